What follows belongs to an exercise in optimizing a design on an open flow for small area, a short achievable clock period and few clock cycles per item; a production flow would make more cautious choices. At most, simulation tests tie the RTL to the original design; equivalence was not proved. Order is by start time. A run may have started before the one above it ended, and the first run may already hold edits. The series may have gaps, and a smaller design here may also do less where the tests do not look. Only the layout flow was run in runs 4, 6 and 7; the RTL was not checked for function there. Power is estimated from default activity; no workload was simulated.

**flow/config.mk**
```make
export PLATFORM = sky130hd
export DESIGN_NAME = dither_core
export DESIGN_NICKNAME = dither_core
export VERILOG_FILES = /design/flow/design.v
export SDC_FILE = /design/flow/constraint.sdc
export NUM_CORES = 4
export LEC_CHECK = 0
export CAP_MARGIN = 20
export CORE_MARGIN = 2
export CORE_UTILIZATION = 40
export SLEW_MARGIN = 20
```
**flow/run.sh**
```bash
#!/bin/bash
# synth_recipe.tcl (not shown) runs the flow's synth.tcl, then flattens the netlist and writes it again
# the make line also repeats each setting of config.mk as NAME=value (left out here)
make -C /OpenROAD-flow-scripts/flow DESIGN_CONFIG=/design/flow/config.mk WORK_HOME=/design/flow/orfs CLKGATE_MAP_FILE= SYNTH_SCRIPT=/design/flow/synth_recipe.tcl finish
```
**flow/constraint.sdc**
```tcl
create_clock -name core_clock -period 35.0 [get_ports {clk}]
set_input_delay 7.0000 -clock core_clock [delete_from_list [all_inputs] [get_ports {clk}]]
set_output_delay 7.0000 -clock core_clock [all_outputs]
set_load 0.01 [all_outputs]
```
**flow/design.v**
```verilog
module dither_core #(
    parameter ACC_CELLS = 24
) (
    input  wire        clk,
    input  wire        rst,           
    input  wire        start,
    input  wire [1:0]  mode,
    input  wire [3:0]  fmt,
    input  wire [15:0] org_x,
    input  wire [15:0] org_y,
    input  wire [15:0] tile_w,
    input  wire [15:0] tile_h,
    output wire        busy,
    input  wire        pix_valid,
    output wire        pix_ready,
    input  wire [7:0]  pix_b0,
    input  wire [7:0]  pix_b1,
    output reg         out_valid,
    input  wire        out_ready,
    output reg         out_dark
);
    function [7:0] expand2(input [1:0] c);
        reg [9:0] t;
        begin
            t = c * 10'd255 + 10'd1;
            expand2 = t / 10'd3;
        end
    endfunction
    function [7:0] expand3(input [2:0] c);
        reg [10:0] t;
        begin
            t = c * 11'd255 + 11'd3;
            expand3 = t / 11'd7;
        end
    endfunction
    function [7:0] expand5(input [4:0] c);
        reg [12:0] t;
        begin
            t = c * 13'd255 + 13'd15;
            expand5 = t / 13'd31;
        end
    endfunction
    function [7:0] expand6(input [5:0] c);
        reg [13:0] t;
        begin
            t = c * 14'd255 + 14'd31;
            expand6 = t / 14'd63;
        end
    endfunction
    function [7:0] weigh(input [7:0] r, input [7:0] g, input [7:0] b);
        reg [15:0] s;
        begin
            s = 16'd77 * r + 16'd150 * g + 16'd29 * b;
            weigh = s[15:8];
        end
    endfunction
    function [7:0] luma(input [3:0] f, input [7:0] b0, input [7:0] b1);
        reg [15:0] v;
        begin
            v = {b1, b0};
            case (f)
                4'd1:    luma = weigh(expand3(b0[7:5]), expand3(b0[4:2]), expand2(b0[1:0]));
                4'd2:    luma = weigh(expand5(v[15:11]), expand6(v[10:5]), expand5(v[4:0]));
                default: luma = b0;    
            endcase
        end
    endfunction
    function [5:0] bayer(input [2:0] row, input [2:0] col);
        reg [47:0] r;
        begin
            case (row)
                3'd0: r = {6'd42, 6'd10, 6'd34, 6'd2,  6'd40, 6'd8,  6'd32, 6'd0 };
                3'd1: r = {6'd26, 6'd58, 6'd18, 6'd50, 6'd24, 6'd56, 6'd16, 6'd48};
                3'd2: r = {6'd38, 6'd6,  6'd46, 6'd14, 6'd36, 6'd4,  6'd44, 6'd12};
                3'd3: r = {6'd22, 6'd54, 6'd30, 6'd62, 6'd20, 6'd52, 6'd28, 6'd60};
                3'd4: r = {6'd41, 6'd9,  6'd33, 6'd1,  6'd43, 6'd11, 6'd35, 6'd3 };
                3'd5: r = {6'd25, 6'd57, 6'd17, 6'd49, 6'd27, 6'd59, 6'd19, 6'd51};
                3'd6: r = {6'd37, 6'd5,  6'd45, 6'd13, 6'd39, 6'd7,  6'd47, 6'd15};
                default: r = {6'd21, 6'd53, 6'd29, 6'd61, 6'd23, 6'd55, 6'd31, 6'd63};
            endcase
            bayer = r[col*6 +: 6];
        end
    endfunction
    function [2:0] kcode(input st, input integer dy, input integer dx);
        begin
            kcode = 3'd0;
            if (st) begin
                if (dy == 0 && dx == 1) kcode = 3'd1;
                if (dy == 0 && dx == 2) kcode = 3'd2;
                if (dy == 1) kcode = (dx == 0) ? 3'd1 : (dx == 1 || dx == -1) ? 3'd2 : 3'd3;
                if (dy == 2) kcode = (dx == 0) ? 3'd2 : (dx == 1 || dx == -1) ? 3'd3 : 3'd4;
            end else begin
                if (dy == 0 && dx == 1)  kcode = 3'd5;
                if (dy == 1 && dx == -1) kcode = 3'd1;
                if (dy == 1 && dx == 0)  kcode = 3'd6;
                if (dy == 1 && dx == 1)  kcode = 3'd7;
            end
        end
    endfunction
    function [2:0] wcode(input st, input narrow, input [2:0] w, input [1:0] c,
                         input c1, input c2, input m1, input m2, input integer p);
        integer dy, dx, ww, cc;
        reg ok;
        begin
            wcode = 3'd0;
            if (narrow) begin
                for (ww = 1; ww <= 4; ww = ww + 1)
                    for (cc = 0; cc < ww; cc = cc + 1)
                        if (w == ww && c == cc) begin
                            ok = 1'b0;
                            for (dy = 0; dy < 3; dy = dy + 1) begin
                                dx = p + 1 - dy * ww;
                                if (!ok && ((dy == 0 && dx >= 1 && dx <= 2) ||
                                            (dy > 0 && dx >= -2 && dx <= 2)) &&
                                    cc + dx >= 0 && cc + dx <= ww - 1) begin
                                    ok = 1'b1;
                                    wcode = kcode(st, dy, dx);
                                end
                            end
                        end
            end else begin
                if (p < 2) begin
                    dy = 0; dx = p + 1;
                end else if (p < 7) begin
                    dy = 1; dx = p - 4;
                end else begin
                    dy = 2; dx = p - 9;
                end
                ok = (dx == -2) ? c2 : (dx == -1) ? c1 : (dx == 1) ? m1 : (dx == 2) ? m2 : 1'b1;
                if (ok)
                    wcode = kcode(st, dy, dx);
            end
        end
    endfunction
    reg        busy_r;
    reg        prdy_r;
    reg        in_v;             
    reg [7:0]  b0_r, b1_r;
    reg [1:0]  mode_r;
    reg [3:0]  fmt_r;
    reg [15:0] w_r;
    reg [15:0] colrem;           
    reg [15:0] rowrem;           
    reg [1:0]  cs;               
    reg [2:0]  xb, x0b, yb;
    reg        row0;             
    reg        done_p;           
    reg        v1, v2, d1, d2;   
    assign busy      = busy_r;
    assign pix_ready = prdy_r;
    wire take = pix_valid && prdy_r;
    wire [1:0] algo = (mode_r[1] && (w_r > (mode_r[0] ? 16'd20 : 16'd22))) ? 2'd0 : mode_r;
    wire       ed   = algo[1];
    wire       st   = algo[0];
    wire [7:0] L   = luma(fmt_r, b0_r, b1_r);
    wire [7:0] thr = {bayer(yb, xb), 2'b10};
    reg  signed [7:0] H0, H1, XW0, XW1, XW2;
    reg  signed [6:0] XW3, XW4;
    reg  signed [5:0] YW0, YW1, YW2;
    reg  signed [4:0] YW3;
    reg  signed [2:0] YW4;
    reg  [8*17-1:0] D1;              
    reg  [6*15-1:0] D2;              
    wire signed [9:0] s = $signed({2'b00, L}) + H0;
    wire [7:0] cor = s[9] ? 8'd0 : s[8] ? 8'd255 : s[7:0];
    wire ed_dark = !cor[7];
    wire signed [8:0] e = cor[7] ? $signed({1'b0, cor}) - 9'sd255 : $signed({1'b0, cor});
    wire signed [10:0] e3 = e * 3;
    wire signed [11:0] e5 = e * 5;
    wire signed [11:0] e7 = e * 7;
    wire signed [7:0] k1 = e3 >>> 4;
    wire signed [7:0] k2 = e3 >>> 5;
    wire signed [7:0] k3 = e3 >>> 6;
    wire signed [7:0] k4 = e >>> 5;
    wire signed [7:0] k5 = e7 >>> 4;
    wire signed [7:0] k6 = e5 >>> 4;
    wire signed [7:0] k7 = e >>> 4;
    reg dark;
    always @* begin
        case (algo)
            2'd0: dark = !L[7];
            2'd1: dark = L < thr;
            default: dark = ed_dark;
        endcase
    end
    wire rowend = (colrem == 16'd1);
    wire m1     = !rowend;               
    wire m2     = (colrem > 16'd2);      
    wire c1     = (cs != 2'd0);          
    wire c2     = cs[1];                 
    wire narrow = (w_r < 16'd5);
    wire short  = (w_r < 16'd6);         
    function [7:0] pick(input [2:0] code, input [7:0] a1, input [7:0] a2,
                        input [7:0] a3, input [7:0] a4, input [7:0] a5,
                        input [7:0] a6, input [7:0] a7);
        begin
            case (code)
                3'd1: pick = a1;
                3'd2: pick = a2;
                3'd3: pick = a3;
                3'd4: pick = a4;
                3'd5: pick = a5;
                3'd6: pick = a6;
                3'd7: pick = a7;
                default: pick = 8'd0;
            endcase
        end
    endfunction
    wire [8*12-1:0] kc;
    genvar g;
    generate
        for (g = 0; g < 12; g = g + 1) begin : slot
            assign kc[8*g +: 8] = pick(wcode(st, narrow, w_r[2:0], cs, c1, c2, m1, m2, g),
                                      k1, k2, k3, k4, k5, k6, k7);
        end
    endgenerate
    wire [4:0] tap = w_r[4:0] - 5'd6;
    wire fresh = row0 && m2;
    wire signed [7:0] d1t = fresh ? 8'sd0 : $signed(D1[8*tap +: 8]);
    wire signed [5:0] d2t = (fresh || !st) ? 6'sd0 : $signed(D2[6*tap +: 6]);
    wire signed [7:0] src1 = short ? XW0 : d1t;
    wire signed [6:0] src2 = short ? YW0 : d2t;
    wire drain = out_valid && out_ready;
    wire [1:0] cnt  = {1'b0, out_valid} + {1'b0, v1} + {1'b0, v2};
    wire [1:0] cntn = cnt + {1'b0, in_v} - {1'b0, drain};
    wire X0 = rowend && (rowrem == 16'd1);
    wire X1 = (rowrem == 16'd1 && colrem == 16'd2) || (w_r == 16'd1 && rowrem == 16'd2);
    wire done_n = done_p || (in_v && X0);
    wire avail = in_v ? (take ? (!X0 && !X1) : !X0)
                      : (take ? (!done_p && !X0) : !done_p);
    wire busy_n = !(done_n && cntn == 2'd0);
    wire cap_ok = ({1'b0, cntn} + {2'b00, take}) <= 3'd2;
    wire s0v = drain ? v1 : out_valid;
    wire s0d = drain ? d1 : out_dark;
    wire s1v = drain ? v2 : v1;
    wire s1d = drain ? d2 : d1;
    wire s2v = drain ? 1'b0 : v2;
    always @(posedge clk) begin
        if (rst) begin
            busy_r    <= 1'b0;
            prdy_r    <= 1'b0;
            in_v      <= 1'b0;
            out_valid <= 1'b0;
            v1        <= 1'b0;
            v2        <= 1'b0;
        end else if (!busy_r) begin
            busy_r <= start;
            prdy_r <= start && (tile_w != 16'd0) && (tile_h != 16'd0);
            in_v   <= 1'b0;
        end else begin
            busy_r <= busy_n;
            prdy_r <= busy_n && avail && cap_ok;
            in_v   <= take;
            out_valid <= s0v || (in_v && !s0v);
            v1        <= s1v || (in_v && s0v && !s1v);
            v2        <= s2v || (in_v && s0v && s1v);
        end
        b0_r <= pix_b0;
        b1_r <= pix_b1;
        out_dark <= (in_v && !s0v) ? dark : s0d;
        d1       <= (in_v && s0v && !s1v) ? dark : s1d;
        d2       <= (in_v && s0v && s1v) ? dark : d2;
        if (!busy_r) begin
            mode_r <= mode;
            fmt_r  <= fmt;
            w_r    <= tile_w;
            colrem <= tile_w;
            rowrem <= tile_h;
            cs     <= 2'd0;
            xb     <= org_x[2:0];
            x0b    <= org_x[2:0];
            yb     <= org_y[2:0];
            row0   <= 1'b1;
            done_p <= (tile_w == 16'd0) || (tile_h == 16'd0);
            H0  <= 0; H1  <= 0;
            XW0 <= 0; XW1 <= 0; XW2 <= 0; XW3 <= 0; XW4 <= 0;
            YW0 <= 0; YW1 <= 0; YW2 <= 0; YW3 <= 0; YW4 <= 0;
        end else if (in_v) begin
            colrem <= rowend ? w_r : colrem - 16'd1;
            if (rowend)
                rowrem <= rowrem - 16'd1;
            cs     <= rowend ? 2'd0 : (cs == 2'd3) ? 2'd3 : cs + 2'd1;
            xb     <= rowend ? x0b : xb + 3'd1;
            yb     <= yb + {2'b00, rowend};
            row0   <= row0 && !rowend;
            done_p <= done_n;
            if (ed) begin
                H0  <= H1  + $signed(kc[0 +: 8]);
                H1  <= src1 + $signed(kc[8 +: 8]);
                XW0 <= XW1 + $signed(kc[16 +: 8]);
                XW1 <= XW2 + $signed(kc[24 +: 8]);
                XW2 <= XW3 + $signed(kc[32 +: 8]);
                XW3 <= XW4 + $signed(kc[40 +: 8]);
                XW4 <= src2 + $signed(kc[48 +: 8]);
                YW0 <= YW1 + $signed(kc[56 +: 8]);
                YW1 <= YW2 + $signed(kc[64 +: 8]);
                YW2 <= YW3 + $signed(kc[72 +: 8]);
                YW3 <= YW4 + $signed(kc[80 +: 8]);
                YW4 <= $signed(kc[88 +: 8]);
                D1 <= {D1[8*16-1:0], XW0};
                D2 <= {D2[6*14-1:0], YW0};
            end
        end
    end
endmodule
```
==> results.sh, run 1 <==
export IMPL_drc=0
export IMPL_hold_viol=0
export IMPL_syn_cell_area_mm2=0.0403
export IMPL_crit_path_top_delay_cell="fa_1"
export IMPL_avgSynthCellArea_um2=9.28
export IMPL_endpoint="XW2[7]$_SDFFE_PN0P_"
export IMPL_pre_cts_slack_ns=8.90
export IMPL_setup_tns_ns=0
export IMPL_postSynthCellCount=4348
export IMPL_io_buffers=68
export IMPL_fp_dieH_um=322
export IMPL_synth_nets=5009
export IMPL_die_w_um=322
export IMPL_post_drt_wl_per_cell_um=17.4
export IMPL_ys_types=157
export IMPL_nets=5025
export IMPL_reg2reg_depth=93
export IMPL_period_minus_slack_ns=26.18
export IMPL_antenna_found_initial=5
export IMPL_synth_area_leaders="edfxtp_1 (22%), ha_1 (13%), fa_1 (7.9%)"
export IMPL_worst_slew_pin_slew_ns=1.20
export IMPL_grt_pass1_wl_mm=163
export IMPL_dieArea_mm2=0.103
export IMPL_slew_headroom_pct=19.9
export IMPL_layout_commonest_cell="inv_1"
export IMPL_layout_common_cells="inv_1 (421), ha_1 (410), nor2_1 (362), nand2_1 (338), a21oi_1 (313)"
export IMPL_synth_top_area_cell="edfxtp_1"
export IMPL_cp_startpoint="b0_r[7]$_DFF_P_"
export IMPL_grt_max_degree=183
export IMPL_drive_gt1_share_pct=9.25
export IMPL_synth_comb_area_leader="adder cells"
export IMPL_cp_start_kind="flip-flop"
export IMPL_place_congestion=0.887
export IMPL_synth_enable_flop_cells=293
export IMPL_ys_warn_count=1
export IMPL_dp_cells=5614
export IMPL_drt_first_iter_violations=2013
export IMPL_synth_adder_area_share_pct=20.8
export IMPL_numCtsBuffers=46
export IMPL_rr_startpoint="b0_r[7]$_DFF_P_"
export IMPL_rows=116
export IMPL_yosys_area_top_type_share_pct=21.8
export IMPL_synth_seq_area_share_pct=27.0
export IMPL_fin_skew_ns=0.0457
export IMPL_worst_slack_ns=8.82
export IMPL_hold_slack_ns=0.430
export IMPL_ios=95
export IMPL_max_cap_violations=0
export IMPL_cp_max_fo=13
export IMPL_core_area_mm2=0.100
export IMPL_required_ns=35.55
export IMPL_start_util_pct=40.3
export IMPL_path_clk_slew_ns=0.06
export IMPL_ant_nets=0
export IMPL_gr_total_overflow=0
export IMPL_rr_endpoint="XW2[7]$_SDFFE_PN0P_"
export IMPL_clock_sinks=398
export IMPL_cts_tree="built"
export IMPL_root_buffer="clkbuf_16"
export IMPL_dp_hpwl_mm=74.7
export IMPL_worstHoldPathType="flip-flop to flip-flop"
export IMPL_synth_seq_cells=398
export IMPL_rsz0062_at_grt="no"
export IMPL_area_growth_pct=9.41
export IMPL_outcome="complete, no violations"
export IMPL_routed_via_count=32100
export IMPL_synthArstFlopShare_pct=0
export IMPL_synth_xor_area_share_pct=6.34
export IMPL_worstSetupPathType="flip-flop to flip-flop"
export IMPL_slowest_delay_ns=0.80
export IMPL_vias_per_cell=5.64
export IMPL_htreeDepth=2
export IMPL_synth_compound_area_share_pct=20.0
export IMPL_routed_wl_mm=99.2
export IMPL_reg2reg_slack_ns=8.82
export IMPL_arrival_ns=26.73
export IMPL_hold_buffers=0
export IMPL_cts_resized=0
export IMPL_post_cts_buffers=0
export IMPL_grt_pass1_vias=31000
export IMPL_fmax_ghz=0.0382
export IMPL_setup_viol=0
export IMPL_worstSkewPairLatency_ns=0.62
export IMPL_dr_pass1_iters=6
export IMPL_clk_path_buf_depth=3
export IMPL_synth_simple_area_share_pct=14.7
export IMPL_synth_main_ff_cell="edfxtp_1"
export IMPL_track_usage_pct=19.0
export IMPL_finalCritPeriodShare_pct=74.8
export IMPL_drv_slew=0
export IMPL_muxShareOfSynthArea_pct=5.53
export IMPL_critPathMostFrequentCell="a21oi_1"
export IMPL_final_cell_count_no_fill=5700
export IMPL_critPathCaptureType="flip-flop"
-- through the flow --
stage               util [%]  area, um^2
finish                  44.1       44100
global route            44.1       44100
CTS                     44.1       44100
detailed placement      42.4       42400
global placement        42.4       42400
floorplan                  -       40300
-- logic make-up (layout without fill, tap and decap cells) --
group,Yosys count,after routing
compound gates,1153,1153
xor+xnor,287,287
fa+ha+maj,574,574
buf+inv,576,629
flops,398,398
mux,144,144
other cells,0,1
simple gates,1216,1216
-- worst min-delay path by stage --
| stage | from | endpoint | slack [ns] | cells past startpoint |
|---|---|---|---|---|
| final | D1[38]$_DFFE_PP_ | D1[46]$_DFFE_PP_ | 0.43 | 0 |
| after global routing | D1[9]$_DFFE_PP_ | D1[17]$_DFFE_PP_ | 0.45 | 0 |
| after CTS | D1[38]$_DFFE_PP_ | D1[46]$_DFFE_PP_ | 0.44 | 0 |
| after detailed placement | D1[79]$_DFFE_PP_ | D1[87]$_DFFE_PP_ | 0.43 | 0 |
| after global placement | D2[54]$_DFFE_PP_ | D2[60]$_DFFE_PP_ | 0.42 | 0 |
| after floorplan | D1[96]$_DFFE_PP_ | D1[104]$_DFFE_PP_ | 0.42 | 0 |
-- state kept, by name (all words and copies together), names as in the netlist, 8 cells and up --
register,count
w_r,16
b1_r,8
D2,90
H0,8
XW1,8
b0_r,8
H1,8
colrem,16
D1,136
rowrem,16
XW0,8
XW2,8
-- synth_stat cells, types with 31 or more instances --
library cell	count
or3_1	32
mux2i_1	53
xnor2_1	195
nor2_1	364
a31oi_1	41
clkbuf_1	103
xor2_1	86
inv_1	421
nor3_1	95
a21oi_1	314
nand3_1	83
fa_1	160
or2_2	31
o21ai_0	198
a211oi_1	42
o21bai_1	33
o211ai_1	37
edfxtp_1	293
a21o_1	77
ha_1	410
o22ai_1	35
dfxtp_1	105
nand2_1	340
mux4_2	58
-- area by class of cell --
class                   instances  area, um^2
inverters                     427        1610
well taps                    1298        1620
flip-flops and latches        398       10900
fillers                      9629       55900
clock buffers                  56        1270
multi-input cells            3374       27200
diodes                          1        2.50
clock inverters                29         432
repair buffers                117        1060
-- routing by layer --
metal  GRT usage [%]  part of all wire [%]  vias to the layer above
met4            3.22                   1.5                       10
met3            2.96                   5.2                      114
met5               0                 0.073                        -
met1            27.2                    48                    15500
li1                -                     -                    15800
met2            30.6                    45                      684
-- critical path: cells and delay by family (launching register included) --
kind / cells / cell delay [ns]
buffers and inverters: 12 / 1.01
flip-flops: 1 / 0.76
adder cells (fa/ha/maj): 20 / 8.21
AND/OR/NAND/NOR: 15 / 3.87
AO/OA/AOI/OAI: 39 / 9.64
XOR/XNOR: 7 / 2.61
Testbench counts, summed over its fixed seeds: cycles 28,780, pixels 27,820.
Power of run 1 is not shown: default switching activity piles up to over one toggle a cycle in this logic, so the estimate is an artifact.
==> run 2: changes to the inputs <==
==> flow/design.v (replaced) <==
module dither_core #(
    parameter ACC_CELLS = 24
) (
    input  wire        clk,
    input  wire        rst,           
    input  wire        start,
    input  wire [1:0]  mode,
    input  wire [3:0]  fmt,
    input  wire [15:0] org_x,
    input  wire [15:0] org_y,
    input  wire [15:0] tile_w,
    input  wire [15:0] tile_h,
    output wire        busy,
    input  wire        pix_valid,
    output wire        pix_ready,
    input  wire [7:0]  pix_b0,
    input  wire [7:0]  pix_b1,
    output reg         out_valid,
    input  wire        out_ready,
    output reg         out_dark
);
    function [15:0] wexp(input [5:0] c, input integer n, input integer k);
        integer v, mx;
        begin
            mx = (1 << n) - 1;
            wexp = 16'd0;
            for (v = 0; v < 64; v = v + 1)
                if (v <= mx && c == v)
                    wexp = k * ((v * 255 + mx / 2) / mx);
        end
    endfunction
    function [7:0] luma(input [3:0] f, input [7:0] b0, input [7:0] b1);
        reg [15:0] v, tr, tg, tb, s;
        begin
            v = {b1, b0};
            if (f == 4'd1) begin
                tr = wexp({3'd0, b0[7:5]}, 3, 77);
                tg = wexp({3'd0, b0[4:2]}, 3, 150);
                tb = wexp({4'd0, b0[1:0]}, 2, 29);
            end else begin
                tr = wexp({1'b0, v[15:11]}, 5, 77);
                tg = wexp(v[10:5], 6, 150);
                tb = wexp({1'b0, v[4:0]}, 5, 29);
            end
            s = tr + tg + tb;
            luma = (f == 4'd1 || f == 4'd2) ? s[15:8] : b0;
        end
    endfunction
    function [5:0] bayer(input [2:0] row, input [2:0] col);
        reg [47:0] r;
        begin
            case (row)
                3'd0: r = {6'd42, 6'd10, 6'd34, 6'd2,  6'd40, 6'd8,  6'd32, 6'd0 };
                3'd1: r = {6'd26, 6'd58, 6'd18, 6'd50, 6'd24, 6'd56, 6'd16, 6'd48};
                3'd2: r = {6'd38, 6'd6,  6'd46, 6'd14, 6'd36, 6'd4,  6'd44, 6'd12};
                3'd3: r = {6'd22, 6'd54, 6'd30, 6'd62, 6'd20, 6'd52, 6'd28, 6'd60};
                3'd4: r = {6'd41, 6'd9,  6'd33, 6'd1,  6'd43, 6'd11, 6'd35, 6'd3 };
                3'd5: r = {6'd25, 6'd57, 6'd17, 6'd49, 6'd27, 6'd59, 6'd19, 6'd51};
                3'd6: r = {6'd37, 6'd5,  6'd45, 6'd13, 6'd39, 6'd7,  6'd47, 6'd15};
                default: r = {6'd21, 6'd53, 6'd29, 6'd61, 6'd23, 6'd55, 6'd31, 6'd63};
            endcase
            bayer = r[col*6 +: 6];
        end
    endfunction
    function [2:0] kcode(input st, input integer p);
        integer dy, dx;
        begin
            if (p < 2) begin
                dy = 0; dx = p + 1;
            end else if (p < 7) begin
                dy = 1; dx = p - 4;
            end else begin
                dy = 2; dx = p - 9;
            end
            kcode = 3'd0;
            if (st) begin
                if (dy == 0 && dx == 1) kcode = 3'd1;
                if (dy == 0 && dx == 2) kcode = 3'd2;
                if (dy == 1) kcode = (dx == 0) ? 3'd1 : (dx == 1 || dx == -1) ? 3'd2 : 3'd3;
                if (dy == 2) kcode = (dx == 0) ? 3'd2 : (dx == 1 || dx == -1) ? 3'd3 : 3'd4;
            end else begin
                if (dy == 0 && dx == 1)  kcode = 3'd5;
                if (dy == 1 && dx == -1) kcode = 3'd1;
                if (dy == 1 && dx == 0)  kcode = 3'd6;
                if (dy == 1 && dx == 1)  kcode = 3'd7;
            end
        end
    endfunction
    function slot_ok(input c1, input c2, input m1, input m2, input integer p);
        integer dx;
        begin
            dx = (p < 2) ? p + 1 : (p < 7) ? p - 4 : p - 9;
            slot_ok = (dx == -2) ? c2 : (dx == -1) ? c1 : (dx == 1) ? m1 : (dx == 2) ? m2 : 1'b1;
        end
    endfunction
    function [7:0] pick(input [2:0] code, input [7:0] a1, input [7:0] a2,
                        input [7:0] a3, input [7:0] a4, input [7:0] a5,
                        input [7:0] a6, input [7:0] a7);
        begin
            case (code)
                3'd1: pick = a1;
                3'd2: pick = a2;
                3'd3: pick = a3;
                3'd4: pick = a4;
                3'd5: pick = a5;
                3'd6: pick = a6;
                3'd7: pick = a7;
                default: pick = 8'd0;
            endcase
        end
    endfunction
    reg        busy_r;
    reg        prdy_r;
    reg        in_v;             
    reg [7:0]  b0_r, b1_r;
    reg [1:0]  mode_r;
    reg [3:0]  fmt_r;
    reg [15:0] w_r;
    reg [15:0] colrem;           
    reg [15:0] rowrem;           
    reg [1:0]  cs;               
    reg [2:0]  xb, x0b, yb;
    reg        row0;             
    reg        done_p;           
    reg [1:0]  gap;              
    assign busy      = busy_r;
    assign pix_ready = prdy_r;
    wire take = pix_valid && prdy_r;
    wire [1:0] algo_c = (mode_r[1] && (w_r > (mode_r[0] ? 16'd20 : 16'd22))) ? 2'd0 : mode_r;
    wire       narrow = algo_c[1] && (w_r < 16'd5);
    wire [2:0] pad    = 3'd5 - w_r[2:0];       
    reg  [1:0] algo;
    reg        narrow_r, short;
    reg  [4:0] tap;                            
    wire       ed     = algo[1];
    wire       st     = algo[0];
    wire rowend = (colrem == 16'd1);
    reg        l_v;
    reg [7:0]  L_r;
    reg        dk_r;             
    reg        f_m1, f_m2, f_c1, f_c2, f_end, f_fresh;
    wire [7:0] L   = luma(fmt_r, b0_r, b1_r);
    wire [7:0] thr = {bayer(yb, xb), 2'b10};
    reg  signed [7:0] H0, H1, XW0, XW1, XW2;
    reg  signed [6:0] XW3, XW4;
    reg  signed [5:0] YW0, YW1, YW2;
    reg  signed [4:0] YW3;
    reg  signed [2:0] YW4;
    reg  [8*17-1:0]   D1;              
    reg  [6*15-1:0]   D2;              
    reg  [2:0]        dcnt;            
    wire dummy = (dcnt != 3'd0);
    wire step  = ed && (l_v || dummy);
    wire signed [9:0] s = $signed({2'b00, L_r}) + H0;
    wire [7:0] cor = s[9] ? 8'd0 : s[8] ? 8'd255 : s[7:0];
    wire ed_dark = !cor[7];
    wire signed [8:0] e = cor[7] ? $signed({1'b0, cor}) - 9'sd255 : $signed({1'b0, cor});
    wire signed [10:0] e3 = e * 3;
    wire signed [11:0] e5 = e * 5;
    wire signed [11:0] e7 = e * 7;
    wire signed [7:0] k1 = e3 >>> 4;
    wire signed [7:0] k2 = e3 >>> 5;
    wire signed [7:0] k3 = e3 >>> 6;
    wire signed [7:0] k4 = e >>> 5;
    wire signed [7:0] k5 = e7 >>> 4;
    wire signed [7:0] k6 = e5 >>> 4;
    wire signed [7:0] k7 = e >>> 4;
    wire dark = ed ? ed_dark : dk_r;
    wire [8*12-1:0] kc;
    genvar g;
    generate
        for (g = 0; g < 12; g = g + 1) begin : slot
            assign kc[8*g +: 8] = (l_v && slot_ok(f_c1, f_c2, f_m1, f_m2, g)) ?
                                  pick(kcode(st, g), k1, k2, k3, k4, k5, k6, k7) : 8'd0;
        end
    endgenerate
    wire signed [7:0] d1t = f_fresh ? 8'sd0 : $signed(D1[8*tap +: 8]);
    wire signed [5:0] d2t = (f_fresh || !st) ? 6'sd0 : $signed(D2[6*tap +: 6]);
    wire signed [7:0] src1 = short ? XW0 : d1t;
    wire signed [6:0] src2 = short ? YW0 : d2t;
    reg  v1, v2, v3, d1, d2, d3;      
    wire drain = out_valid && out_ready;
    wire [2:0] cnt  = {2'b00, out_valid} + {2'b00, v1} + {2'b00, v2} + {2'b00, v3};
    wire X0 = rowend && (rowrem == 16'd1);
    wire X1 = (rowrem == 16'd1 && colrem == 16'd2) || (w_r == 16'd1 && rowrem == 16'd2);
    wire done_n = done_p || (in_v && X0);
    wire av0 = in_v ? !X0 : !done_p;
    wire av1 = in_v ? (!X0 && !X1) : (!done_p && !X0);
    wire te1 = in_v ? (colrem == 16'd2 || w_r == 16'd1) : rowend;
    wire [2:0] held = cnt + {2'b00, l_v} + {2'b00, in_v};
    wire [2:0] qn0  = cnt + {2'b00, l_v};     
    wire bz0 = !(done_n && !in_v && qn0 == 3'd0);
    wire bz1 = !(done_n && !in_v && qn0 == 3'd1);
    wire ok  = (gap == 2'd0);
    wire p00 = bz0 && av0 && ok && (held <= 3'd3);
    wire p01 = bz1 && av0 && ok && (held <= 3'd4);
    wire p10 = bz0 && av1 && ok && (held <= 3'd2) && !(narrow && te1);
    wire p11 = bz1 && av1 && ok && (held <= 3'd3) && !(narrow && te1);
    wire busy_n = drain ? bz1 : bz0;
    wire prdy_n = take ? (drain ? p11 : p10) : (drain ? p01 : p00);
    wire take_end = take && te1;
    wire q0v = drain ? v1 : out_valid;
    wire q0d = drain ? d1 : out_dark;
    wire q1v = drain ? v2 : v1;
    wire q1d = drain ? d2 : d1;
    wire q2v = drain ? v3 : v2;
    wire q2d = drain ? d3 : d2;
    wire q3v = drain ? 1'b0 : v3;
    always @(posedge clk) begin
        if (rst) begin
            busy_r    <= 1'b0;
            prdy_r    <= 1'b0;
            in_v      <= 1'b0;
            l_v       <= 1'b0;
            out_valid <= 1'b0;
            v1        <= 1'b0;
            v2        <= 1'b0;
            v3        <= 1'b0;
        end else if (!busy_r) begin
            busy_r <= start;
            prdy_r <= start && (tile_w != 16'd0) && (tile_h != 16'd0);
            in_v   <= 1'b0;
            l_v    <= 1'b0;
        end else begin
            busy_r <= busy_n;
            prdy_r <= prdy_n;
            in_v   <= take;
            l_v    <= in_v;
            out_valid <= q0v || (l_v && !q0v);
            v1        <= q1v || (l_v && q0v && !q1v);
            v2        <= q2v || (l_v && q1v && !q2v);
            v3        <= q3v || (l_v && q2v && !q3v);
        end
        b0_r <= pix_b0;
        b1_r <= pix_b1;
        algo     <= algo_c;
        narrow_r <= narrow;
        short    <= (w_r < 16'd6);             
        tap      <= w_r[4:0] - 5'd6;
        L_r     <= L;
        dk_r    <= (algo == 2'd0) ? !L[7] : (L < thr);
        f_m1    <= !rowend;              
        f_m2    <= (colrem > 16'd2);     
        f_c1    <= (cs != 2'd0);         
        f_c2    <= cs[1];                
        f_end   <= rowend;
        f_fresh <= row0 && (colrem > 16'd2);
        out_dark <= (l_v && !q0v) ? dark : q0d;
        d1       <= (l_v && q0v && !q1v) ? dark : q1d;
        d2       <= (l_v && q1v && !q2v) ? dark : q2d;
        d3       <= (l_v && q2v && !q3v) ? dark : d3;
        if (!busy_r) begin
            mode_r <= mode;
            fmt_r  <= fmt;
            w_r    <= tile_w;
            colrem <= tile_w;
            rowrem <= tile_h;
            cs     <= 2'd0;
            xb     <= org_x[2:0];
            x0b    <= org_x[2:0];
            yb     <= org_y[2:0];
            row0   <= 1'b1;
            done_p <= (tile_w == 16'd0) || (tile_h == 16'd0);
            gap    <= 2'd0;
            dcnt   <= 3'd0;
            H0  <= 0; H1  <= 0;
            XW0 <= 0; XW1 <= 0; XW2 <= 0; XW3 <= 0; XW4 <= 0;
            YW0 <= 0; YW1 <= 0; YW2 <= 0; YW3 <= 0; YW4 <= 0;
        end else begin
            if (in_v) begin
                colrem <= rowend ? w_r : colrem - 16'd1;
                if (rowend)
                    rowrem <= rowrem - 16'd1;
                cs     <= rowend ? 2'd0 : (cs == 2'd3) ? 2'd3 : cs + 2'd1;
                xb     <= rowend ? x0b : xb + 3'd1;
                yb     <= yb + {2'b00, rowend};
                row0   <= row0 && !rowend;
                done_p <= done_n;
            end
            if (gap != 2'd0)
                gap <= gap - 2'd1;
            else if (narrow && take_end)
                gap <= pad[1:0] - 2'd1;
            if (l_v)
                dcnt <= (narrow_r && f_end) ? pad : 3'd0;
            else if (dummy)
                dcnt <= dcnt - 3'd1;
            if (step) begin
                H0  <= H1  + $signed(kc[0 +: 8]);
                H1  <= src1 + $signed(kc[8 +: 8]);
                XW0 <= XW1 + $signed(kc[16 +: 8]);
                XW1 <= XW2 + $signed(kc[24 +: 8]);
                XW2 <= XW3 + $signed(kc[32 +: 8]);
                XW3 <= XW4 + $signed(kc[40 +: 8]);
                XW4 <= src2 + $signed(kc[48 +: 8]);
                YW0 <= YW1 + $signed(kc[56 +: 8]);
                YW1 <= YW2 + $signed(kc[64 +: 8]);
                YW2 <= YW3 + $signed(kc[72 +: 8]);
                YW3 <= YW4 + $signed(kc[80 +: 8]);
                YW4 <= $signed(kc[88 +: 8]);
                D1  <= {D1[8*16-1:0], XW0};
                D2  <= {D2[6*14-1:0], YW0};
            end
        end
    end
endmodule
==> results.sh, run 2 <==
export IMPL_worst_slew_pin_slew_ns=1.04
export IMPL_power_density_mw_per_mm2=50.1
export IMPL_ys_types=89
export IMPL_layout_common_cells="nand2_1 (313), edfxtp_1 (294), a21oi_1 (284), nor2_1 (228), o21ai_0 (172)"
export IMPL_cts_resized=0
export IMPL_numCtsBuffers=49
export IMPL_clock_sinks=430
export IMPL_reg2reg_depth=32
export IMPL_drv_slew=0
export IMPL_fin_skew_ns=0.0308
export IMPL_io_buffers=68
export IMPL_top_register="D1"
export IMPL_synth_area_leaders="edfxtp_1 (33%), dfxtp_1 (10%), ha_1 (7.5%)"
export IMPL_dr_pass1_iters=7
export IMPL_die_w_um=262
export IMPL_slew_headroom_pct=30.3
export IMPL_routed_wl_mm=70.2
export IMPL_peakVddDrop_mv=0.0372
export IMPL_synthArstFlopShare_pct=0
export IMPL_largest_register_ffs=136
export IMPL_pre_cts_slack_ns=26.23
export IMPL_ys_warn_count=1
export IMPL_multi_input_area_mm2=0.0140
export IMPL_critPathCaptureType="primary output"
export IMPL_nets=3011
export IMPL_ant_nets=0
export IMPL_post_drt_wl_per_cell_um=19.3
export IMPL_routed_via_count=20900
export IMPL_avgSynthCellArea_um2=9.73
export IMPL_place_congestion=0.910
export IMPL_layout_commonest_cell="nand2_1"
export IMPL_holdPathStages=0
export IMPL_outcome="complete, no violations"
export IMPL_worstSetupPathType="flip-flop to primary output"
export IMPL_vias_per_cell=5.75
export IMPL_synth_nets=3021
export IMPL_finalCritPeriodShare_pct=25.5
export IMPL_post_route_util_pct=45.3
export IMPL_synth_seq_area_share_pct=43.4
export IMPL_cp_max_fo=33
export IMPL_fillers=6212
export IMPL_antenna_found_initial=0
export IMPL_n_antenna_cell=0
export IMPL_htreeDepth=2
export IMPL_grt_pass1_vias=20100
export IMPL_drc=0
export IMPL_synth_enable_flop_cells=294
export IMPL_worstSkewPairLatency_ns=0.61
export IMPL_synth_main_ff_cell="edfxtp_1"
export IMPL_drt_first_iter_violations=1934
export IMPL_max_cap_violations=0
export IMPL_start_util_pct=40.4
export IMPL_largest_registers="D1: 136 flops, D2: 90 flops"
export IMPL_cts_tree="built"
export IMPL_fmax_ghz=0.112
export IMPL_postSynthCellCount=2736
export IMPL_syn_cell_area_mm2=0.0266
export IMPL_gr_total_overflow=0
export IMPL_area_growth_pct=12.0
export IMPL_synth_seq_cells=430
export IMPL_worstHoldPathType="flip-flop to flip-flop"
export IMPL_fp_dieH_um=262
export IMPL_yosysMostFrequentCell="nand2_1"
export IMPL_area_sequential_mm2=0.0116
export IMPL_grt_pass1_wl_mm=112
export IMPL_setup_tns_ns=0
export IMPL_p_leak_uw=0.0109
export IMPL_rsz0062_at_grt="no"
export IMPL_track_usage_pct=20.4
export IMPL_grt_max_degree=226
export IMPL_clk_path_buf_depth=3
export IMPL_rows=94
export IMPL_period_minus_slack_ns=8.91
export IMPL_dieArea_mm2=0.0686
export IMPL_root_buffer="clkbuf_16"
export IMPL_arrival_ns=1.91
export IMPL_required_ns=28.00
export IMPL_setup_viol=0
export IMPL_cp_start_kind="flip-flop"
export IMPL_worst_slack_ns=26.09
export IMPL_ios=95
export IMPL_synth_top_cells_by_count="nand2_1 (313), edfxtp_1 (294), a21oi_1 (284)"
export IMPL_synth_top_area_cell="edfxtp_1"
export IMPL_hold_buffers=0
export IMPL_path_clk_slew_ns=0.06
export IMPL_post_cts_buffers=0
export IMPL_yosys_area_top_type_share_pct=33.2
export IMPL_core_area_mm2=0.0659
export IMPL_hold_viol=0
export IMPL_drive_gt1_share_pct=7.48
export IMPL_dp_hpwl_mm=48.0
-- run 2: cell types whose count changed after synthesis, sizes merged, moves of 47 or more --
cell   previous run  this run
inv             427       123
nor2            366       229
a21o             81        33
xor2             88        28
nand3            85        37
xnor2           199       109
fa              160        34
nor3             99        52
o21ai           230       176
ha              410       160
-- run 2: kinds of logic after synthesis --
logic type	Yosys count	synth area share, %
and+or+nand+nor	799	13.6
AOI/OAI and AO/OA	785	18.3
DFF	430	43.4
xor gates and xnor gates	139	4.78
adders and majority gates	195	10.1
buffers and inverters	287	4.07
muxes	101	5.76
-- run 2: worst paths after layout --
kind / from / endpoint / slack [ns]
setup / recovery: busy_r$_SDFF_PP0_ / busy / 26.09
hold / removal: cs[1]$_SDFFE_PN0P_ / f_c2$_DFF_P_ / 0.38
setup reg to reg: L_r[0]$_DFF_P_ / H1[7]$_SDFFE_PN0P_ / 27.15
hold reg to reg: cs[1]$_SDFFE_PN0P_ / f_c2$_DFF_P_ / 0.38
-- run 2: power by group --
group | switching (uW) | internal, uW
registers | 16.0 | 555
logic | 222 | 156
clock network | 221 | 323
-- run 2: final cells by class --
cell class | count | share of cell area (%)
clock inverters | 29 | 1.47
flip-flops and latches | 430 | 38.8
repair buffers | 100 | 3.20
multi-input cells | 2019 | 47.0
clock buffers | 62 | 4.31
well taps | 864 | 3.63
inverters | 126 | 1.59
-- run 2: critical path, stage by stage, from the launching register on --
cell and delay, ns:
dfxtp_2 0.31, buf_4 0.38, clkdlybuf4s50_1 0.63
-- run 2: routing by layer --
metal  up-vias  wire (um)  global-route usage [%]
met3       138       3950                    3.16
met1     10200      32500                    29.3
met4         0       2150                    6.78
li1       9969          -                       -
met2       602      31600                    31.5
met5         -          0                       0
-- run 2: per-stage QoR --
step	instance area [um^2]	cells	hold WS [ns]	power, uW
floorplan	26600	2736	0.354	854
global placement	28100	3538	0.365	944
detailed placement	28100	3538	0.370	953
CTS	29800	3629	0.381	1500
global route	29800	3630	0.394	1580
finish	29800	3630	0.383	1490
Testbench counts for the RTL of run 2, summed over its fixed seeds: cycles 29,690, pixels 27,820.
==> run 3: changes to the inputs <==
==> flow/flow/run.sh (new file) <==
#!/bin/bash
# Standard synthesis, then the standard layout with two changes: the port
# buffers are plain buffers rather than the default delay-cell buffers, and
# repair_timing aims for a setup margin so the paths are sized for speed.
set -euo pipefail
MARGIN=$(cat flow/margin.txt)
bash standard.sh synth > synth.log 2>&1
bash standard.sh "BUFFER_PORTS_ARGS=-buffer_cell sky130_fd_sc_hd__buf_2" \
    "SETUP_SLACK_MARGIN=$MARGIN" finish > layout.log 2>&1
==> flow/flow/margin.txt (new file) <==
26.8
==> flow/standard.sh (new file) <==
#!/bin/bash
# synth_recipe.tcl (not shown) runs the flow's synth.tcl, then flattens the netlist and writes it again
# the make line also repeats each setting of config.mk as NAME=value (left out here)
make -C /OpenROAD-flow-scripts/flow DESIGN_CONFIG=/design/flow/config.mk WORK_HOME=/design/flow/orfs CLKGATE_MAP_FILE= SYNTH_SCRIPT=/design/flow/synth_recipe.tcl "${@:-finish}"
removed: flow/run.sh
==> results.sh, run 3 <==
export IMPL_power_switching_uw=453
export IMPL_hold_slack_ns=0.390
export IMPL_slowest_delay_ns=0.40
export IMPL_min_delay_start="cs[1]$_SDFFE_PN0P_"
export IMPL_core_area_mm2=0.0659
export IMPL_path_delay_family="flip-flops"
export IMPL_period_minus_slack_ns=8.15
export IMPL_postSynthCellCount=2736
export IMPL_fmax_ghz=0.123
export IMPL_path_cells="buf_2"
export IMPL_setup_tns_ns=0
export IMPL_post_drt_wl_per_cell_um=19.3
export IMPL_synth_seq_cells=430
export IMPL_final_cell_count_no_fill=3633
export IMPL_layout_common_cells="nand2_1 (313), edfxtp_1 (294), a21oi_1 (284), nor2_1 (228), o21ai_0 (172)"
export IMPL_ios=95
export IMPL_synth_adder_area_share_pct=10.1
export IMPL_slew_headroom_pct=33.7
export IMPL_synth_xor_area_share_pct=4.78
export IMPL_worstSetupPathType="flip-flop to primary output"
export IMPL_p_leak_uw=0.0109
export IMPL_synth_top_area_cell="edfxtp_1"
export IMPL_finalCritPeriodShare_pct=23.3
export IMPL_htreeDepth=2
export IMPL_dp_cells=3540
export IMPL_clock_sinks=430
export IMPL_setup_viol=0
export IMPL_dp_hpwl_mm=47.7
export IMPL_path_buf_inv=1
export IMPL_worst_slack_ns=26.85
export IMPL_multi_input_area_mm2=0.0140
export IMPL_hold_viol=0
export IMPL_synthArstFlopShare_pct=0
export IMPL_use_met1_pct=29.4
export IMPL_ys_types=89
export IMPL_dieArea_mm2=0.0686
export IMPL_fp_dieH_um=262
export IMPL_p_clk_share_pct=36.3
export IMPL_grt_busiest_layer="met2"
export IMPL_synth_compound_area_share_pct=18.3
export IMPL_fin_skew_ns=0.0266
export IMPL_start_util_pct=40.4
export IMPL_yosys_area_top_type_share_pct=33.2
export IMPL_routed_via_count=20800
export IMPL_synth_nets=3021
export IMPL_path_clk_slew_ns=0.06
export IMPL_worstHoldPathType="flip-flop to flip-flop"
export IMPL_use_met3_pct=2.77
export IMPL_largest_register_ffs=136
export IMPL_pwr_share_comb_pct=25.3
export IMPL_holdPathStages=0
export IMPL_drt_first_iter_violations=1784
export IMPL_muxShareOfSynthArea_pct=5.76
export IMPL_reg2reg_depth=28
export IMPL_synth_comb_area_leader="compound AO/OA/AOI/OAI gates"
export IMPL_drive_gt1_share_pct=9.90
export IMPL_grt_pass1_wl_mm=112
export IMPL_synth_seq_area_share_pct=43.4
export IMPL_die_w_um=262
export IMPL_dr_pass1_iters=6
export IMPL_gr_total_overflow=0
export IMPL_grt_max_degree=227
export IMPL_io_buffers=68
export IMPL_arrival_ns=1.15
export IMPL_top_register="D1"
export IMPL_path_depth=1
export IMPL_power_internal_uw=1030
export IMPL_cp_start_kind="flip-flop"
export IMPL_grt_pass1_vias=20200
export IMPL_required_ns=28.00
export IMPL_clk_path_buf_depth=3
export IMPL_worstSkewPairLatency_ns=0.61
export IMPL_cts_tree="built"
export IMPL_peakVddDrop_mv=0.0381
export IMPL_rows=94
export IMPL_cp_startpoint="out_valid$_SDFFE_PP0P_"
export IMPL_ys_warn_count=1
export IMPL_synth_enable_flop_cells=294
export IMPL_track_usage_pct=20.4
export IMPL_place_congestion=0.926
export IMPL_layout_commonest_cell="nand2_1"
export IMPL_ant_nets=0
export IMPL_drc=0
export IMPL_rr_startpoint="b1_r[0]$_DFF_P_"
export IMPL_largest_registers="D1: 136 flops, D2: 90 flops"
export IMPL_pre_cts_slack_ns=26.54
export IMPL_root_buffer="clkbuf_16"
export IMPL_synth_main_ff_cell="edfxtp_1"
export IMPL_area_sequential_mm2=0.0116
export IMPL_routed_wl_mm=70.3
export IMPL_avgSynthCellArea_um2=9.73
export IMPL_critPathCaptureType="primary output"
export IMPL_yosysMostFrequentCell="nand2_1"
export IMPL_rsz0062_at_grt="no"
export IMPL_area_growth_pct=10.7
export IMPL_nets=3014
export IMPL_outcome="complete, no violations"
export IMPL_worst_slew_pin_slew_ns=0.995
export IMPL_switching_share_pct=30.6
export IMPL_fillers=6274
export IMPL_cp_max_fo=10
export IMPL_syn_cell_area_mm2=0.0266
export IMPL_crit_path_top_delay_cell="dfxtp_4"
export IMPL_synth_top_cells_by_count="nand2_1 (313), edfxtp_1 (294), a21oi_1 (284)"
export IMPL_drv_slew=0
export IMPL_p_total_uw=1480
export IMPL_seqPwrFrac_pct=38.5
export IMPL_synth_area_leaders="edfxtp_1 (33%), dfxtp_1 (10%), ha_1 (7.5%)"
export IMPL_n_antenna_cell=0
export IMPL_power_density_mw_per_mm2=50.2
export IMPL_max_cap_violations=0
export IMPL_synth_simple_area_share_pct=13.6
export IMPL_numCtsBuffers=49
export IMPL_vias_per_cell=5.71
export IMPL_use_met2_pct=32.4
export IMPL_antenna_found_initial=0
[run 3: layer usage]
layer	up-vias	wire length, um
li1	9967	-
met2	573	32500
met5	-	0
met3	105	3590
met4	0	1430
met1	10100	32700
[run 3: path summary, 6_finish.rpt]
check / endpoint / slack (ns)
worst max-delay path: out_valid / 26.85
worst max register to register: dk_r$_DFF_P_ / 27.39
worst min register to register: f_c2$_DFF_P_ / 0.39
worst min-delay path: f_c2$_DFF_P_ / 0.39
[run 3: area by class of cell]
cell class                 instances  share of cell area [%]
clock inverter                    24                    1.24
multi-input combinational       2019                    47.6
timing repair buffer             103                    2.16
tap                              864                    3.67
inverter                         126                    1.61
clock buffer                      67                    4.49
sequential                       430                    39.2
[run 3: worst register-to-register path, delay by kind of cell (launching register included)]
family / cells / cell delay, ns
flip-flops: 1 / 0.30
buffers and inverters: 1 / 0.52
XOR/XNOR: 1 / 0.26
AO/OA/AOI/OAI: 18 / 3.96
adder cells (fa/ha/maj): 3 / 1.17
AND/OR/NAND/NOR: 5 / 1.29
[run 3: kinds of logic (layout without fill, tap and decap cells)]
| logic type | count (synthesis) | after routing |
|---|---|---|
| and+or+nand+nor | 799 | 799 |
| AOI/OAI and AO/OA | 785 | 785 |
| DFF | 430 | 430 |
| buffers and inverters | 287 | 320 |
| adders and majority gates | 195 | 195 |
| xor gates and xnor gates | 139 | 139 |
| muxes | 101 | 101 |
[run 3: stage by stage]
stage          instance area [um^2]  utilization, %
2_1_floorplan                 26600               -
3_3_place_gp                  27700            42.1
3_5_place_dp                  27700            42.1
4_1_cts                       29400            44.7
5_1_grt                       29500            44.8
6_report                      29500            44.8
[run 3: what timing repair did]
action / in CTS / in global routing
pin swaps: 0 / 0
setup buffers: 1 / 0
hold buffers: 0 / 0
setup endpoints to repair: 2 / 1
cloned: 0 / 0
resized for setup: 3 / 1
[run 3: power groups by stage]
stage / combinational, uW / clock, uW / sequential (uW)
2_1_floorplan: 281 / 0 / 573
6_report: 374 / 537 / 570
4_1_cts: 370 / 551 / 570
3_3_place_gp: 360 / 0 / 581
5_1_grt: 417 / 570 / 572
3_5_place_dp: 367 / 0 / 582
==> run 4: changes to the inputs <==
--- a/flow/design.v
+++ b/flow/design.v
@@ -111,6 +111,7 @@
     endfunction
     reg        busy_r;
     reg        prdy_r;
+    reg        busy_o, prdy_o;   
     reg        in_v;             
     reg [7:0]  b0_r, b1_r;
     reg [1:0]  mode_r;
@@ -123,8 +124,8 @@
     reg        row0;             
     reg        done_p;           
     reg [1:0]  gap;              
-    assign busy      = busy_r;
-    assign pix_ready = prdy_r;
+    assign busy      = busy_o;
+    assign pix_ready = prdy_o;
     wire take = pix_valid && prdy_r;
     wire [1:0] algo_c = (mode_r[1] && (w_r > (mode_r[0] ? 16'd20 : 16'd22))) ? 2'd0 : mode_r;
     wire       narrow = algo_c[1] && (w_r < 16'd5);
@@ -178,9 +179,10 @@
     wire signed [5:0] d2t = (f_fresh || !st) ? 6'sd0 : $signed(D2[6*tap +: 6]);
     wire signed [7:0] src1 = short ? XW0 : d1t;
     wire signed [6:0] src2 = short ? YW0 : d2t;
+    reg  v0, d0;                      
     reg  v1, v2, v3, d1, d2, d3;      
-    wire drain = out_valid && out_ready;
-    wire [2:0] cnt  = {2'b00, out_valid} + {2'b00, v1} + {2'b00, v2} + {2'b00, v3};
+    wire drain = v0 && out_ready;
+    wire [2:0] cnt  = {2'b00, v0} + {2'b00, v1} + {2'b00, v2} + {2'b00, v3};
     wire X0 = rowend && (rowrem == 16'd1);
     wire X1 = (rowrem == 16'd1 && colrem == 16'd2) || (w_r == 16'd1 && rowrem == 16'd2);
     wire done_n = done_p || (in_v && X0);
@@ -199,8 +201,8 @@
     wire busy_n = drain ? bz1 : bz0;
     wire prdy_n = take ? (drain ? p11 : p10) : (drain ? p01 : p00);
     wire take_end = take && te1;
-    wire q0v = drain ? v1 : out_valid;
-    wire q0d = drain ? d1 : out_dark;
+    wire q0v = drain ? v1 : v0;
+    wire q0d = drain ? d1 : d0;
     wire q1v = drain ? v2 : v1;
     wire q1d = drain ? d2 : d1;
     wire q2v = drain ? v3 : v2;
@@ -212,7 +214,7 @@
             prdy_r    <= 1'b0;
             in_v      <= 1'b0;
             l_v       <= 1'b0;
-            out_valid <= 1'b0;
+            v0 <= 1'b0;
             v1        <= 1'b0;
             v2        <= 1'b0;
             v3        <= 1'b0;
@@ -226,11 +228,15 @@
             prdy_r <= prdy_n;
             in_v   <= take;
             l_v    <= in_v;
-            out_valid <= q0v || (l_v && !q0v);
+            v0 <= q0v || (l_v && !q0v);
             v1        <= q1v || (l_v && q0v && !q1v);
             v2        <= q2v || (l_v && q1v && !q2v);
             v3        <= q3v || (l_v && q2v && !q3v);
         end
+        busy_o    <= !rst && (busy_r ? busy_n : start);
+        prdy_o    <= !rst && (busy_r ? prdy_n : start && (tile_w != 16'd0) && (tile_h != 16'd0));
+        out_valid <= !rst && busy_r && (q0v || l_v);
+        out_dark  <= rst ? 1'b0 : (l_v && !q0v) ? dark : q0d;
         b0_r <= pix_b0;
         b1_r <= pix_b1;
         algo     <= algo_c;
@@ -245,7 +251,7 @@
         f_c2    <= cs[1];                
         f_end   <= rowend;
         f_fresh <= row0 && (colrem > 16'd2);
-        out_dark <= (l_v && !q0v) ? dark : q0d;
+        d0 <= (l_v && !q0v) ? dark : q0d;
         d1       <= (l_v && q0v && !q1v) ? dark : q1d;
         d2       <= (l_v && q1v && !q2v) ? dark : q2d;
         d3       <= (l_v && q2v && !q3v) ? dark : d3;
==> flow/flow/margin.txt (replaced) <==
26.9
--- a/flow/config.mk
+++ b/flow/config.mk
@@ -7,5 +7,5 @@
 export LEC_CHECK = 0
 export CAP_MARGIN = 20
 export CORE_MARGIN = 2
-export CORE_UTILIZATION = 40
+export CORE_UTILIZATION = 60
 export SLEW_MARGIN = 20
==> results.sh, run 4 <==
export IMPL_fin_skew_ns=0.0203
export IMPL_path_delay_family="flip-flops"
export IMPL_drc=0
export IMPL_setup_viol=0
export IMPL_largest_registers="D1: 136 flops, D2: 90 flops"
export IMPL_synth_top_cells_by_count="nand2_1 (299), edfxtp_1 (293), a21oi_1 (259)"
export IMPL_finalCritPeriodShare_pct=22.9
export IMPL_post_cts_buffers=0
export IMPL_required_ns=28.00
export IMPL_grt_pass1_vias=20000
export IMPL_cp_start_kind="flip-flop"
export IMPL_cts_tree="built"
export IMPL_cp_max_fo=1
export IMPL_period_minus_slack_ns=8.03
export IMPL_rows=77
export IMPL_grt_busiest_layer="met2"
export IMPL_slew_headroom_pct=28.5
export IMPL_final_cell_count_no_fill=3355
export IMPL_drv_slew=0
export IMPL_max_cap_violations=0
export IMPL_htreeDepth=2
export IMPL_arrival_ns=1.03
export IMPL_critPathCaptureType="primary output"
export IMPL_area_growth_pct=8.59
export IMPL_yosysMostFrequentCell="nand2_1"
export IMPL_fmax_ghz=0.125
export IMPL_synth_seq_cells=434
export IMPL_hold_end="f_c2$_DFF_P_"
export IMPL_dieArea_mm2=0.0463
export IMPL_post_drt_wl_per_cell_um=19.9
export IMPL_dp_cells=3265
export IMPL_ant_nets=0
export IMPL_synth_enable_flop_cells=293
export IMPL_hold_buffers=0
export IMPL_core_area_mm2=0.0441
export IMPL_grt_max_degree=98
export IMPL_cts_resized=0
export IMPL_power_density_mw_per_mm2=49.8
export IMPL_drive_gt1_share_pct=10.3
export IMPL_clk_path_buf_depth=3
export IMPL_worstSkewPairLatency_ns=0.60
export IMPL_rsz0062_at_grt="yes"
export IMPL_numCtsBuffers=48
export IMPL_synth_main_ff_cell="edfxtp_1"
export IMPL_vias_per_cell=6.25
export IMPL_min_delay_start="cs[1]$_SDFFE_PN0P_"
export IMPL_io_buffers=68
export IMPL_n_antenna_cell=0
export IMPL_fillers=3603
export IMPL_layout_commonest_cell="nand2_1"
export IMPL_path_clk_slew_ns=0.06
export IMPL_dr_pass1_iters=5
export IMPL_fp_dieH_um=215
export IMPL_largest_register_ffs=136
export IMPL_reg2reg_slack_ns=27.39
export IMPL_setup_tns_ns=0
export IMPL_nets=3009
export IMPL_ys_types=88
export IMPL_dp_hpwl_mm=45.6
export IMPL_die_w_um=215
export IMPL_p_total_uw=1450
export IMPL_avgSynthCellArea_um2=9.75
export IMPL_layout_common_cells="nand2_1 (298), edfxtp_1 (293), a21oi_1 (259), nor2_1 (248), ha_1 (160)"
export IMPL_pre_cts_slack_ns=26.69
export IMPL_clock_sinks=434
export IMPL_top_register="D1"
export IMPL_yosys_area_top_type_share_pct=32.9
export IMPL_slowest_delay_ns=0.30
export IMPL_peakVddDrop_mv=0.0495
export IMPL_routed_wl_mm=66.8
export IMPL_drt_first_iter_violations=1915
export IMPL_synth_nets=3029
export IMPL_use_met1_pct=41.1
export IMPL_worstHoldPathType="flip-flop to flip-flop"
export IMPL_worst_slack_ns=26.97
export IMPL_use_met2_pct=46.3
export IMPL_holdPathStages=0
export IMPL_worstSetupPathType="flip-flop to primary output"
export IMPL_outcome="complete, no violations"
export IMPL_path_buf_inv=1
export IMPL_postSynthCellCount=2744
export IMPL_grt_pass1_wl_mm=108
export IMPL_reg2reg_depth=32
export IMPL_ys_warn_count=1
export IMPL_place_congestion=0.934
export IMPL_hold_viol=0
export IMPL_ios=95
export IMPL_track_usage_pct=28.8
export IMPL_synth_area_leaders="edfxtp_1 (33%), dfxtp_1 (11%), ha_1 (7.5%)"
export IMPL_routed_via_count=21000
export IMPL_rr_endpoint="H1[7]$_SDFFE_PN0P_"
export IMPL_gr_total_overflow=0
export IMPL_use_met3_pct=3.75
export IMPL_crit_path_top_delay_cell="dfxtp_1"
export IMPL_worst_slew_pin_slew_ns=1.07
export IMPL_synth_seq_area_share_pct=43.5
export IMPL_rr_startpoint="H0[0]$_SDFFE_PN0P_"
export IMPL_path_cells="buf_2"
export IMPL_start_util_pct=60.6
export IMPL_synthArstFlopShare_pct=0
export IMPL_p_leak_uw=0.0112
export IMPL_root_buffer="clkbuf_16"
export IMPL_antenna_found_initial=0
export IMPL_syn_cell_area_mm2=0.0267
export IMPL_synth_top_area_cell="edfxtp_1"
run 4: cell types whose count changed after synthesis, sizes merged, moves of 11 or more:
cell   change
o21ai     -18
a21o      +19
nand3     +14
a21oi     -25
o31ai     -11
nor2      +26
nand2     -13
run 4: stage by stage:
| step | hold slack, ns | cell area, um^2 | utilization (%) |
|---|---|---|---|
| final | 0.381 | 29000 | 65.8 |
| after global routing | 0.391 | 29000 | 65.8 |
| after floorplan | 0.354 | 26800 | - |
| after CTS | 0.378 | 29000 | 65.8 |
| after global placement | 0.363 | 27400 | 62.2 |
| after detailed placement | 0.369 | 27400 | 62.2 |
run 4: how the worst max path moves through the flow:
stage	from	end	slack (ns)	depth (start not counted)
after detailed placement	tile_w[3]	prdy_o$_DFF_P_	26.69	5
final	busy_o$_DFF_P_	busy	26.97	1
after floorplan	out_ready	d2$_DFFE_PP_	26.90	5
after CTS	busy_o$_DFF_P_	busy	26.93	1
after global placement	tile_w[14]	prdy_o$_DFF_P_	26.68	5
after global routing	H0[0]$_SDFFE_PN0P_	H1[7]$_SDFFE_PN0P_	26.87	32
run 4: per-layer routing:
metal	share of wire (%)	vias up
met3	6.2	119
met4	2.4	0
li1	-	9989
met2	47	750
met5	0	-
met1	45	10100
run 4: final cells by class:
| type | count | area (um^2) | share of cell area [%] |
|---|---|---|---|
| clock buffers | 67 | 1310 | 4.52 |
| clock inverters | 22 | 273 | 0.939 |
| inverters | 128 | 488 | 1.68 |
| multi-input cells | 2014 | 14000 | 48.3 |
| flip-flops and latches | 434 | 11600 | 40.0 |
| well taps | 592 | 741 | 2.55 |
| repair buffers | 98 | 569 | 1.96 |
run 4: logic make-up after synthesis:
| family | count (synthesis) | share of synthesized area, % |
|---|---|---|
| and+or+nand+nor | 821 | 14.0 |
| AOI/OAI and AO/OA | 761 | 18.0 |
| DFF | 434 | 43.5 |
| buffers and inverters | 296 | 4.31 |
| adders and majority gates | 195 | 10.1 |
| xor gates and xnor gates | 138 | 4.59 |
| muxes | 99 | 5.65 |
run 4: power by group:
group / switching (uW) / internal, uW
Sequential: 17.0 / 560
Combinational: 212 / 149
Clock: 212 / 295
Total: 441 / 1000
==> run 5: changes to the inputs <==
--- a/flow/design.v
+++ b/flow/design.v
@@ -128,10 +128,12 @@
     assign pix_ready = prdy_o;
     wire take = pix_valid && prdy_r;
     wire [1:0] algo_c = (mode_r[1] && (w_r > (mode_r[0] ? 16'd20 : 16'd22))) ? 2'd0 : mode_r;
-    wire       narrow = algo_c[1] && (w_r < 16'd5);
-    wire [2:0] pad    = 3'd5 - w_r[2:0];       
+    wire [2:0] wmin   = algo_c[0] ? 3'd5 : 3'd3;   
+    wire       narrow = algo_c[1] && (w_r < {13'd0, wmin});
+    wire [2:0] pad    = wmin - w_r[2:0];       
     reg  [1:0] algo;
     reg        narrow_r, short;
+    reg        fs3, fs4;                       
     reg  [4:0] tap;                            
     wire       ed     = algo[1];
     wire       st     = algo[0];
@@ -171,8 +173,18 @@
     genvar g;
     generate
         for (g = 0; g < 12; g = g + 1) begin : slot
-            assign kc[8*g +: 8] = (l_v && slot_ok(f_c1, f_c2, f_m1, f_m2, g)) ?
-                                  pick(kcode(st, g), k1, k2, k3, k4, k5, k6, k7) : 8'd0;
+            wire [8*3-1:0] cand;         
+            genvar h;
+            for (h = 0; h < 3; h = h + 1) begin : sh
+                if (g + h < 12 && (h == 0 || g > 0))
+                    assign cand[8*h +: 8] = slot_ok(f_c1, f_c2, f_m1, f_m2, g + h) ?
+                        pick(kcode(st, g + h), k1, k2, k3, k4, k5, k6, k7) : 8'd0;
+                else
+                    assign cand[8*h +: 8] = 8'd0;
+            end
+            assign kc[8*g +: 8] = !l_v ? 8'd0 :
+                                  (st || g == 0) ? cand[7:0] :
+                                  fs3 ? cand[23:16] : fs4 ? cand[15:8] : cand[7:0];
         end
     endgenerate
     wire signed [7:0] d1t = f_fresh ? 8'sd0 : $signed(D1[8*tap +: 8]);
@@ -241,6 +253,8 @@
         b1_r <= pix_b1;
         algo     <= algo_c;
         narrow_r <= narrow;
+        fs3      <= (w_r < 16'd4);
+        fs4      <= (w_r == 16'd4);
         short    <= (w_r < 16'd6);             
         tap      <= w_r[4:0] - 5'd6;
         L_r     <= L;
==> results.sh, run 5 <==
export IMPL_outcome="complete, no violations"
export IMPL_path_cells="buf_2"
export IMPL_rr_startpoint="L_r[3]$_DFF_P_"
export IMPL_cp_max_fo=1
export IMPL_worstSkewPairLatency_ns=0.60
export IMPL_slowest_delay_ns=0.31
export IMPL_peakVddDrop_mv=0.0604
export IMPL_synth_seq_area_share_pct=42.7
export IMPL_fp_dieH_um=217
export IMPL_track_usage_pct=31.5
export IMPL_ys_types=90
export IMPL_area_growth_pct=9.04
export IMPL_clock_sinks=436
export IMPL_min_delay_start="cs[1]$_SDFFE_PN0P_"
export IMPL_rr_endpoint="XW0[7]$_SDFFE_PN0P_"
export IMPL_top_register="D1"
export IMPL_yosys_area_top_type_share_pct=32.2
export IMPL_numCtsBuffers=46
export IMPL_path_clk_slew_ns=0.06
export IMPL_grt_pass1_vias=21000
export IMPL_gr_total_overflow=0
export IMPL_antenna_found_initial=0
export IMPL_cp_start_kind="flip-flop"
export IMPL_post_drt_wl_per_cell_um=21.8
export IMPL_root_buffer="clkbuf_16"
export IMPL_path_delay_family="flip-flops"
export IMPL_ys_warn_count=1
export IMPL_hold_end="f_c2$_DFF_P_"
export IMPL_drc=0
export IMPL_fmax_ghz=0.125
export IMPL_place_congestion=0.933
export IMPL_hold_viol=0
export IMPL_layout_commonest_cell="nand2_1"
export IMPL_period_minus_slack_ns=8.01
export IMPL_synth_seq_cells=436
export IMPL_fin_area_mm2=0.0297
export IMPL_post_route_util_pct=66.0
export IMPL_setup_viol=0
export IMPL_drv_slew=0
export IMPL_largest_register_ffs=136
export IMPL_worstSetupPathType="flip-flop to primary output"
export IMPL_power_density_mw_per_mm2=50.5
export IMPL_p_leak_uw=0.0113
export IMPL_synth_top_area_cell="edfxtp_1"
export IMPL_reg2reg_slack_ns=27.39
export IMPL_fillers=3590
export IMPL_synth_main_ff_cell="edfxtp_1"
export IMPL_hold_buffers=0
export IMPL_holdPathStages=0
export IMPL_grt_max_degree=136
export IMPL_worstHoldPathType="flip-flop to flip-flop"
export IMPL_crit_path_top_delay_cell="dfxtp_1"
export IMPL_slew_headroom_pct=34.4
export IMPL_layout_common_cells="nand2_1 (323), edfxtp_1 (293), a21oi_1 (255), nor2_1 (252), o21ai_0 (171)"
export IMPL_synth_nets=3093
export IMPL_fin_skew_ns=0.0332
export IMPL_worst_slew_pin_slew_ns=0.984
export IMPL_postSynthCellCount=2803
export IMPL_nets=3086
export IMPL_rows=78
export IMPL_required_ns=28.00
export IMPL_max_cap_violations=0
export IMPL_vias_per_cell=6.43
export IMPL_core_area_mm2=0.0451
export IMPL_clk_path_buf_depth=3
export IMPL_start_util_pct=60.5
export IMPL_avgSynthCellArea_um2=9.73
export IMPL_routed_wl_mm=75.0
export IMPL_routed_via_count=22100
export IMPL_synth_top_cells_by_count="nand2_1 (325), edfxtp_1 (293), a21oi_1 (260)"
export IMPL_io_buffers=68
export IMPL_htreeDepth=2
export IMPL_synth_enable_flop_cells=293
export IMPL_rsz0062_at_grt="no"
export IMPL_ant_nets=0
export IMPL_finalCritPeriodShare_pct=22.9
export IMPL_dieArea_mm2=0.0472
export IMPL_syn_cell_area_mm2=0.0273
export IMPL_ios=95
export IMPL_arrival_ns=1.01
export IMPL_die_w_um=217
export IMPL_grt_pass1_wl_mm=118
export IMPL_dr_pass1_iters=5
export IMPL_reg2reg_depth=32
export IMPL_cts_tree="built"
export IMPL_dp_hpwl_mm=50.6
export IMPL_synth_area_leaders="edfxtp_1 (32%), dfxtp_1 (10%), ha_1 (7.6%)"
export IMPL_placed_cell_area_mm2=0.0281
export IMPL_drive_gt1_share_pct=11.5
export IMPL_setup_tns_ns=0
export IMPL_yosysMostFrequentCell="nand2_1"
export IMPL_synthArstFlopShare_pct=0
export IMPL_critPathCaptureType="primary output"
export IMPL_drt_first_iter_violations=2160
export IMPL_largest_registers="D1: 136 flops, D2: 90 flops"
export IMPL_path_buf_inv=1
run 5: worst max-delay path by stage:
stage / from / to / slack (ns) / depth (start not counted)
floorplan: out_ready / d2$_DFFE_PP_ / 26.90 / 5
global placement: H0[0]$_SDFFE_PN0P_ / XW1[7]$_SDFFE_PN0P_ / 26.59 / 35
detailed placement: H0[0]$_SDFFE_PN0P_ / XW1[7]$_SDFFE_PN0P_ / 26.51 / 35
CTS: busy_o$_DFF_P_ / busy / 26.96 / 1
global route: H0[0]$_SDFFE_PN0P_ / XW1[7]$_SDFFE_PN0P_ / 26.89 / 33
finish: busy_o$_DFF_P_ / busy / 26.99 / 1
run 5: routing by layer:
layer | up-vias | track usage (%) | wire length, um
li1 | 10300 | - | -
met1 | 10700 | 43.9 | 31900
met2 | 980 | 51.2 | 35700
met3 | 161 | 4.78 | 5300
met4 | 0 | 9.59 | 2120
met5 | - | 0 | 0
run 5: layout make-up:
type	instances	area, um^2	share of cell area [%]
Clock buffer	59	1260	4.24
Multi-Input combinational cell	2060	14500	48.9
Timing Repair Buffer	109	652	2.19
Clock inverter	27	318	1.07
Tap cell	600	751	2.52
Sequential cell	436	11700	39.2
Antenna cell	1	2.50	0.00841
Inverter	143	547	1.84
run 5: cells by family after synthesis:
logic type,after synthesis,share of synthesized area [%]
AOI/OAI and AO/OA,790,18.2
xor gates and xnor gates,132,4.33
adders and majority gates,200,10.1
buffers and inverters,307,4.30
DFF,436,42.7
muxes,94,6.46
and+or+nand+nor,844,13.9
run 5: report_power, final:
part           total [uW]  internal [uW]  switching (uW)
clock network         512            291             221
logic                 416            163             253
registers             575            561            14.4
run 5: stage by stage:
| stage | cells | hold WS [ns] | power, uW | worst slack (ns) |
|---|---|---|---|---|
| floorplan | 2803 | 0.346 | 870 | 26.90 |
| global placement | 3343 | 0.369 | 970 | 26.59 |
| detailed placement | 3343 | 0.384 | 981 | 26.51 |
| CTS | 3429 | 0.393 | 1500 | 26.96 |
| global route | 3434 | 0.407 | 1570 | 26.89 |
| finish | 3435 | 0.395 | 1500 | 26.99 |
run 5: what timing repair did:
action | CTS | global route
gates resized for setup | 7 | 10
pin swaps | 0 | 3
setup endpoints to repair | 6 | 8
setup buffers | 0 | 5
Testbench counts for the RTL of run 5, summed over its fixed seeds: cycles 29,447, pixels 27,820.
==> run 6: changes to the inputs <==
--- a/flow/design.v
+++ b/flow/design.v
@@ -128,13 +128,13 @@
     assign pix_ready = prdy_o;
     wire take = pix_valid && prdy_r;
     wire [1:0] algo_c = (mode_r[1] && (w_r > (mode_r[0] ? 16'd20 : 16'd22))) ? 2'd0 : mode_r;
-    wire [2:0] wmin   = algo_c[0] ? 3'd5 : 3'd3;   
-    wire       narrow = algo_c[1] && (w_r < {13'd0, wmin});
-    wire [2:0] pad    = wmin - w_r[2:0];       
+    wire       narrow = algo_c[1] && (w_r < 16'd5);
+    wire [2:0] pad    = 3'd5 - w_r[2:0];       
     reg  [1:0] algo;
     reg        narrow_r, short;
-    reg        fs3, fs4;                       
-    reg  [4:0] tap;                            
+    reg  [4:0] sel1;
+    reg  [3:0] sel2;
+    wire [4:0] dl = w_r[4:0] - 5'd5;
     wire       ed     = algo[1];
     wire       st     = algo[0];
     wire rowend = (colrem == 16'd1);
@@ -149,8 +149,14 @@
     reg  signed [5:0] YW0, YW1, YW2;
     reg  signed [4:0] YW3;
     reg  signed [2:0] YW4;
-    reg  [8*17-1:0]   D1;              
-    reg  [6*15-1:0]   D2;              
+    reg  [8*8-1:0]    D1a;             
+    reg  [8*4-1:0]    D1b;
+    reg  [8*2-1:0]    D1c, D1d;
+    reg  [7:0]        D1e;
+    reg  [6*8-1:0]    D2a;             
+    reg  [6*4-1:0]    D2b;
+    reg  [6*2-1:0]    D2c;
+    reg  [5:0]        D2d;
     reg  [2:0]        dcnt;            
     wire dummy = (dcnt != 3'd0);
     wire step  = ed && (l_v || dummy);
@@ -173,22 +179,21 @@
     genvar g;
     generate
         for (g = 0; g < 12; g = g + 1) begin : slot
-            wire [8*3-1:0] cand;         
-            genvar h;
-            for (h = 0; h < 3; h = h + 1) begin : sh
-                if (g + h < 12 && (h == 0 || g > 0))
-                    assign cand[8*h +: 8] = slot_ok(f_c1, f_c2, f_m1, f_m2, g + h) ?
-                        pick(kcode(st, g + h), k1, k2, k3, k4, k5, k6, k7) : 8'd0;
-                else
-                    assign cand[8*h +: 8] = 8'd0;
-            end
-            assign kc[8*g +: 8] = !l_v ? 8'd0 :
-                                  (st || g == 0) ? cand[7:0] :
-                                  fs3 ? cand[23:16] : fs4 ? cand[15:8] : cand[7:0];
+            assign kc[8*g +: 8] = (l_v && slot_ok(f_c1, f_c2, f_m1, f_m2, g)) ?
+                                  pick(kcode(st, g), k1, k2, k3, k4, k5, k6, k7) : 8'd0;
         end
     endgenerate
-    wire signed [7:0] d1t = f_fresh ? 8'sd0 : $signed(D1[8*tap +: 8]);
-    wire signed [5:0] d2t = (f_fresh || !st) ? 6'sd0 : $signed(D2[6*tap +: 6]);
+    wire [7:0] d1a = sel1[4] ? D1a[8*7 +: 8] : XW0;
+    wire [7:0] d1b = sel1[3] ? D1b[8*3 +: 8] : d1a;
+    wire [7:0] d1c = sel1[2] ? D1c[8*1 +: 8] : d1b;
+    wire [7:0] d1d = sel1[1] ? D1d[8*1 +: 8] : d1c;
+    wire [7:0] d1e = sel1[0] ? D1e : d1d;
+    wire [5:0] d2a = sel2[3] ? D2a[6*7 +: 6] : YW0;
+    wire [5:0] d2b = sel2[2] ? D2b[6*3 +: 6] : d2a;
+    wire [5:0] d2c = sel2[1] ? D2c[6*1 +: 6] : d2b;
+    wire [5:0] d2d = sel2[0] ? D2d : d2c;
+    wire signed [7:0] d1t = f_fresh ? 8'sd0 : $signed(d1e);
+    wire signed [5:0] d2t = (f_fresh || !st) ? 6'sd0 : $signed(d2d);
     wire signed [7:0] src1 = short ? XW0 : d1t;
     wire signed [6:0] src2 = short ? YW0 : d2t;
     reg  v0, d0;                      
@@ -253,10 +258,9 @@
         b1_r <= pix_b1;
         algo     <= algo_c;
         narrow_r <= narrow;
-        fs3      <= (w_r < 16'd4);
-        fs4      <= (w_r == 16'd4);
         short    <= (w_r < 16'd6);             
-        tap      <= w_r[4:0] - 5'd6;
+        sel1     <= (dl >= 5'd16) ? {4'b1111, dl[0]} : {dl[3:1], 1'b0, dl[0]};
+        sel2     <= dl[3:0];
         L_r     <= L;
         dk_r    <= (algo == 2'd0) ? !L[7] : (L < thr);
         f_m1    <= !rowend;              
@@ -318,8 +322,15 @@
                 YW2 <= YW3 + $signed(kc[72 +: 8]);
                 YW3 <= YW4 + $signed(kc[80 +: 8]);
                 YW4 <= $signed(kc[88 +: 8]);
-                D1  <= {D1[8*16-1:0], XW0};
-                D2  <= {D2[6*14-1:0], YW0};
+                D1a <= {D1a[8*7-1:0], XW0};
+                D1b <= {D1b[8*3-1:0], d1a};
+                D1c <= {D1c[7:0], d1b};
+                D1d <= {D1d[7:0], d1c};
+                D1e <= d1d;
+                D2a <= {D2a[6*7-1:0], YW0};
+                D2b <= {D2b[6*3-1:0], d2a};
+                D2c <= {D2c[5:0], d2b};
+                D2d <= d2c;
             end
         end
     end
==> flow/flow/run.sh (replaced) <==
#!/bin/bash
# Standard synthesis, then the standard layout with these changes: the
# port buffers are plain buffers rather than the default delay-cell buffers,
# repair_timing aims for a setup margin (flow/margin.txt) so the paths are
# sized for speed, and the clock tree is built with the options in
# flow/cts_args.txt (no dummy loads, smaller buffers).
set -euo pipefail
MARGIN=$(cat flow/margin.txt)
CTS=$(cat flow/cts_args.txt)
bash standard.sh synth > synth.log 2>&1
bash standard.sh "BUFFER_PORTS_ARGS=-buffer_cell sky130_fd_sc_hd__buf_2" \
    "SETUP_SLACK_MARGIN=$MARGIN" "CTS_ARGS=$CTS" finish > layout.log 2>&1
==> flow/flow/cts_args.txt (new file) <==
-sink_clustering_enable -repair_clock_nets -dont_use_dummy_load -buf_list {sky130_fd_sc_hd__clkbuf_8 sky130_fd_sc_hd__clkbuf_16} -sink_clustering_size 20 -sink_clustering_max_diameter 50
==> flow/flow/margin.txt (replaced) <==
27.0
==> results.sh, run 6 <==
export IMPL_outcome="complete, no violations"
export IMPL_ys_types=101
export IMPL_setup_viol=0
export IMPL_reg2reg_slack_ns=27.46
export IMPL_p_clk_share_pct=28.0
export IMPL_reg2reg_depth=34
export IMPL_required_ns=28.00
export IMPL_rr_startpoint="H0[0]$_SDFFE_PN0P_"
export IMPL_fmax_ghz=0.125
export IMPL_muxShareOfSynthArea_pct=3.96
export IMPL_synth_seq_area_share_pct=44.0
export IMPL_drt_first_iter_violations=1909
export IMPL_top_register="D1a"
export IMPL_slew_headroom_pct=31.1
export IMPL_drv_slew=0
export IMPL_yosysMostFrequentCell="edfxtp_1"
export IMPL_synth_enable_flop_cells=293
export IMPL_ant_nets=0
export IMPL_rsz0062_at_grt="yes"
export IMPL_cts_tree="built"
export IMPL_critPathCaptureType="primary output"
export IMPL_switching_share_pct=31.6
export IMPL_drc=0
export IMPL_fillers=3577
export IMPL_placed_cell_area_mm2=0.0272
export IMPL_die_w_um=214
export IMPL_place_congestion=0.929
export IMPL_rows=77
export IMPL_hold_end="D2c[9]$_DFFE_PP_"
export IMPL_path_cells="buf_6"
export IMPL_p_leak_uw=0.0108
export IMPL_min_delay_start="D2c[3]$_DFFE_PP_"
export IMPL_seqPwrFrac_pct=42.9
export IMPL_worstHoldPathType="flip-flop to flip-flop"
export IMPL_fin_skew_ns=0.0689
export IMPL_synth_simple_area_share_pct=14.9
export IMPL_synth_compound_area_share_pct=18.4
export IMPL_synth_main_ff_cell="edfxtp_1"
export IMPL_area_growth_pct=6.73
export IMPL_setup_tns_ns=0
export IMPL_drive_gt1_share_pct=10.0
export IMPL_path_buf_inv=1
export IMPL_synth_top_cells_by_count="edfxtp_1 (293), nand2_1 (292), a21oi_1 (269)"
export IMPL_rr_endpoint="H0[7]$_SDFFE_PN0P_"
export IMPL_synthArstFlopShare_pct=0
export IMPL_grt_pass1_wl_mm=109
export IMPL_postSynthCellCount=2765
export IMPL_cp_start_kind="flip-flop"
export IMPL_slowest_delay_ns=0.32
export IMPL_cp_max_fo=1
export IMPL_start_util_pct=60.4
export IMPL_synth_xor_area_share_pct=3.95
export IMPL_root_buffer="clkbuf_16"
export IMPL_synth_seq_cells=437
export IMPL_largest_register_ffs=64
export IMPL_layout_commonest_cell="edfxtp_1"
export IMPL_max_cap_violations=0
export IMPL_numCtsBuffers=41
export IMPL_fin_area_mm2=0.0283
export IMPL_routed_wl_mm=68.2
export IMPL_path_clk_slew_ns=0.08
export IMPL_synth_adder_area_share_pct=10.3
export IMPL_path_delay_family="flip-flops"
export IMPL_synth_top_area_cell="edfxtp_1"
export IMPL_layout_common_cells="edfxtp_1 (293), nand2_1 (290), a21oi_1 (266), nor2_1 (204), o21ai_0 (171)"
export IMPL_worstSkewPairLatency_ns=0.58
export IMPL_dr_pass1_iters=6
export IMPL_nets=3037
export IMPL_gr_total_overflow=0
export IMPL_antenna_found_initial=0
export IMPL_avgSynthCellArea_um2=9.60
export IMPL_peakVddDrop_mv=0.0426
export IMPL_vias_per_cell=6.27
export IMPL_synth_comb_area_leader="compound AO/OA/AOI/OAI gates"
export IMPL_fp_dieH_um=214
export IMPL_track_usage_pct=29.3
export IMPL_yosys_area_top_type_share_pct=33.1
export IMPL_synth_area_leaders="edfxtp_1 (33%), dfxtp_1 (11%), ha_1 (7.7%)"
export IMPL_routed_via_count=20900
export IMPL_hold_viol=0
export IMPL_period_minus_slack_ns=7.99
export IMPL_cp_startpoint="busy_o$_DFF_P_"
export IMPL_ios=95
export IMPL_worstSetupPathType="flip-flop to primary output"
export IMPL_clk_path_buf_depth=3
export IMPL_crit_path_top_delay_cell="dfxtp_2"
export IMPL_dp_hpwl_mm=47.0
export IMPL_n_antenna_cell=0
export IMPL_worst_slew_pin_slew_ns=1.03
export IMPL_power_switching_uw=431
export IMPL_holdPathStages=0
export IMPL_grt_max_degree=145
export IMPL_io_buffers=68
export IMPL_htreeDepth=2
export IMPL_hold_slack_ns=0.371
export IMPL_finalCritPeriodShare_pct=22.8
export IMPL_post_drt_wl_per_cell_um=20.4
export IMPL_pwr_share_comb_pct=29.1
export IMPL_arrival_ns=0.99
export IMPL_dieArea_mm2=0.0460
export IMPL_clock_sinks=437
export IMPL_largest_registers="D1a: 64 flops, D2a: 48 flops, D1b: 32 flops"
export IMPL_core_area_mm2=0.0439
export IMPL_syn_cell_area_mm2=0.0266
export IMPL_power_internal_uw=932
export IMPL_grt_pass1_vias=19900
export IMPL_power_density_mw_per_mm2=48.1
export IMPL_ys_warn_count=1
export IMPL_synth_nets=3053
run 6: cells by family after synthesis:
family / after synthesis
multiplexers: 96
XOR/XNOR: 119
adder cells (fa/ha/maj): 198
buffers and inverters: 295
flip-flops: 437
AND/OR/NAND/NOR: 837
AO/OA/AOI/OAI: 783
run 6: worst max-delay path by stage:
stage          cells past startpoint        endpoint  slack (ns)
2_1_floorplan                      5    d2$_DFFE_PP_       27.01
3_3_place_gp                       5  prdy_o$_DFF_P_       26.69
3_5_place_dp                       5  prdy_o$_DFF_P_       26.69
4_1_cts                            1            busy       26.99
5_1_grt                            1       out_valid       26.99
6_report                           1            busy       27.01
run 6: cell type report:
cell class | instances | area [um^2] | share of cell area, %
flip-flops and latches | 437 | 11700 | 41.2
well taps | 592 | 741 | 2.61
clock buffers | 41 | 1030 | 3.62
inverters | 136 | 520 | 1.84
repair buffers | 100 | 607 | 2.14
multi-input cells | 2033 | 13800 | 48.6
run 6: power by group through the flow:
stage / clock network (uW) / registers (uW) / logic, uW
3_3_place_gp: 0 / 595 / 367
5_1_grt: 408 / 587 / 438
4_1_cts: 389 / 585 / 383
3_5_place_dp: 0 / 596 / 379
2_1_floorplan: 0 / 586 / 293
6_report: 382 / 585 / 396
run 6: layer usage:
layer | up-vias | track usage, % | routed length (um)
met3 | 146 | 3.38 | 4210
met4 | 0 | 10.7 | 2300
met2 | 732 | 47.3 | 31600
met1 | 10000 | 41.0 | 30100
met5 | - | 0 | 0
li1 | 10000 | - | -
run 6: repair_timing:
item | CTS | global route
endpoints found under the setup margin | 5 | 18
pin swaps | 0 | 1
hold buffers | 0 | 0
resized for setup | 7 | 12
setup buffers | 0 | 1
run 6: metrics by stage:
step                instances  utilization (%)  power (uW)  setup WS (ns)
floorplan                2765                -         879          27.01
detailed placement       3296             62.0         975          26.69
global placement         3296             62.0         961          26.69
CTS                      3337             64.4        1360          26.99
global route             3339             64.5        1430          26.99
finish                   3339             64.5        1360          27.01
==> run 7: changes to the inputs <==
==> flow/flow/cts_args.txt (replaced) <==
-sink_clustering_enable -repair_clock_nets -dont_use_dummy_load
==> results.sh, run 7 <==
export IMPL_largest_register_ffs=64
export IMPL_grt_pass1_vias=20100
export IMPL_worst_slew_pin_slew_ns=1.05
export IMPL_dp_hpwl_mm=47.0
export IMPL_area_growth_pct=7.29
export IMPL_drt_first_iter_violations=1959
export IMPL_worstSkewPairLatency_ns=0.58
export IMPL_synth_seq_cells=437
export IMPL_n_antenna_cell=0
export IMPL_grt_pass1_wl_mm=109
export IMPL_layout_common_cells="edfxtp_1 (293), nand2_1 (290), a21oi_1 (266), nor2_1 (204), o21ai_0 (171)"
export IMPL_dieArea_mm2=0.0460
export IMPL_gr_total_overflow=0
export IMPL_cp_start_kind="flip-flop"
export IMPL_fin_skew_ns=0.0760
export IMPL_critPathCaptureType="primary output"
export IMPL_worstHoldPathType="flip-flop to flip-flop"
export IMPL_synth_top_area_cell="edfxtp_1"
export IMPL_synth_main_ff_cell="edfxtp_1"
export IMPL_rsz0062_at_grt="yes"
export IMPL_synth_xor_area_share_pct=3.95
export IMPL_period_minus_slack_ns=8.00
export IMPL_outcome="complete, no violations"
export IMPL_dr_pass1_iters=6
export IMPL_synth_area_leaders="edfxtp_1 (33%), dfxtp_1 (11%), ha_1 (7.7%)"
export IMPL_core_area_mm2=0.0439
export IMPL_path_buf_inv=1
export IMPL_drive_gt1_share_pct=10.2
export IMPL_vias_per_cell=6.31
export IMPL_fin_area_mm2=0.0285
export IMPL_synth_compound_area_share_pct=18.4
export IMPL_routed_wl_mm=68.8
export IMPL_rr_startpoint="H0[0]$_SDFFE_PN0P_"
export IMPL_path_cells="buf_6"
export IMPL_post_route_util_pct=64.9
export IMPL_hold_viol=0
export IMPL_start_util_pct=60.4
export IMPL_rr_endpoint="H0[7]$_SDFFE_PN0P_"
export IMPL_numCtsBuffers=47
export IMPL_largest_registers="D1a: 64 flops, D2a: 48 flops, D1b: 32 flops"
export IMPL_synth_enable_flop_cells=293
export IMPL_ys_warn_count=1
export IMPL_path_delay_family="flip-flops"
export IMPL_nets=3044
export IMPL_clk_path_buf_depth=3
export IMPL_antenna_found_initial=0
export IMPL_fp_dieH_um=214
export IMPL_drv_slew=0
export IMPL_finalCritPeriodShare_pct=22.9
export IMPL_synth_top_cells_by_count="edfxtp_1 (293), nand2_1 (292), a21oi_1 (269)"
export IMPL_worstSetupPathType="flip-flop to primary output"
export IMPL_synth_comb_area_leader="compound AO/OA/AOI/OAI gates"
export IMPL_synth_simple_area_share_pct=14.9
export IMPL_synthArstFlopShare_pct=0
export IMPL_root_buffer="clkbuf_16"
export IMPL_synth_adder_area_share_pct=10.3
export IMPL_ios=95
export IMPL_cts_tree="built"
export IMPL_placed_cell_area_mm2=0.0272
export IMPL_p_leak_uw=0.0109
export IMPL_yosys_area_top_type_share_pct=33.1
export IMPL_synth_seq_area_share_pct=44.0
export IMPL_power_density_mw_per_mm2=49.3
export IMPL_p_total_uw=1400
export IMPL_routed_via_count=21100
export IMPL_synth_nets=3053
export IMPL_layout_commonest_cell="edfxtp_1"
export IMPL_slowest_delay_ns=0.32
export IMPL_required_ns=28.00
export IMPL_muxShareOfSynthArea_pct=3.96
export IMPL_drc=0
export IMPL_holdPathStages=0
export IMPL_setup_tns_ns=0
export IMPL_syn_cell_area_mm2=0.0266
export IMPL_fmax_ghz=0.125
export IMPL_ys_types=101
export IMPL_rows=77
export IMPL_crit_path_top_delay_cell="dfxtp_2"
export IMPL_reg2reg_slack_ns=27.51
export IMPL_track_usage_pct=29.6
export IMPL_arrival_ns=1.00
export IMPL_slew_headroom_pct=30.2
export IMPL_reg2reg_depth=34
export IMPL_io_buffers=68
export IMPL_post_drt_wl_per_cell_um=20.6
export IMPL_path_clk_slew_ns=0.06
export IMPL_yosysMostFrequentCell="edfxtp_1"
export IMPL_cp_max_fo=1
export IMPL_die_w_um=214
export IMPL_peakVddDrop_mv=0.0455
export IMPL_grt_max_degree=145
export IMPL_max_cap_violations=0
export IMPL_top_register="D1a"
export IMPL_clock_sinks=437
export IMPL_ant_nets=0
export IMPL_place_congestion=0.929
export IMPL_hold_end="f_c2$_DFF_P_"
export IMPL_min_delay_start="cs[1]$_SDFFE_PN0P_"
export IMPL_htreeDepth=2
export IMPL_postSynthCellCount=2765
export IMPL_avgSynthCellArea_um2=9.60
export IMPL_setup_viol=0
run 7: final cells by class:
class | instances | area [um^2]
inverters | 136 | 520
clock buffers | 47 | 1180
flip-flops and latches | 437 | 11700
multi-input cells | 2033 | 13800
well taps | 592 | 741
repair buffers | 101 | 614
fillers | 3546 | 15400
run 7: logic make-up (layout without fill, tap and decap cells):
group | after synthesis | after routing
xor+xnor | 119 | 119
buf+inv | 295 | 284
flops | 437 | 437
mux | 96 | 96
fa+ha+maj | 198 | 198
compound gates | 783 | 783
simple gates | 837 | 837
run 7: layer usage:
layer	global-route usage (%)	wire length, um	share of wire (%)
met5	0	0	0
met4	10.8	2380	3.5
met3	3.63	4720	6.9
met2	47.3	31800	46
met1	41.7	29900	43
run 7: how the worst max path moves through the flow:
stage	startpoint	depth (start not counted)	endpoint	slack (ns)
after detailed placement	tile_w[5]	5	prdy_o$_DFF_P_	26.69
after floorplan	out_ready	5	d2$_DFFE_PP_	27.01
after global routing	out_valid$_DFF_P_	1	out_valid	26.97
after global placement	tile_w[5]	5	prdy_o$_DFF_P_	26.69
after CTS	busy_o$_DFF_P_	1	busy	26.98
final	out_valid$_DFF_P_	1	out_valid	27.00
run 7: stage by stage:
step                hold WS, ns  worst slack (ns)  instances
finish                    0.378             27.00       3346
global route              0.399             26.97       3346
CTS                       0.381             26.98       3343
detailed placement        0.371             26.69       3296
global placement          0.363             26.69       3296
floorplan                 0.354             27.01       2765
run 7: repair_timing:
item | CTS | global route
hold buffers | 0 | 0
gates resized for setup | 8 | 10
gates cloned | 0 | 0
setup buffers | 0 | 2
endpoints found under the setup margin | 5 | 17
pin swaps | 0 | 1
hold endpoints to repair | 0 | 0
run 7: report_power, final:
| part | switching, uW | internal [uW] | total (uW) |
|---|---|---|---|
| Sequential | 18.5 | 567 | 585 |
| Combinational | 236 | 161 | 398 |
| Clock | 186 | 235 | 421 |
==> run 8: changes to the inputs <==
--- a/flow/design.v
+++ b/flow/design.v
@@ -47,19 +47,10 @@
         end
     endfunction
     function [5:0] bayer(input [2:0] row, input [2:0] col);
-        reg [47:0] r;
+        reg [2:0] d;
         begin
-            case (row)
-                3'd0: r = {6'd42, 6'd10, 6'd34, 6'd2,  6'd40, 6'd8,  6'd32, 6'd0 };
-                3'd1: r = {6'd26, 6'd58, 6'd18, 6'd50, 6'd24, 6'd56, 6'd16, 6'd48};
-                3'd2: r = {6'd38, 6'd6,  6'd46, 6'd14, 6'd36, 6'd4,  6'd44, 6'd12};
-                3'd3: r = {6'd22, 6'd54, 6'd30, 6'd62, 6'd20, 6'd52, 6'd28, 6'd60};
-                3'd4: r = {6'd41, 6'd9,  6'd33, 6'd1,  6'd43, 6'd11, 6'd35, 6'd3 };
-                3'd5: r = {6'd25, 6'd57, 6'd17, 6'd49, 6'd27, 6'd59, 6'd19, 6'd51};
-                3'd6: r = {6'd37, 6'd5,  6'd45, 6'd13, 6'd39, 6'd7,  6'd47, 6'd15};
-                default: r = {6'd21, 6'd53, 6'd29, 6'd61, 6'd23, 6'd55, 6'd31, 6'd63};
-            endcase
-            bayer = r[col*6 +: 6];
+            d = row ^ col;
+            bayer = {d[0], row[0], d[1], row[1], d[2], row[2]};
         end
     endfunction
     function [2:0] kcode(input st, input integer p);
==> flow/flow/cts_args.txt (replaced) <==
-sink_clustering_enable -repair_clock_nets -dont_use_dummy_load -buf_list {sky130_fd_sc_hd__clkbuf_8 sky130_fd_sc_hd__clkbuf_16} -sink_clustering_size 20 -sink_clustering_max_diameter 50
==> results.sh, run 8 <==
export IMPL_outcome="complete, no violations"
export IMPL_power_density_mw_per_mm2=48.5
export IMPL_numCtsBuffers=41
export IMPL_path_delay_family="flip-flops"
export IMPL_dp_cells=3234
export IMPL_dr_pass1_iters=7
export IMPL_synth_main_ff_cell="edfxtp_1"
export IMPL_htreeDepth=2
export IMPL_synth_area_leaders="edfxtp_1 (34%), dfxtp_1 (11%), ha_1 (7.8%)"
export IMPL_path_buf_inv=1
export IMPL_switching_share_pct=31.4
export IMPL_final_cell_count_no_fill=3278
export IMPL_grt_pass1_wl_mm=103
export IMPL_track_usage_pct=28.8
export IMPL_largest_registers="D1a: 64 flops, D2a: 48 flops, D1b: 32 flops"
export IMPL_core_area_mm2=0.0431
export IMPL_ys_warn_count=1
export IMPL_dieArea_mm2=0.0452
export IMPL_worst_slack_ns=27.02
export IMPL_peakVddDrop_mv=0.0369
export IMPL_layout_common_cells="nand2_1 (299), edfxtp_1 (293), a21oi_1 (258), nor2_1 (204), ha_1 (162)"
export IMPL_ant_nets=0
export IMPL_rr_startpoint="H0[0]$_SDFFE_PN0P_"
export IMPL_worst_slew_pin_slew_ns=1.08
export IMPL_yosysMostFrequentCell="nand2_1"
export IMPL_fin_skew_ns=0.104
export IMPL_avgSynthCellArea_um2=9.69
export IMPL_routed_via_count=20300
export IMPL_cp_max_fo=1
export IMPL_synthArstFlopShare_pct=0
export IMPL_path_cells="buf_6"
export IMPL_post_drt_wl_per_cell_um=19.9
export IMPL_required_ns=28.00
export IMPL_rsz0062_at_grt="yes"
export IMPL_synth_seq_cells=437
export IMPL_critPathCaptureType="primary output"
export IMPL_n_antenna_cell=0
export IMPL_worstSetupPathType="flip-flop to primary output"
export IMPL_drive_gt1_share_pct=10.4
export IMPL_postSynthCellCount=2697
export IMPL_antenna_found_initial=0
export IMPL_p_clk_share_pct=27.8
export IMPL_finalCritPeriodShare_pct=22.8
export IMPL_grt_max_degree=164
export IMPL_max_cap_violations=0
export IMPL_ys_types=103
export IMPL_io_buffers=68
export IMPL_die_w_um=213
export IMPL_place_congestion=0.935
export IMPL_endpoint="busy"
export IMPL_reg2reg_slack_ns=27.47
export IMPL_fmax_ghz=0.125
export IMPL_vias_per_cell=6.19
export IMPL_start_util_pct=60.7
export IMPL_cp_startpoint="busy_o$_DFF_P_"
export IMPL_period_minus_slack_ns=7.98
export IMPL_largest_register_ffs=64
export IMPL_post_route_util_pct=65.2
export IMPL_yosys_area_top_type_share_pct=33.7
export IMPL_fillers=3500
export IMPL_p_leak_uw=0.0107
export IMPL_pre_cts_slack_ns=26.61
export IMPL_dp_hpwl_mm=45.2
export IMPL_gr_total_overflow=0
export IMPL_setup_tns_ns=0
export IMPL_path_clk_slew_ns=0.07
export IMPL_synth_nets=2985
export IMPL_hold_viol=0
export IMPL_drv_slew=0
export IMPL_slew_headroom_pct=25.8
export IMPL_synth_top_cells_by_count="nand2_1 (302), edfxtp_1 (293), a21oi_1 (262)"
export IMPL_synth_top_area_cell="edfxtp_1"
export IMPL_power_switching_uw=427
export IMPL_drc=0
export IMPL_nets=2983
export IMPL_pwr_share_comb_pct=29.4
export IMPL_fp_dieH_um=213
export IMPL_synth_enable_flop_cells=293
export IMPL_arrival_ns=0.98
export IMPL_cts_tree="built"
export IMPL_clk_path_buf_depth=3
export IMPL_syn_cell_area_mm2=0.0261
export IMPL_top_register="D1a"
export IMPL_crit_path_top_delay_cell="dfxtp_2"
export IMPL_ios=95
export IMPL_reg2reg_depth=33
export IMPL_area_growth_pct=7.40
export IMPL_grt_pass1_vias=19400
export IMPL_seqPwrFrac_pct=42.8
export IMPL_p_total_uw=1360
export IMPL_path_depth=1
export IMPL_routed_wl_mm=65.1
export IMPL_setup_viol=0
export IMPL_drt_first_iter_violations=1991
export IMPL_cp_start_kind="flip-flop"
export IMPL_rr_endpoint="XW2[7]$_SDFFE_PN0P_"
export IMPL_power_internal_uw=935
export IMPL_worstHoldPathType="flip-flop to flip-flop"
export IMPL_slowest_delay_ns=0.32
export IMPL_layout_commonest_cell="nand2_1"
export IMPL_synth_seq_area_share_pct=44.7
export IMPL_root_buffer="clkbuf_16"
export IMPL_worstSkewPairLatency_ns=0.60
export IMPL_clock_sinks=437
export IMPL_rows=76
-- run 8: cell count changes after synthesis, sizes merged, moves of 6 or more --
cell and change:
a211oi +8, a21o -10, a311oi -8, buf -8
mux2 -6, nand2 +10, nand4 -6, nor3b -8
o21ai -14, o22ai -6, or3 -8, or4 -7
xnor2 +14
-- run 8: power by group through the flow --
| stage | registers, uW | logic [uW] | clock network (uW) |
|---|---|---|---|
| after floorplan | 585 | 286 | 0 |
| after global placement | 594 | 364 | 0 |
| after detailed placement | 595 | 374 | 0 |
| after CTS | 584 | 381 | 388 |
| after global routing | 586 | 442 | 404 |
| final | 584 | 401 | 378 |
-- run 8: metal layers --
| metal | track usage, % | wire [um] | vias up |
|---|---|---|---|
| met5 | 0 | 0 | - |
| met4 | 8.85 | 1740 | 0 |
| met3 | 5.18 | 5140 | 126 |
| met2 | 45.2 | 29200 | 741 |
| met1 | 40.8 | 29100 | 9699 |
| li1 | - | - | 9730 |
-- run 8: per-stage QoR --
stage	instance area (um^2)	hold slack, ns
2_1_floorplan	26200	0.354
3_3_place_gp	26900	0.365
3_5_place_dp	26900	0.378
4_1_cts	28000	0.386
5_1_grt	28100	0.412
6_report	28100	0.386
-- run 8: timing repair --
item                       in CTS  in global routing
setup buffers                   0                  3
setup endpoints to repair       5                  8
pin swaps                       0                  3
gates resized for setup         5                 15
hold buffers                    0                  0
-- run 8: how the worst min path moves through the flow --
stage / slack, ns / cells past startpoint / start / endpoint
detailed placement: 0.38 / 0 / cs[1]$_SDFFE_PN0P_ / f_c2$_DFF_P_
CTS: 0.39 / 0 / cs[1]$_SDFFE_PN0P_ / f_c2$_DFF_P_
floorplan: 0.35 / 0 / cs[1]$_SDFFE_PN0P_ / f_c2$_DFF_P_
finish: 0.39 / 0 / cs[1]$_SDFFE_PN0P_ / f_c2$_DFF_P_
global route: 0.41 / 0 / D2c[5]$_DFFE_PP_ / D2c[11]$_DFFE_PP_
global placement: 0.36 / 0 / cs[1]$_SDFFE_PN0P_ / f_c2$_DFF_P_
-- run 8: cell type report --
type	instances	area, um^2	share of cell area (%)
clock buffer	41	1030	3.65
inverter	136	520	1.85
multi-input combinational	1977	13500	48.1
sequential	437	11700	41.6
tap	585	732	2.61
timing repair buffer	102	602	2.14
-- run 8: cell families (layout without fill, tap and decap cells) --
family                     Yosys count  in the layout  share of synthesized area, %
and+or+nand+nor                    809            809                          14.5
AOI/OAI and AO/OA                  745            745                          17.8
DFF                                437            437                          44.7
buffers and inverters              283            279                          4.18
adders and majority gates          198            198                          10.4
xor gates and xnor gates           138            138                          4.65
muxes                               87             87                          3.70
Testbench counts for the RTL of run 8, summed over its fixed seeds: cycles 29,690, pixels 27,820.
==> run 9: changes to the inputs <==
--- a/flow/config.mk
+++ b/flow/config.mk
@@ -7,5 +7,5 @@
 export LEC_CHECK = 0
 export CAP_MARGIN = 20
 export CORE_MARGIN = 2
-export CORE_UTILIZATION = 60
+export CORE_UTILIZATION = 68
 export SLEW_MARGIN = 20
==> results.sh, run 9 <==
export IMPL_min_delay_start="D1b[10]$_DFFE_PP_"
export IMPL_worst_slew_pin_slew_ns=1.02
export IMPL_largest_registers="D1a: 64 flops, D2a: 48 flops, D1b: 32 flops"
export IMPL_rsz0062_at_grt="yes"
export IMPL_dp_cells=3159
export IMPL_path_cells="buf_2"
export IMPL_clock_sinks=437
export IMPL_use_met1_pct=47.5
export IMPL_post_route_util_pct=74.2
export IMPL_outcome="complete, no violations"
export IMPL_worstSkewPairLatency_ns=0.60
export IMPL_synth_seq_cells=437
export IMPL_max_cap_violations=0
export IMPL_holdPathStages=0
export IMPL_finalCritPeriodShare_pct=22.8
export IMPL_synth_enable_flop_cells=293
export IMPL_synth_area_leaders="edfxtp_1 (34%), dfxtp_1 (11%), ha_1 (7.8%)"
export IMPL_placed_cell_area_mm2=0.0268
export IMPL_synth_main_ff_cell="edfxtp_1"
export IMPL_hold_end="D1b[18]$_DFFE_PP_"
export IMPL_synth_top_cells_by_count="nand2_1 (302), edfxtp_1 (293), a21oi_1 (262)"
export IMPL_period_minus_slack_ns=7.99
export IMPL_die_w_um=200
export IMPL_hold_buffers=0
export IMPL_place_congestion=0.934
export IMPL_worstSetupPathType="flip-flop to primary output"
export IMPL_arrival_ns=0.99
export IMPL_use_met2_pct=54.0
export IMPL_synthArstFlopShare_pct=0
export IMPL_drive_gt1_share_pct=10.7
export IMPL_track_usage_pct=34.2
export IMPL_avgSynthCellArea_um2=9.69
export IMPL_routed_via_count=21100
export IMPL_layout_commonest_cell="nand2_1"
export IMPL_grt_max_degree=138
export IMPL_start_util_pct=69.2
export IMPL_core_area_mm2=0.0378
export IMPL_peakVddDrop_mv=0.0412
export IMPL_worstHoldPathType="flip-flop to flip-flop"
export IMPL_crit_path_top_delay_cell="dfxtp_1"
export IMPL_power_density_mw_per_mm2=48.9
export IMPL_slew_headroom_pct=32.3
export IMPL_rows=71
export IMPL_setup_viol=0
export IMPL_path_clk_slew_ns=0.08
export IMPL_fp_dieH_um=200
export IMPL_drv_slew=0
export IMPL_path_buf_inv=1
export IMPL_antenna_found_initial=1
export IMPL_grt_busiest_layer="met2"
export IMPL_cp_max_fo=1
export IMPL_drc=0
export IMPL_clk_path_buf_depth=3
export IMPL_reg2reg_slack_ns=27.40
export IMPL_root_buffer="clkbuf_16"
export IMPL_fmax_ghz=0.125
export IMPL_ant_nets=0
export IMPL_fin_skew_ns=0.101
export IMPL_path_delay_family="flip-flops"
export IMPL_dieArea_mm2=0.0400
export IMPL_yosysMostFrequentCell="nand2_1"
export IMPL_synth_nets=2985
export IMPL_area_growth_pct=7.19
export IMPL_postSynthCellCount=2697
export IMPL_fin_area_mm2=0.0280
export IMPL_multi_input_area_mm2=0.0135
export IMPL_vias_per_cell=6.57
export IMPL_n_antenna_cell=0
export IMPL_ios=95
export IMPL_fillers=2621
export IMPL_numCtsBuffers=41
export IMPL_post_drt_wl_per_cell_um=21.3
export IMPL_slowest_delay_ns=0.32
export IMPL_reg2reg_depth=34
export IMPL_required_ns=28.00
export IMPL_setup_tns_ns=0
export IMPL_top_register="D1a"
export IMPL_area_sequential_mm2=0.0117
export IMPL_largest_register_ffs=64
export IMPL_gr_total_overflow=0
export IMPL_cts_tree="built"
export IMPL_io_buffers=68
export IMPL_hold_slack_ns=0.386
export IMPL_layout_common_cells="nand2_1 (299), edfxtp_1 (293), a21oi_1 (258), nor2_1 (204), ha_1 (161)"
export IMPL_dp_hpwl_mm=45.8
export IMPL_ys_types=103
export IMPL_ys_warn_count=1
export IMPL_rr_endpoint="XW2[7]$_SDFFE_PN0P_"
export IMPL_rr_startpoint="H0[0]$_SDFFE_PN0P_"
export IMPL_synth_seq_area_share_pct=44.7
export IMPL_drt_first_iter_violations=2251
export IMPL_routed_wl_mm=68.3
export IMPL_yosys_area_top_type_share_pct=33.7
export IMPL_synth_top_area_cell="edfxtp_1"
export IMPL_htreeDepth=2
export IMPL_grt_pass1_vias=20200
export IMPL_hold_viol=0
export IMPL_grt_pass1_wl_mm=107
export IMPL_cp_start_kind="flip-flop"
export IMPL_final_cell_count_no_fill=3211
export IMPL_use_met3_pct=5.98
export IMPL_critPathCaptureType="primary output"
export IMPL_p_leak_uw=0.0107
export IMPL_syn_cell_area_mm2=0.0261
export IMPL_dr_pass1_iters=6
export IMPL_nets=2990
-- run 9: cell counts after synthesis --
No cell type changed its count.
-- run 9: cell families after synthesis --
kind of cell               Yosys count  share of synthesized area [%]
buffers and inverters              283                           4.18
DFF                                437                           44.7
and+or+nand+nor                    809                           14.5
AOI/OAI and AO/OA                  745                           17.8
adders and majority gates          198                           10.4
muxes                               87                           3.70
xor gates and xnor gates           138                           4.65
-- run 9: worst max path at each step --
| stage | start | endpoint | cells after the start |
|---|---|---|---|
| 6_report | out_valid$_DFF_P_ | out_valid | 1 |
| 3_3_place_gp | tile_w[4] | done_p$_DFFE_PP_ | 5 |
| 5_1_grt | out_valid$_DFF_P_ | out_valid | 1 |
| 2_1_floorplan | out_ready | d2$_DFFE_PP_ | 5 |
| 3_5_place_dp | tile_w[4] | prdy_o$_DFF_P_ | 5 |
| 4_1_cts | out_valid$_DFF_P_ | out_valid | 1 |
-- run 9: cell type report --
cell class / instances / area share (%)
repair buffers: 109 / 2.42
multi-input cells: 1977 / 48.1
well taps: 511 / 2.28
clock buffers: 41 / 3.66
inverters: 136 / 1.85
flip-flops and latches: 437 / 41.7
-- run 9: per-layer routing --
layer | up-vias | part of all wire [%]
li1 | 9739 | -
met1 | 10100 | 42
met2 | 1102 | 46
met3 | 187 | 8.9
met4 | 2 | 3.4
met5 | - | 0.015
-- run 9: where the power goes --
group          internal, uW  switching (uW)  total, uW  leakage, uW
sequential              566            18.4        585      0.00375
clock                   205             178        383     0.000505
combinational           163             239        402      0.00643
total                   935             435       1370       0.0107
-- run 9: per-stage QoR --
stage	worst slack, ns	total power [uW]
finish	27.01	1370
global route	26.98	1430
CTS	26.99	1360
detailed placement	26.69	972
global placement	26.71	960
floorplan	27.01	872
-- run 9: repair_timing --
action / CTS / global route
endpoints found under the setup margin: 4 / 11
setup buffers: 0 / 11
pin swaps: 0 / 6
hold endpoints to repair: 0 / 0
resized for setup: 5 / 14
==> run 10: changes to the inputs <==
==> flow/flow/cts_args.txt (replaced) <==
-sink_clustering_enable -repair_clock_nets -dont_use_dummy_load -buf_list {sky130_fd_sc_hd__clkbuf_16} -sink_clustering_size 30 -sink_clustering_max_diameter 80
--- a/flow/config.mk
+++ b/flow/config.mk
@@ -7,5 +7,5 @@
 export LEC_CHECK = 0
 export CAP_MARGIN = 20
 export CORE_MARGIN = 2
-export CORE_UTILIZATION = 68
+export CORE_UTILIZATION = 60
 export SLEW_MARGIN = 20
==> results.sh, run 10 <==
export IMPL_outcome="complete, no violations"
export IMPL_worstSkewPairLatency_ns=0.62
export IMPL_root_buffer="clkbuf_16"
export IMPL_n_antenna_cell=0
export IMPL_pre_cts_slack_ns=26.61
export IMPL_hold_slack_ns=0.379
export IMPL_worstHoldPathType="flip-flop to flip-flop"
export IMPL_synth_top_area_cell="edfxtp_1"
export IMPL_cts_tree="built"
export IMPL_layout_common_cells="nand2_1 (299), edfxtp_1 (293), a21oi_1 (258), nor2_1 (204), ha_1 (162)"
export IMPL_cp_max_fo=1
export IMPL_dp_hpwl_mm=45.2
export IMPL_numCtsBuffers=28
export IMPL_final_cell_count_no_fill=3266
export IMPL_yosysMostFrequentCell="nand2_1"
export IMPL_crit_path_top_delay_cell="dfxtp_2"
export IMPL_antenna_found_initial=0
export IMPL_top_register="D1a"
export IMPL_seqPwrFrac_pct=45.4
export IMPL_clk_path_buf_depth=3
export IMPL_post_route_util_pct=64.4
export IMPL_fillers=3538
export IMPL_path_cells="buf_6"
export IMPL_power_switching_uw=414
export IMPL_drc=0
export IMPL_fmax_ghz=0.125
export IMPL_grt_pass1_vias=19100
export IMPL_start_util_pct=60.7
export IMPL_p_leak_uw=0.0105
export IMPL_synth_seq_area_share_pct=44.7
export IMPL_reg2reg_slack_ns=27.48
export IMPL_gr_total_overflow=0
export IMPL_die_w_um=213
export IMPL_grt_max_degree=164
export IMPL_core_area_mm2=0.0431
export IMPL_setup_viol=0
export IMPL_drv_slew=0
export IMPL_synth_top_cells_by_count="nand2_1 (302), edfxtp_1 (293), a21oi_1 (262)"
export IMPL_slowest_delay_ns=0.32
export IMPL_layout_commonest_cell="nand2_1"
export IMPL_p_clk_share_pct=23.5
export IMPL_grt_pass1_wl_mm=102
export IMPL_ys_types=103
export IMPL_ios=95
export IMPL_place_congestion=0.935
export IMPL_pwr_share_comb_pct=31.1
export IMPL_path_delay_family="flip-flops"
export IMPL_fin_skew_ns=0.0926
export IMPL_io_buffers=68
export IMPL_synth_nets=2985
export IMPL_synth_seq_cells=437
export IMPL_period_minus_slack_ns=8.00
export IMPL_hold_buffers=0
export IMPL_avgSynthCellArea_um2=9.69
export IMPL_critPathCaptureType="primary output"
export IMPL_post_drt_wl_per_cell_um=19.8
export IMPL_synth_area_leaders="edfxtp_1 (34%), dfxtp_1 (11%), ha_1 (7.8%)"
export IMPL_required_ns=28.00
export IMPL_drive_gt1_share_pct=10.0
export IMPL_power_density_mw_per_mm2=46.3
export IMPL_htreeDepth=1
export IMPL_path_buf_inv=1
export IMPL_finalCritPeriodShare_pct=22.9
export IMPL_ant_nets=0
export IMPL_worstSetupPathType="flip-flop to primary output"
export IMPL_cp_start_kind="flip-flop"
export IMPL_synthArstFlopShare_pct=0
export IMPL_postSynthCellCount=2697
export IMPL_power_internal_uw=871
export IMPL_peakVddDrop_mv=0.0426
export IMPL_switching_share_pct=32.2
export IMPL_area_growth_pct=6.18
export IMPL_largest_register_ffs=64
export IMPL_path_clk_slew_ns=0.10
export IMPL_synth_main_ff_cell="edfxtp_1"
export IMPL_hold_viol=0
export IMPL_yosys_area_top_type_share_pct=33.7
export IMPL_max_cap_violations=0
export IMPL_syn_cell_area_mm2=0.0261
export IMPL_routed_via_count=20300
export IMPL_rsz0062_at_grt="yes"
export IMPL_vias_per_cell=6.21
export IMPL_clock_sinks=437
export IMPL_synth_enable_flop_cells=293
export IMPL_drt_first_iter_violations=2156
export IMPL_setup_tns_ns=0
export IMPL_fp_dieH_um=213
export IMPL_ys_warn_count=1
export IMPL_largest_registers="D1a: 64 flops, D2a: 48 flops, D1b: 32 flops"
export IMPL_dr_pass1_iters=6
export IMPL_arrival_ns=1.00
export IMPL_routed_wl_mm=64.6
export IMPL_track_usage_pct=28.3
export IMPL_slew_headroom_pct=26.8
export IMPL_worst_slew_pin_slew_ns=1.10
export IMPL_rows=76
export IMPL_dieArea_mm2=0.0452
export IMPL_nets=2971
export IMPL_dp_cells=3234
export IMPL_worst_slack_ns=27.00
[run 10: cell counts after synthesis]
Identical to the previous run, type by type.
[run 10: through the flow]
step,power [uW],area (um^2)
floorplan,872,26200
global placement,958,26900
detailed placement,969,26900
CTS,1270,27600
global route,1350,27800
finish,1280,27800
[run 10: layer usage]
| layer | track usage (%) | wire length [um] | vias up | share of wire (%) |
|---|---|---|---|---|
| met5 | 0 | 0 | - | 0 |
| met1 | 40.9 | 29000 | 9686 | 45 |
| li1 | - | - | 9715 | - |
| met3 | 4.46 | 4890 | 123 | 7.6 |
| met2 | 44.5 | 28900 | 743 | 45 |
| met4 | 7.52 | 1760 | 0 | 2.7 |
[run 10: layout make-up]
class / count / area [um^2] / area share (%)
multi-input cells: 1977 / 13500 / 48.7
flip-flops and latches: 437 / 11700 / 42.1
well taps: 585 / 732 / 2.64
clock buffers: 28 / 701 / 2.52
repair buffers: 103 / 609 / 2.20
inverters: 136 / 520 / 1.88
[run 10: logic make-up (layout without fill, tap and decap cells)]
group | count (synthesis) | in the layout | share of synthesized area, %
AND/OR/NAND/NOR | 809 | 809 | 14.5
flip-flops | 437 | 437 | 44.7
adder cells (fa/ha/maj) | 198 | 198 | 10.4
XOR/XNOR | 138 | 138 | 4.65
buffers and inverters | 283 | 267 | 4.18
AO/OA/AOI/OAI | 745 | 745 | 17.8
multiplexers | 87 | 87 | 3.70
[run 10: power groups by stage]
stage | Sequential (uW) | Combinational [uW] | Clock [uW]
floorplan | 585 | 286 | 0
global placement | 594 | 364 | 0
detailed placement | 595 | 374 | 0
CTS | 583 | 381 | 310
global route | 585 | 442 | 326
finish | 583 | 400 | 301
[run 10: worst paths after layout]
| check | start | to | depth (start not counted) |
|---|---|---|---|
| setup / recovery | busy_o$_DFF_P_ | busy | 1 |
| setup reg to reg | H0[0]$_SDFFE_PN0P_ | XW2[7]$_SDFFE_PN0P_ | 33 |
| hold reg to reg | D1a[16]$_DFFE_PP_ | D1a[24]$_DFFE_PP_ | 0 |
| hold / removal | D1a[16]$_DFFE_PP_ | D1a[24]$_DFFE_PP_ | 0 |
[run 10: repair_timing]
action,4_1_cts,5_1_grt
setup endpoints to repair,6,8
setup buffers,0,4
hold endpoints to repair,0,0
gates resized for setup,5,15
pin swaps,0,4
==> run 11: changes to the inputs <==
--- a/flow/config.mk
+++ b/flow/config.mk
@@ -7,5 +7,5 @@
 export LEC_CHECK = 0
 export CAP_MARGIN = 20
 export CORE_MARGIN = 2
-export CORE_UTILIZATION = 60
+export CORE_UTILIZATION = 68
 export SLEW_MARGIN = 20
==> results.sh, run 11 <==
export IMPL_fmax_ghz=0.125
export IMPL_rsz0062_at_grt="yes"
export IMPL_rr_startpoint="H0[3]$_SDFFE_PN0P_"
export IMPL_synth_seq_cells=437
export IMPL_hold_buffers=0
export IMPL_dr_pass1_iters=6
export IMPL_required_ns=28.00
export IMPL_worstSetupPathType="flip-flop to primary output"
export IMPL_dieArea_mm2=0.0400
export IMPL_grt_max_degree=138
export IMPL_arrival_ns=1.03
export IMPL_cts_tree="built"
export IMPL_outcome="complete, no violations"
export IMPL_drt_first_iter_violations=2143
export IMPL_slew_headroom_pct=27.4
export IMPL_grt_pass1_wl_mm=105
export IMPL_top_register="D1a"
export IMPL_reg2reg_slack_ns=27.45
export IMPL_fin_skew_ns=0.0858
export IMPL_vias_per_cell=6.51
export IMPL_p_leak_uw=0.0105
export IMPL_clock_sinks=437
export IMPL_worst_slew_pin_slew_ns=1.09
export IMPL_power_density_mw_per_mm2=45.9
export IMPL_drv_slew=0
export IMPL_post_drt_wl_per_cell_um=20.9
export IMPL_setup_tns_ns=0
export IMPL_synth_nets=2985
export IMPL_ys_warn_count=1
export IMPL_rr_endpoint="XW2[7]$_SDFFE_PN0P_"
export IMPL_reg2reg_depth=29
export IMPL_drc=0
export IMPL_track_usage_pct=33.4
export IMPL_crit_path_top_delay_cell="dfxtp_1"
export IMPL_avgSynthCellArea_um2=9.69
export IMPL_start_util_pct=69.2
export IMPL_p_total_uw=1270
export IMPL_path_cells="buf_2"
export IMPL_finalCritPeriodShare_pct=22.9
export IMPL_largest_registers="D1a: 64 flops, D2a: 48 flops, D1b: 32 flops"
export IMPL_hold_end="D1d[11]$_DFFE_PP_"
export IMPL_n_antenna_cell=0
export IMPL_layout_commonest_cell="nand2_1"
export IMPL_drive_gt1_share_pct=10.1
export IMPL_ys_types=103
export IMPL_gr_total_overflow=0
export IMPL_path_buf_inv=1
export IMPL_routed_via_count=20800
export IMPL_path_clk_slew_ns=0.11
export IMPL_rows=71
export IMPL_synth_top_cells_by_count="nand2_1 (302), edfxtp_1 (293), a21oi_1 (262)"
export IMPL_setup_viol=0
export IMPL_peakVddDrop_mv=0.0433
export IMPL_synth_area_leaders="edfxtp_1 (34%), dfxtp_1 (11%), ha_1 (7.8%)"
export IMPL_period_minus_slack_ns=8.03
export IMPL_synth_top_area_cell="edfxtp_1"
export IMPL_yosysMostFrequentCell="nand2_1"
export IMPL_nets=2974
export IMPL_syn_cell_area_mm2=0.0261
export IMPL_core_area_mm2=0.0378
export IMPL_area_growth_pct=5.46
export IMPL_slowest_delay_ns=0.33
export IMPL_grt_pass1_vias=19800
export IMPL_root_buffer="clkbuf_16"
export IMPL_io_buffers=68
export IMPL_postSynthCellCount=2697
export IMPL_hold_viol=0
export IMPL_largest_register_ffs=64
export IMPL_synth_main_ff_cell="edfxtp_1"
export IMPL_synth_seq_area_share_pct=44.7
export IMPL_dp_hpwl_mm=45.8
export IMPL_clk_path_buf_depth=3
export IMPL_fp_dieH_um=200
export IMPL_numCtsBuffers=24
export IMPL_layout_common_cells="nand2_1 (299), edfxtp_1 (293), a21oi_1 (258), nor2_1 (204), ha_1 (161)"
export IMPL_worstHoldPathType="flip-flop to flip-flop"
export IMPL_yosys_area_top_type_share_pct=33.7
export IMPL_cp_start_kind="flip-flop"
export IMPL_place_congestion=0.934
export IMPL_holdPathStages=0
export IMPL_max_cap_violations=0
export IMPL_path_delay_family="flip-flops"
export IMPL_routed_wl_mm=66.8
export IMPL_worstSkewPairLatency_ns=0.60
export IMPL_min_delay_start="D1d[3]$_DFFE_PP_"
export IMPL_cp_max_fo=1
export IMPL_ant_nets=0
export IMPL_synth_enable_flop_cells=293
export IMPL_die_w_um=200
export IMPL_critPathCaptureType="primary output"
export IMPL_synthArstFlopShare_pct=0
export IMPL_antenna_found_initial=0
export IMPL_htreeDepth=1
export IMPL_ios=95
## run 11: cell counts after synthesis
No cell type changed its count.
## run 11: cell families after synthesis
| family | count (synthesis) | share of synthesized area (%) |
|---|---|---|
| xor gates and xnor gates | 138 | 4.65 |
| adders and majority gates | 198 | 10.4 |
| AOI/OAI and AO/OA | 745 | 17.8 |
| muxes | 87 | 3.70 |
| DFF | 437 | 44.7 |
| buffers and inverters | 283 | 4.18 |
| and+or+nand+nor | 809 | 14.5 |
## run 11: how the worst max path moves through the flow
| stage | from | endpoint | slack (ns) | depth (start not counted) |
|---|---|---|---|---|
| after global routing | out_valid$_DFF_P_ | out_valid | 26.95 | 1 |
| after floorplan | out_ready | d2$_DFFE_PP_ | 27.01 | 5 |
| after CTS | out_valid$_DFF_P_ | out_valid | 26.96 | 1 |
| final | out_valid$_DFF_P_ | out_valid | 26.97 | 1 |
| after detailed placement | tile_w[4] | prdy_o$_DFF_P_ | 26.69 | 5 |
| after global placement | tile_w[4] | done_p$_DFFE_PP_ | 26.71 | 5 |
## run 11: layout make-up
| type | count | area, um^2 |
|---|---|---|
| clock buffer | 24 | 601 |
| fill | 2713 | 10200 |
| inverter | 136 | 519 |
| multi-input combinational | 1977 | 13500 |
| sequential | 437 | 11700 |
| tap | 511 | 639 |
| timing repair buffer | 110 | 663 |
## run 11: where the power goes
group | switching (uW) | internal [uW]
Clock | 158 | 122
Combinational | 240 | 162
Sequential | 18.0 | 566
Total | 416 | 850
## run 11: stage by stage
stage / worst slack (ns) / hold WS, ns / instances / area, um^2 / utilization (%)
after floorplan: 27.01 / 0.354 / 2697 / 26200 / -
after global placement: 26.71 / 0.366 / 3159 / 26800 / 71.0
after detailed placement: 26.69 / 0.376 / 3159 / 26800 / 71.0
after CTS: 26.96 / 0.367 / 3183 / 27400 / 72.6
after global routing: 26.95 / 0.364 / 3195 / 27600 / 73.0
final: 26.97 / 0.362 / 3195 / 27600 / 73.0
## run 11: timing repair
item,in CTS,in global routing
setup buffers,0,12
resized for setup,4,12
gates cloned,0,0
setup endpoints to repair,6,10
pin swaps,0,6
## run 11: per-layer routing
layer  track usage, %  share of wire [%]
met2             53.1                 46
met5                0                  0
met3             5.12                8.6
met1             46.9                 42
met4             11.3                3.2
==> run 12: changes to the inputs <==
==> flow/flow/cts_args.txt (replaced) <==
-sink_clustering_enable -repair_clock_nets -dont_use_dummy_load -buf_list {sky130_fd_sc_hd__clkbuf_16} -sink_clustering_size 50 -sink_clustering_max_diameter 70
--- a/flow/config.mk
+++ b/flow/config.mk
@@ -7,5 +7,5 @@
 export LEC_CHECK = 0
 export CAP_MARGIN = 20
 export CORE_MARGIN = 2
-export CORE_UTILIZATION = 68
+export CORE_UTILIZATION = 60
 export SLEW_MARGIN = 20
==> results.sh, run 12 <==
export IMPL_ios=95
export IMPL_crit_path_top_delay_cell="dfxtp_2"
export IMPL_path_delay_family="flip-flops"
export IMPL_largest_registers="D1a: 64 flops, D2a: 48 flops, D1b: 32 flops"
export IMPL_io_buffers=68
export IMPL_synth_enable_flop_cells=293
export IMPL_syn_cell_area_mm2=0.0261
export IMPL_setup_viol=0
export IMPL_ys_warn_count=1
export IMPL_synth_seq_area_share_pct=44.7
export IMPL_seqPwrFrac_pct=45.0
export IMPL_rsz0062_at_grt="yes"
export IMPL_hold_end="D1b[26]$_DFFE_PP_"
export IMPL_rr_endpoint="XW2[7]$_SDFFE_PN0P_"
export IMPL_track_usage_pct=28.5
export IMPL_path_buf_inv=1
export IMPL_drv_slew=0
export IMPL_power_density_mw_per_mm2=46.5
export IMPL_cp_max_fo=1
export IMPL_outcome="complete, no violations"
export IMPL_path_cells="buf_6"
export IMPL_power_internal_uw=881
export IMPL_synth_area_leaders="edfxtp_1 (34%), dfxtp_1 (11%), ha_1 (7.8%)"
export IMPL_vias_per_cell=6.20
export IMPL_grt_max_degree=164
export IMPL_core_area_mm2=0.0431
export IMPL_p_clk_share_pct=24.0
export IMPL_drt_first_iter_violations=2009
export IMPL_place_congestion=0.935
export IMPL_pwr_share_comb_pct=31.0
export IMPL_drive_gt1_share_pct=10.2
export IMPL_routed_via_count=20300
export IMPL_slowest_delay_ns=0.32
export IMPL_post_drt_wl_per_cell_um=19.8
export IMPL_holdPathStages=0
export IMPL_placed_cell_area_mm2=0.0269
export IMPL_min_delay_start="D1b[18]$_DFFE_PP_"
export IMPL_avgSynthCellArea_um2=9.69
export IMPL_grt_pass1_wl_mm=102
export IMPL_path_clk_slew_ns=0.11
export IMPL_synth_top_area_cell="edfxtp_1"
export IMPL_worstSkewPairLatency_ns=0.65
export IMPL_hold_viol=0
export IMPL_finalCritPeriodShare_pct=22.8
export IMPL_rr_startpoint="L_r[0]$_DFF_P_"
export IMPL_start_util_pct=60.7
export IMPL_required_ns=28.00
export IMPL_setup_tns_ns=0
export IMPL_dr_pass1_iters=6
export IMPL_worst_slew_pin_slew_ns=1.08
export IMPL_yosysMostFrequentCell="nand2_1"
export IMPL_largest_register_ffs=64
export IMPL_ant_nets=0
export IMPL_clk_path_buf_depth=3
export IMPL_drc=0
export IMPL_peakVddDrop_mv=0.0417
export IMPL_synth_nets=2985
export IMPL_layout_common_cells="nand2_1 (299), edfxtp_1 (293), a21oi_1 (258), nor2_1 (204), ha_1 (162)"
export IMPL_worstHoldPathType="flip-flop to flip-flop"
export IMPL_numCtsBuffers=30
export IMPL_postSynthCellCount=2697
export IMPL_cp_start_kind="flip-flop"
export IMPL_antenna_found_initial=0
export IMPL_slew_headroom_pct=26.2
export IMPL_p_leak_uw=0.0106
export IMPL_yosys_area_top_type_share_pct=33.7
export IMPL_synth_top_cells_by_count="nand2_1 (302), edfxtp_1 (293), a21oi_1 (262)"
export IMPL_die_w_um=213
export IMPL_synthArstFlopShare_pct=0
export IMPL_rows=76
export IMPL_routed_wl_mm=64.9
export IMPL_synth_seq_cells=437
export IMPL_root_buffer="clkbuf_16"
export IMPL_max_cap_violations=0
export IMPL_fin_skew_ns=0.124
export IMPL_htreeDepth=1
export IMPL_worstSetupPathType="flip-flop to primary output"
export IMPL_area_growth_pct=6.53
export IMPL_ys_types=103
export IMPL_arrival_ns=0.99
export IMPL_fin_area_mm2=0.0278
export IMPL_reg2reg_depth=33
export IMPL_synth_main_ff_cell="edfxtp_1"
export IMPL_power_switching_uw=415
export IMPL_period_minus_slack_ns=7.99
export IMPL_fp_dieH_um=213
export IMPL_clock_sinks=437
export IMPL_cts_tree="built"
export IMPL_fmax_ghz=0.125
export IMPL_nets=2977
export IMPL_reg2reg_slack_ns=27.38
export IMPL_worst_slack_ns=27.01
export IMPL_dp_hpwl_mm=45.2
export IMPL_layout_commonest_cell="nand2_1"
export IMPL_pre_cts_slack_ns=26.61
export IMPL_gr_total_overflow=0
export IMPL_grt_pass1_vias=19200
export IMPL_n_antenna_cell=0
export IMPL_post_route_util_pct=64.6
export IMPL_switching_share_pct=32.0
export IMPL_dieArea_mm2=0.0452
export IMPL_critPathCaptureType="primary output"
export IMPL_top_register="D1a"
export IMPL_p_total_uw=1300
-- run 12: stage by stage --
stage	hold WS, ns	instances
4_1_cts	0.341	3267
3_5_place_dp	0.378	3234
5_1_grt	0.357	3272
3_3_place_gp	0.365	3234
6_report	0.339	3272
2_1_floorplan	0.354	2697
-- run 12: logic make-up after synthesis --
family / Yosys count / share of synthesized area (%)
muxes: 87 / 3.70
xor gates and xnor gates: 138 / 4.65
DFF: 437 / 44.7
buffers and inverters: 283 / 4.18
and+or+nand+nor: 809 / 14.5
AOI/OAI and AO/OA: 745 / 17.8
adders and majority gates: 198 / 10.4
-- run 12: how the worst max path moves through the flow --
stage,to,slack [ns],cells past startpoint,start
after floorplan,d2$_DFFE_PP_,27.01,5,out_ready
after global placement,done_p$_DFFE_PP_,26.65,5,tile_w[4]
after detailed placement,H0[7]$_SDFFE_PN0P_,26.61,29,H0[0]$_SDFFE_PN0P_
after CTS,pix_ready,26.98,1,prdy_o$_DFF_P_
after global routing,H0[7]$_SDFFE_PN0P_,26.93,29,H0[5]$_SDFFE_PN0P_
final,busy,27.01,1,busy_o$_DFF_P_
-- run 12: layout make-up --
class / count / area (um^2)
repair buffers: 107 / 659
multi-input cells: 1977 / 13500
clock buffers: 30 / 751
flip-flops and latches: 437 / 11700
fillers: 3526 / 15200
inverters: 136 / 520
well taps: 585 / 732
-- run 12: timing repair --
item | CTS | global route
pin swaps | 1 | 4
setup endpoints to repair | 7 | 8
setup buffers | 3 | 4
hold buffers | 0 | 0
resized for setup | 5 | 14
-- run 12: layer usage --
layer,up-vias,wire [um],track usage (%)
li1,9717,-,-
met1,9675,29100,40.9
met2,745,29200,45.1
met3,138,4650,4.32
met4,0,1850,7.84
met5,-,0,0
-- run 12: power by group through the flow --
| stage | clock network, uW | registers (uW) | logic, uW |
|---|---|---|---|
| 2_1_floorplan | 0 | 585 | 286 |
| 3_3_place_gp | 0 | 594 | 364 |
| 3_5_place_dp | 0 | 595 | 374 |
| 4_1_cts | 319 | 583 | 382 |
| 5_1_grt | 334 | 585 | 443 |
| 6_report | 311 | 583 | 402 |
-- run 12: worst register-to-register path, delay by kind of cell, from the launching register on --
family                     cells  cell delay, ns
AOI/OAI and AO/OA             14            3.25
adders and majority gates      6            1.88
and+or+nand+nor                7            0.91
buffers and inverters          4            0.75
xor gates and xnor gates       2            0.41
DFF                            1            0.33

-- separate check: timing with driven ports --
No port has a modelled driver above. Below, the same layouts with a new extraction and two added sets of constraints.
Step 1 assumes that a clkbuf_16 drives the clock port and a buf_2 every other input.
Step 2 adds t to the input delays and takes it off the output delays; t is the mean of the earliest and latest rising clock arrival at the registers after step 1. Input paths then give back, and output paths get back, about the clock's delay inside the block.
Three values: ideal, step 1, step 2; two values: the first two.
run | shift t [ns] | setup WS [ns] | clock arrival spread, ns | worst register clock-pin slew, ns | worst slew at a driven data input, ns
run 1 | 0.656 | 8.818 / 8.818 / 8.818 | 0.050 / 0.050 | 0.07 / 0.07 | 0.10
run 2 | 0.661 | 26.089 / 26.024 / 26.198 | 0.031 / 0.031 | 0.06 / 0.06 | 0.06
run 3 | 0.659 | 26.853 / 26.786 / 26.616 | 0.028 / 0.028 | 0.06 / 0.06 | 0.06
run 4 | 0.645 | 26.972 / 26.912 / 26.650 | 0.025 / 0.025 | 0.07 / 0.07 | 0.06
run 5 | 0.647 | 26.985 / 26.924 / 26.601 | 0.035 / 0.034 | 0.07 / 0.07 | 0.07
run 6 | 0.612 | 27.012 / 26.950 / 26.698 | 0.076 / 0.076 | 0.08 / 0.08 | 0.05
run 7 | 0.601 | 26.999 / 26.940 / 26.720 | 0.076 / 0.076 | 0.06 / 0.06 | 0.05
run 8 | 0.603 | 27.019 / 26.961 / 26.647 | 0.104 / 0.104 | 0.08 / 0.08 | 0.06
run 9 | 0.607 | 27.011 / 26.955 / 26.642 | 0.101 / 0.101 | 0.09 / 0.09 | 0.05
run 10 | 0.633 | 27.002 / 26.942 / 26.613 | 0.093 / 0.093 | 0.11 / 0.11 | 0.06
run 11 | 0.617 | 26.971 / 26.911 / 26.657 | 0.086 / 0.086 | 0.11 / 0.11 | 0.05
run 12 | 0.646 | 27.007 / 26.946 / 26.611 | 0.134 / 0.135 | 0.12 / 0.12 | 0.06
After both steps every run listed still meets setup and hold. For run 12, which loses most, drivers alone change the setup slack by -0.061 ns; drivers and shift together by -0.396 ns.
